Source: an optimization exercise on an open RTL-to-GDS flow (aim: small area). Production flows keep margins and buffers that such runs may drop.
Where RTL was checked, it was by simulation tests only, not by an equivalence proof against the original.
Runs are listed by start time; runs that overlapped did not see each other's results, and the first one shown may already differ from the original design.
Some runs may be left out. An edit can pass the tests and still lose a function that they never use.
No functional check of the RTL was part of run 2.
Power is estimated from default activity; no workload was simulated.

File: run.sh
#!/bin/bash
# synth_recipe.tcl (not shown) runs the flow's synth.tcl, then flattens the netlist and writes it again
# the make line also repeats each setting of config.mk as NAME=value (left out here)
make -C /OpenROAD-flow-scripts/flow DESIGN_CONFIG=/design/flow/config.mk WORK_HOME=/design/flow/orfs CLKGATE_MAP_FILE= SYNTH_SCRIPT=/design/flow/synth_recipe.tcl finish
File: config.mk
export PLATFORM = sky130hd
export DESIGN_NAME = tdp1_core
export DESIGN_NICKNAME = tdp1_core
export VERILOG_FILES = /design/flow/design.v
export SDC_FILE = /design/flow/constraint.sdc
export NUM_CORES = 4
export LEC_CHECK = 0
export CAP_MARGIN = 20
export CORE_MARGIN = 2
export CORE_UTILIZATION = 40
export SLEW_MARGIN = 20
File: constraint.sdc
create_clock -name core_clock -period 100.0 [get_ports {clk}]
set_input_delay 20.0000 -clock core_clock [delete_from_list [all_inputs] [get_ports {clk}]]
set_output_delay 20.0000 -clock core_clock [all_outputs]
set_load 0.01 [all_outputs]
File: design.v
module tdp1_core #(
    parameter integer MAX_PULSES    = 8,
    parameter integer T_IDLE        = 200,
    parameter integer SAMPLE_PERIOD = 2,
    parameter         REST_LEVEL    = 1'b0,
    parameter integer FIFO_DEPTH    = 1
) (
    input  wire        clk,
    input  wire        rst,
    input  wire        rx_ir,
    input  wire        rx_rf,
    output reg         tx_out,
    output reg         tx_mode,
    input  wire        cmd_valid,
    input  wire [39:0] cmd_data,
    output wire        cmd_ready,
    input  wire        dir_valid,
    input  wire        dir_found,
    output reg         rsp_valid,
    output wire [7:0]  rsp_code,
    output reg  [31:0] rsp_data,
    input  wire        ld_valid,
    input  wire [7:0]  ld_data,
    input  wire        ld_last,
    input  wire        ld_err,
    output wire        ld_ready,
    output reg         ld_abort,
    output wire        out_valid,
    output reg  [7:0]  out_data,
    output wire        out_last,
    input  wire        out_ready,
    input  wire        out_fail,
    output wire        out_mode,
    output wire        out_trunc,
    output wire [30:0] out_index,
    output reg  [1:0]  ser_state,
    output reg  [15:0] range_errs,
    output reg  [15:0] store_fails,
    output reg  [15:0] pkts_out,
    output reg  [1:0]  ser_last,
    output reg  [15:0] next_seq,
    output wire [30:0] file_ctr
);
    localparam [2:0] RP_IDLE = 3'd0, RP_LOADING = 3'd1, RP_READY = 3'd2,
                     RP_PLAYING = 3'd3, RP_ERROR = 3'd4;
    localparam [2:0] E_NOT_FOUND = 3'd1, E_READ_ERROR = 3'd2, E_BAD_HEADER = 3'd3,
                     E_BAD_COUNT = 3'd4, E_BAD_SIZE = 3'd5, E_BAD_LEVEL = 3'd6,
                     E_BAD_DURATION = 3'd7;
    localparam [1:0] S_IDLE = 2'd0, S_CHECK = 2'd1, S_HEAD = 2'd2, S_DATA = 2'd3;
    function [15:0] sat16;
        input [15:0] v;
        sat16 = (&v) ? v : v + 16'd1;
    endfunction
    reg [31:0] ts;
    reg        div;
    reg [15:0] seal_seq;
    reg [1:0]  s1, s2;
    reg [1:0]  cap_active;
    reg [1:0]  fr_acc;
    reg [1:0]  last_level;
    reg [1:0]  trunc;
    reg [7:0]  count;           
    reg [63:0] t_start;
    reg [63:0] t_open;
    reg [31:0] lost_frames;
    reg [31:0] trunc_frames;
    reg [31:0] wrap_errs;
    reg [31:0] frames_sealed;
    reg [1:0]  wptr, rptr;
    reg [5:0]  fo;              
    reg [1:0]  ho;              
    reg [67:0] s_v;             
    reg [5:0]  s_nm1;           
    reg [1:0]  s_trunc;
    reg [5:0]  s_fo;
    reg [1:0]  s_ho;
    reg        rf_first;        
    reg        ser_lane;
    reg [2:0]  ser_idx;
    reg [4:0]  ser_byte;
    reg [30:0] oi;
    reg        oi_v;
    reg [2:0]  rp_state;
    reg [2:0]  rp_err;
    reg [31:0] rp_name;
    reg [3:0]  rp_n;
    reg [3:0]  rp_idx;
    reg [23:0] rp_timer;
    reg [199:0] rp_buf;         
    reg [5:0]  ld_pos;
    reg [3:0]  ld_cnt;          
    reg        ld_nz;
    reg        ld_r;
    reg [1:0]  rsp_c;
    assign rsp_code  = {{6{rsp_c[1] & rsp_c[0]}}, rsp_c};
    assign out_index = oi;
    assign file_ctr  = oi_v ? oi + 31'd1 : 31'd0;
    wire [7:0]  op  = cmd_data[39:32];
    wire [31:0] arg = cmd_data[31:0];
    assign cmd_ready = (op == 8'h10 && rp_state == RP_IDLE) ? dir_valid : 1'b1;
    assign ld_ready  = (rp_state == RP_LOADING);
    wire obs_tick = ~div;
    reg [6:0] prog;
    always @* begin
        case ({rp_n, rp_idx})
            8'h10: prog = 7'd0;
            8'h11: prog = 7'd100;
            8'h20: prog = 7'd0;
            8'h21: prog = 7'd50;
            8'h22: prog = 7'd100;
            8'h30: prog = 7'd0;
            8'h31: prog = 7'd33;
            8'h32: prog = 7'd66;
            8'h33: prog = 7'd100;
            8'h40: prog = 7'd0;
            8'h41: prog = 7'd25;
            8'h42: prog = 7'd50;
            8'h43: prog = 7'd75;
            8'h44: prog = 7'd100;
            8'h50: prog = 7'd0;
            8'h51: prog = 7'd20;
            8'h52: prog = 7'd40;
            8'h53: prog = 7'd60;
            8'h54: prog = 7'd80;
            8'h55: prog = 7'd100;
            8'h60: prog = 7'd0;
            8'h61: prog = 7'd16;
            8'h62: prog = 7'd33;
            8'h63: prog = 7'd50;
            8'h64: prog = 7'd66;
            8'h65: prog = 7'd83;
            8'h66: prog = 7'd100;
            8'h70: prog = 7'd0;
            8'h71: prog = 7'd14;
            8'h72: prog = 7'd28;
            8'h73: prog = 7'd42;
            8'h74: prog = 7'd57;
            8'h75: prog = 7'd71;
            8'h76: prog = 7'd85;
            8'h77: prog = 7'd100;
            8'h80: prog = 7'd0;
            8'h81: prog = 7'd12;
            8'h82: prog = 7'd25;
            8'h83: prog = 7'd37;
            8'h84: prog = 7'd50;
            8'h85: prog = 7'd62;
            8'h86: prog = 7'd75;
            8'h87: prog = 7'd87;
            8'h88: prog = 7'd100;
            default: prog = 7'd0;
        endcase
    end
    reg        st_ok;
    reg [31:0] st_val;
    always @* begin : status_read
        reg ln;
        st_ok  = 1'b1;
        st_val = 32'd0;
        ln     = arg[4];
        case (arg[7:0])
            8'h00, 8'h10:
                st_val = {12'd0, count[ln*4 +: 4], 11'd0, trunc[ln], last_level[ln],
                          1'b0, fr_acc[ln], cap_active[ln]};
            8'h01, 8'h11: st_val = {16'd0, lost_frames[ln*16 +: 16]};
            8'h02, 8'h12: st_val = {16'd0, trunc_frames[ln*16 +: 16]};
            8'h03, 8'h13: st_val = {16'd0, wrap_errs[ln*16 +: 16]};
            8'h04, 8'h14: st_val = {16'd0, frames_sealed[ln*16 +: 16]};
            8'h05, 8'h15: st_val = t_start[ln*32 +: 32];
            8'h06, 8'h16: st_val = t_open[ln*32 +: 32];
            8'h20:        st_val = ts;
            8'h21:        st_val = {16'd0, seal_seq};
            8'h30:        st_val = {9'd0, prog, 6'd0, tx_mode, tx_out,
                                    1'b0, rp_err, 1'b0, rp_state};
            8'h31:        st_val = rp_name;
            8'h32:        st_val = {12'd0, rp_n, 12'd0, rp_idx};
            8'h33:        st_val = {8'd0, rp_timer};
            default:      st_ok  = 1'b0;
        endcase
    end
    wire [31:0] el0 = ts - t_start[31:0];
    wire [31:0] el1 = ts - t_start[63:32];
    reg        n_rsp_valid;
    reg [1:0]  n_rsp_c;
    reg [31:0] n_rsp_data;
    reg [15:0] n_seal_seq;
    reg [1:0]  n_cap_active;
    reg [1:0]  n_fr_acc;
    reg [1:0]  n_last_level;
    reg [1:0]  n_trunc;
    reg [7:0]  n_count;
    reg [63:0] n_t_start;
    reg [63:0] n_t_open;
    reg [31:0] n_lost_frames;
    reg [31:0] n_trunc_frames;
    reg [31:0] n_wrap_errs;
    reg [31:0] n_frames_sealed;
    reg [1:0]  n_wptr;
    reg [5:0]  n_fo;
    reg [1:0]  n_ho;
    reg        n_rf_first;
    reg [1:0]  pw_en;
    reg [1:0]  push;
    reg [5:0]  p_nm1;
    reg [1:0]  p_trunc;
    reg [5:0]  p_fo;
    reg [1:0]  p_ho;
    reg [2:0]  n_rp_state;
    reg [2:0]  n_rp_err;
    reg [31:0] n_rp_name;
    reg        n_tx_mode;
    reg [3:0]  n_rp_n;
    reg [3:0]  n_rp_idx;
    reg [23:0] n_rp_timer;
    reg        n_tx_out;
    reg [5:0]  n_ld_pos;
    reg [3:0]  n_ld_cnt;
    reg        n_ld_nz;
    reg        n_ld_r;
    reg        n_ld_abort;
    reg        n_ts_load;
    reg        rb_we_b;
    reg        rb_we_l;
    reg [2:0]  rb_widx;
    reg [1:0]  rb_wbyte;
    wire [3:0]  rp_next  = rp_idx + 4'd1;
    wire [24:0] rb_word0 = rp_buf[24:0];
    wire [24:0] rb_wnext = rp_buf[rp_next[2:0]*25 +: 25];
    integer L;
    always @* begin : t_step
        reg        fire, legal, lane, start_ok;
        reg        lvl, ovf;
        reg [31:0] el;
        reg [3:0]  cnt, cnt_f;
        reg        trunc_f, sho;
        reg [2:0]  sfo;
        reg        fail;
        reg [2:0]  fcode;
        reg [7:0]  b;
        reg [5:0]  k;
        reg        klast;
        n_rsp_valid     = 1'b0;
        n_rsp_c         = rsp_c;
        n_rsp_data      = rsp_data;
        n_seal_seq      = seal_seq;
        n_cap_active    = cap_active;
        n_fr_acc        = fr_acc;
        n_last_level    = last_level;
        n_t_start       = t_start;
        n_t_open        = t_open;
        n_count         = count;
        n_trunc         = trunc;
        n_lost_frames   = lost_frames;
        n_trunc_frames  = trunc_frames;
        n_wrap_errs     = wrap_errs;
        n_frames_sealed = frames_sealed;
        n_wptr          = wptr;
        n_fo            = fo;
        n_ho            = ho;
        n_rf_first      = rf_first;
        pw_en           = 2'b00;
        push            = 2'b00;
        p_nm1           = 6'd0;
        p_trunc         = 2'b00;
        p_fo            = 6'd0;
        p_ho            = 2'b00;
        n_rp_state = rp_state;
        n_rp_err   = rp_err;
        n_rp_name  = rp_name;
        n_tx_mode  = tx_mode;
        n_rp_n     = rp_n;
        n_rp_idx   = rp_idx;
        n_rp_timer = rp_timer;
        n_tx_out   = tx_out;
        n_ld_pos   = ld_pos;
        n_ld_cnt   = ld_cnt;
        n_ld_nz    = ld_nz;
        n_ld_r     = ld_r;
        n_ld_abort = 1'b0;
        n_ts_load  = 1'b0;
        rb_we_b    = 1'b0;
        rb_we_l    = 1'b0;
        rb_widx    = 3'd0;
        rb_wbyte   = 2'd0;
        lvl = 1'b0; ovf = 1'b0; el = 32'd0; cnt = 4'd0; cnt_f = 4'd0;
        trunc_f = 1'b0; sho = 1'b0; sfo = 3'd0;
        fail = 1'b0; fcode = 3'd0; b = 8'd0; k = 6'd0; klast = 1'b0;
        fire     = cmd_valid & cmd_ready;
        lane     = arg[0];
        start_ok = 1'b0;
        legal    = 1'b1;
        if (fire) begin
            n_rsp_valid = 1'b1;
            n_rsp_c     = 2'd0;
            n_rsp_data  = 32'd0;
            case (op)
                8'h00: legal = (arg == 32'd0);
                8'h01, 8'h02, 8'h03, 8'h21: legal = (arg[31:1] == 31'd0);
                8'h10: legal = 1'b1;
                8'h11, 8'h12, 8'h13: legal = (arg == 32'd0);
                8'h20: legal = (arg[31:8] == 24'd0) && st_ok;
                8'h22: legal = 1'b1;
                default: legal = 1'b0;
            endcase
            if (!legal) begin
                n_rsp_c = 2'd3;
            end else begin
                case (op)
                    8'h01: begin  
                        if (!cap_active[lane]) begin
                            n_cap_active[lane]      = 1'b1;
                            n_fr_acc[lane]          = 1'b0;
                            n_last_level[lane]      = 1'b0;
                            n_count[lane*4 +: 4]    = 4'd0;
                            n_trunc[lane]           = 1'b0;
                        end
                    end
                    8'h02: begin  
                        if (cap_active[lane]) begin
                            n_cap_active[lane]      = 1'b0;
                            n_fr_acc[lane]          = 1'b0;
                            n_last_level[lane]      = 1'b0;
                            n_count[lane*4 +: 4]    = 4'd0;
                            n_trunc[lane]           = 1'b0;
                        end
                    end
                    8'h03: n_rsp_data = {31'd0, cap_active[lane]};
                    8'h10: begin  
                        if (rp_state != RP_IDLE) begin
                            n_rsp_c    = 2'd1;
                            n_rsp_data = {29'd0, rp_state};
                        end else begin
                            n_rp_name  = arg;
                            n_rp_err   = 3'd0;
                            n_rp_n     = 4'd0;
                            n_rp_idx   = 4'd0;
                            n_rp_timer = 24'd0;
                            n_ld_pos   = 6'd0;
                            n_ld_cnt   = 4'd0;
                            n_ld_r     = 1'b0;
                            if (dir_found) begin
                                n_rp_state = RP_LOADING;
                                start_ok   = 1'b1;
                            end else begin
                                n_rp_state = RP_ERROR;
                                n_rp_err   = E_NOT_FOUND;
                                n_rsp_c    = 2'd2;
                            end
                        end
                    end
                    8'h11: begin  
                        if (rp_state == RP_LOADING) n_ld_abort = 1'b1;
                        n_tx_out   = 1'b0;
                        n_rp_state = RP_IDLE;
                        n_rp_err   = 3'd0;
                        n_rp_n     = 4'd0;
                        n_rp_idx   = 4'd0;
                        n_rp_timer = 24'd0;
                    end
                    8'h12: n_rsp_data = {29'd0, rp_state};
                    8'h13: n_rsp_data = {25'd0, prog};
                    8'h20: n_rsp_data = st_val;
                    8'h22: n_ts_load = 1'b1;
                    8'h21: begin  
                        n_lost_frames[lane*16 +: 16]   = 16'd0;
                        n_trunc_frames[lane*16 +: 16]  = 16'd0;
                        n_wrap_errs[lane*16 +: 16]     = 16'd0;
                        n_frames_sealed[lane*16 +: 16] = 16'd0;
                    end
                    default: ;
                endcase
            end
        end
        for (L = 0; L < 2; L = L + 1) begin
            if (obs_tick && n_cap_active[L]) begin
                lvl = s2[L];
                el  = (L == 0) ? el0 : el1;
                ovf = |el[31:24];
                cnt = n_count[L*4 +: 4];
                if (n_fr_acc[L] && ((|el[31:8]) || el[7:0] >= 8'd200) && cnt != 4'd0) begin
                    cnt_f   = cnt;
                    trunc_f = n_trunc[L];
                    sfo     = n_fo[L*3 +: 3];
                    sho     = n_ho[L];
                    if (!cnt[3]) begin
                        pw_en[L] = 1'b1;
                        if (!sho && ovf) begin
                            sho = 1'b1;
                            sfo = cnt[2:0];
                        end
                        cnt_f = cnt + 4'd1;
                    end else begin
                        trunc_f = 1'b1;
                    end
                    if (wptr[L] == rptr[L]) begin
                        push[L]            = 1'b1;
                        n_wptr[L]          = ~wptr[L];
                        p_nm1[L*3 +: 3]    = cnt_f[2:0] - 3'd1;
                        p_trunc[L]         = trunc_f;
                        p_fo[L*3 +: 3]     = sfo;
                        p_ho[L]            = sho;
                        n_seal_seq         = n_seal_seq + 16'd1;
                        n_frames_sealed[L*16 +: 16] = sat16(n_frames_sealed[L*16 +: 16]);
                        if (trunc_f)
                            n_trunc_frames[L*16 +: 16] = sat16(n_trunc_frames[L*16 +: 16]);
                    end else begin
                        n_lost_frames[L*16 +: 16] = sat16(n_lost_frames[L*16 +: 16]);
                    end
                    n_fr_acc[L]          = 1'b0;
                    n_last_level[L]      = 1'b0;
                    n_count[L*4 +: 4]    = 4'd0;
                    n_trunc[L]           = 1'b0;
                end
                if (lvl != n_last_level[L]) begin
                    if (!n_fr_acc[L]) begin
                        n_fr_acc[L]           = 1'b1;
                        n_last_level[L]       = lvl;
                        n_t_start[L*32 +: 32] = ts;
                        n_t_open[L*32 +: 32]  = ts;
                        n_count[L*4 +: 4]     = 4'd0;
                        n_trunc[L]            = 1'b0;
                        n_ho[L]               = 1'b0;
                    end else begin
                        cnt = n_count[L*4 +: 4];
                        if (!cnt[3]) begin
                            pw_en[L] = 1'b1;
                            if (!n_ho[L] && ovf) begin
                                n_ho[L]         = 1'b1;
                                n_fo[L*3 +: 3]  = cnt[2:0];
                            end
                            n_count[L*4 +: 4] = cnt + 4'd1;
                        end else begin
                            n_trunc[L] = 1'b1;
                        end
                        n_last_level[L]       = lvl;
                        n_t_start[L*32 +: 32] = ts;
                    end
                end
            end
        end
        if (push[0])      n_rf_first = wptr[1] ^ rptr[1];
        else if (push[1]) n_rf_first = 1'b0;
        for (L = 0; L < 2; L = L + 1) begin
            if ((&ts) && n_fr_acc[L]) begin
                n_wrap_errs[L*16 +: 16] = sat16(n_wrap_errs[L*16 +: 16]);
                n_fr_acc[L]             = 1'b0;
                n_last_level[L]         = 1'b0;
                n_count[L*4 +: 4]       = 4'd0;
                n_trunc[L]              = 1'b0;
            end
        end
        if (!start_ok) begin
            case (n_rp_state)
                RP_LOADING: begin
                    if (ld_err) begin
                        n_rp_state = RP_ERROR;
                        n_rp_err   = E_READ_ERROR;
                        n_rp_n     = 4'd0;
                        n_ld_abort = 1'b1;
                    end else if (ld_valid) begin
                        b = ld_data;
                        if (ld_pos == 6'd0) begin
                            if (b != 8'h49 && b != 8'h52) begin
                                fail = 1'b1; fcode = E_BAD_HEADER;
                            end else n_ld_r = (b == 8'h52);
                        end else if (ld_pos == 6'd1) begin
                            if (!((!ld_r && b == 8'h52) || (ld_r && b == 8'h46))) begin
                                fail = 1'b1; fcode = E_BAD_HEADER;
                            end
                        end else if (ld_pos == 6'd2 || ld_pos == 6'd13) begin
                            if (b != 8'h3B) begin
                                fail = 1'b1; fcode = E_BAD_HEADER;
                            end
                        end else if (ld_pos >= 6'd3 && ld_pos <= 6'd12) begin
                            if (b < 8'h30 || b > 8'h39) begin
                                fail = 1'b1; fcode = E_BAD_HEADER;
                            end
                        end else if (ld_pos >= 6'd14 && ld_pos <= 6'd18) begin
                            if (b < 8'h30 || b > 8'h39) begin
                                fail = 1'b1; fcode = E_BAD_HEADER;
                            end else
                                n_ld_cnt = (ld_cnt != 4'd0) ? 4'hF : b[3:0];
                        end else if (ld_pos == 6'd19) begin
                            if (b != 8'h0A) begin
                                fail = 1'b1; fcode = E_BAD_HEADER;
                            end else if (ld_cnt == 4'd0 || ld_cnt > 4'd8) begin
                                fail = 1'b1; fcode = E_BAD_COUNT;
                            end
                        end
                        if (!fail && ld_pos <= 6'd19 && ld_last) begin
                            fail = 1'b1; fcode = E_BAD_SIZE;
                        end
                        if (!fail && ld_pos >= 6'd20) begin
                            k     = ld_pos - 6'd20;
                            klast = (k == {1'b0, ld_cnt[2:0] - 3'd1, 2'b11});
                            if (ld_last != klast) begin
                                fail = 1'b1; fcode = E_BAD_SIZE;
                            end else if (k[1:0] != 2'd3) begin
                                rb_we_b  = 1'b1;
                                rb_widx  = k[4:2];
                                rb_wbyte = k[1:0];
                                n_ld_nz  = (k[1:0] == 2'd0) ? (b != 8'd0) : (ld_nz | (b != 8'd0));
                            end else begin
                                if (b > 8'h01) begin
                                    fail = 1'b1; fcode = E_BAD_LEVEL;
                                end else if (!ld_nz) begin
                                    fail = 1'b1; fcode = E_BAD_DURATION;
                                end else begin
                                    rb_we_l = 1'b1;
                                    rb_widx = k[4:2];
                                end
                            end
                            if (!fail && klast) begin
                                n_rp_n     = ld_cnt;
                                n_rp_idx   = 4'd0;
                                n_tx_mode  = ld_r;
                                n_rp_state = RP_READY;
                            end
                        end
                        if (fail) begin
                            n_rp_state = RP_ERROR;
                            n_rp_err   = fcode;
                            n_rp_n     = 4'd0;
                            n_ld_abort = 1'b1;
                        end else begin
                            n_ld_pos = ld_pos + 6'd1;
                        end
                    end
                end
                RP_READY: begin
                    n_tx_out   = rb_word0[24];
                    n_rp_timer = rb_word0[23:0];
                    n_rp_idx   = 4'd0;
                    n_rp_state = RP_PLAYING;
                end
                RP_PLAYING: begin
                    if (rp_timer > 24'd1) begin
                        n_rp_timer = rp_timer - 24'd1;
                    end else if (rp_next < rp_n) begin
                        n_rp_idx   = rp_next;
                        n_tx_out   = rb_wnext[24];
                        n_rp_timer = rb_wnext[23:0];
                    end else begin
                        n_rp_idx   = rp_n;
                        n_tx_out   = 1'b0;
                        n_rp_timer = 24'd0;
                        n_rp_state = RP_IDLE;
                    end
                end
                default: ;
            endcase
        end
    end
    wire        ir_av   = wptr[0] ^ rptr[0];
    wire        rf_av   = wptr[1] ^ rptr[1];
    wire [2:0]  h_nm1   = ser_lane ? s_nm1[5:3] : s_nm1[2:0];
    wire [2:0]  h_fo    = ser_lane ? s_fo[5:3]  : s_fo[2:0];
    wire        h_ho    = s_ho[ser_lane];
    wire        h_trunc = s_trunc[ser_lane];
    wire [33:0] h_v     = ser_lane ? s_v[67:34] : s_v[33:0];
    wire        h_lastp = (ser_idx == h_nm1);
    wire [24:0] q = h_v[33:9];
    reg  [3:0]  dig;
    reg  [20:0] dsub;
    always @* begin
        if      (q >= 25'd17578125) begin dig = 4'd9; dsub = 21'd800909; end
        else if (q >= 25'd15625000) begin dig = 4'd8; dsub = 21'd944936; end
        else if (q >= 25'd13671875) begin dig = 4'd7; dsub = 21'd1088963; end
        else if (q >= 25'd11718750) begin dig = 4'd6; dsub = 21'd1232990; end
        else if (q >= 25'd9765625)  begin dig = 4'd5; dsub = 21'd1377017; end
        else if (q >= 25'd7812500)  begin dig = 4'd4; dsub = 21'd1521044; end
        else if (q >= 25'd5859375)  begin dig = 4'd3; dsub = 21'd1665071; end
        else if (q >= 25'd3906250)  begin dig = 4'd2; dsub = 21'd1809098; end
        else if (q >= 25'd1953125)  begin dig = 4'd1; dsub = 21'd1953125; end
        else                        begin dig = 4'd0; dsub = 21'd0; end
    end
    wire [20:0] rem_h  = q[20:0] - dsub;
    wire [29:0] rem    = {rem_h, h_v[8:0]};
    wire [33:0] v_next = {1'b0, rem, 3'b000} + {3'b000, rem, 1'b0};
    reg  [191:0] ring0, ring1, ring2, ring3;
    wire [1:0]   h_ring = {ser_lane, rptr[ser_lane]};
    reg  [23:0]  h_pulse;
    always @* begin
        case (h_ring)
            2'd0: h_pulse = ring0[23:0];
            2'd1: h_pulse = ring1[23:0];
            2'd2: h_pulse = ring2[23:0];
            default: h_pulse = ring3[23:0];
        endcase
    end
    reg [7:0] head_byte;
    always @* begin : header_bytes
        case (ser_byte)
            5'd0:  head_byte = ser_lane ? 8'h52 : 8'h49;
            5'd1:  head_byte = ser_lane ? 8'h46 : 8'h52;
            5'd2:  head_byte = 8'h3B;
            5'd3, 5'd4, 5'd5, 5'd6, 5'd7, 5'd8, 5'd9, 5'd10, 5'd11, 5'd12:
                   head_byte = {4'h3, dig};
            5'd13: head_byte = 8'h3B;
            5'd14, 5'd15, 5'd16, 5'd17: head_byte = 8'h30;
            5'd18: head_byte = {4'h3, {1'b0, h_nm1} + 4'd1};
            default: head_byte = 8'h0A;
        endcase
    end
    reg [7:0] data_byte;
    always @* begin : data_bytes
        case (ser_byte[1:0])
            2'd0: data_byte = h_pulse[7:0];
            2'd1: data_byte = h_pulse[15:8];
            2'd2: data_byte = h_pulse[23:16];
            default: data_byte = {7'd0, ~ser_idx[0]};
        endcase
    end
    always @* begin
        case (ser_state)
            S_HEAD:  out_data = head_byte;
            S_DATA:  out_data = data_byte;
            default: out_data = 8'h00;
        endcase
    end
    wire in_packet = ser_state[1];
    assign out_valid = in_packet;
    assign out_last  = (ser_state == S_DATA) && h_lastp && (ser_byte[1:0] == 2'd3);
    assign out_mode  = in_packet & ser_lane;
    assign out_trunc = in_packet & h_trunc;
    wire       adv   = out_ready & ~out_fail;
    wire [2:0] h_rot = 3'd6 - {h_nm1[1:0], 1'b0};
    wire rot_en = (ser_state == S_CHECK) ||
                  (ser_state == S_HEAD && adv && ser_byte < {2'b00, h_rot}) ||
                  (ser_state == S_DATA && adv && ser_byte[1:0] == 2'd3 && !h_lastp);
    wire dig_en = (ser_state == S_HEAD) && adv && ser_byte >= 5'd3 && ser_byte <= 5'd12;
    wire [3:0] r_wr  = {pw_en[1] &  wptr[1], pw_en[1] & ~wptr[1],
                        pw_en[0] &  wptr[0], pw_en[0] & ~wptr[0]};
    wire [3:0] r_rot = {rot_en &  ser_lane &  rptr[1], rot_en &  ser_lane & ~rptr[1],
                        rot_en & ~ser_lane &  rptr[0], rot_en & ~ser_lane & ~rptr[0]};
    always @(posedge clk) begin
        if (r_wr[0] | r_rot[0]) ring0 <= {r_wr[0] ? el0[23:0] : ring0[23:0], ring0[191:24]};
        if (r_wr[1] | r_rot[1]) ring1 <= {r_wr[1] ? el0[23:0] : ring1[23:0], ring1[191:24]};
        if (r_wr[2] | r_rot[2]) ring2 <= {r_wr[2] ? el1[23:0] : ring2[23:0], ring2[191:24]};
        if (r_wr[3] | r_rot[3]) ring3 <= {r_wr[3] ? el1[23:0] : ring3[23:0], ring3[191:24]};
    end
    integer i;
    always @(posedge clk) begin
        for (i = 0; i < 2; i = i + 1) begin
            if (push[i]) begin
                s_v[i*34 +: 34]  <= {2'b00, t_open[i*32 +: 32]};
                s_nm1[i*3 +: 3]  <= p_nm1[i*3 +: 3];
                s_trunc[i]       <= p_trunc[i];
                s_fo[i*3 +: 3]   <= p_fo[i*3 +: 3];
                s_ho[i]          <= p_ho[i];
            end else if (dig_en && ser_lane == i) begin
                s_v[i*34 +: 34]  <= v_next;
            end
        end
        rf_first <= n_rf_first;
        fo       <= n_fo;
        ho       <= n_ho;
        ld_nz    <= n_ld_nz;
        for (i = 0; i < 8; i = i + 1) begin
            if (rb_we_b && rb_widx == i) rp_buf[i*25 + rb_wbyte*8 +: 8] <= ld_data;
            if (rb_we_l && rb_widx == i) rp_buf[i*25 + 24] <= ld_data[0];
        end
    end
    always @(posedge clk) begin
        if (rst) begin
            ts            <= 32'd0;
            div           <= 1'b0;
            seal_seq      <= 16'd0;
            s1            <= 2'b00;
            s2            <= 2'b00;
            cap_active    <= 2'b00;
            fr_acc        <= 2'b00;
            last_level    <= 2'b00;
            t_start       <= 64'd0;
            t_open        <= 64'd0;
            count         <= 8'd0;
            trunc         <= 2'b00;
            lost_frames   <= 32'd0;
            trunc_frames  <= 32'd0;
            wrap_errs     <= 32'd0;
            frames_sealed <= 32'd0;
            wptr          <= 2'b00;
            rp_state      <= RP_IDLE;
            rp_err        <= 3'd0;
            rp_name       <= 32'd0;
            tx_mode       <= 1'b0;
            rp_n          <= 4'd0;
            rp_idx        <= 4'd0;
            rp_timer      <= 24'd0;
            tx_out        <= 1'b0;
            ld_pos        <= 6'd0;
            ld_cnt        <= 4'd0;
            ld_r          <= 1'b0;
            ld_abort      <= 1'b0;
            rsp_valid     <= 1'b0;
            rsp_c         <= 2'd0;
            rsp_data      <= 32'd0;
        end else begin
            ts            <= n_ts_load ? arg : ts + 32'd1;
            div           <= ~div;
            s1            <= {rx_rf, rx_ir};
            s2            <= s1;
            seal_seq      <= n_seal_seq;
            cap_active    <= n_cap_active;
            fr_acc        <= n_fr_acc;
            last_level    <= n_last_level;
            t_start       <= n_t_start;
            t_open        <= n_t_open;
            count         <= n_count;
            trunc         <= n_trunc;
            lost_frames   <= n_lost_frames;
            trunc_frames  <= n_trunc_frames;
            wrap_errs     <= n_wrap_errs;
            frames_sealed <= n_frames_sealed;
            wptr          <= n_wptr;
            rp_state      <= n_rp_state;
            rp_err        <= n_rp_err;
            rp_name       <= n_rp_name;
            tx_mode       <= n_tx_mode;
            rp_n          <= n_rp_n;
            rp_idx        <= n_rp_idx;
            rp_timer      <= n_rp_timer;
            tx_out        <= n_tx_out;
            ld_pos        <= n_ld_pos;
            ld_cnt        <= n_ld_cnt;
            ld_r          <= n_ld_r;
            ld_abort      <= n_ld_abort;
            rsp_valid     <= n_rsp_valid;
            rsp_c         <= n_rsp_c;
            rsp_data      <= n_rsp_data;
        end
    end
    always @(posedge clk) begin
        if (rst) begin
            ser_state   <= S_IDLE;
            ser_lane    <= 1'b0;
            ser_idx     <= 3'd0;
            ser_byte    <= 5'd0;
            next_seq    <= 16'd0;
            oi          <= 31'd0;
            oi_v        <= 1'b0;
            range_errs  <= 16'd0;
            store_fails <= 16'd0;
            pkts_out    <= 16'd0;
            ser_last    <= 2'd0;
            rptr        <= 2'b00;
        end else begin
            case (ser_state)
                S_IDLE: begin
                    if (ir_av && (!rf_av || !rf_first)) begin
                        ser_lane  <= 1'b0;
                        ser_idx   <= 3'd0;
                        ser_state <= S_CHECK;
                    end else if (rf_av) begin
                        ser_lane  <= 1'b1;
                        ser_idx   <= 3'd0;
                        ser_state <= S_CHECK;
                    end
                end
                S_CHECK: begin
                    if (h_ho && ser_idx == h_fo) begin
                        range_errs <= sat16(range_errs);
                        ser_last   <= 2'd2;
                        rptr[ser_lane] <= ~rptr[ser_lane];
                        next_seq   <= next_seq + 16'd1;
                        ser_idx    <= 3'd0;
                        ser_byte   <= 5'd0;
                        ser_state  <= S_IDLE;
                    end else if (h_lastp) begin
                        oi         <= file_ctr;
                        oi_v       <= 1'b1;
                        ser_idx    <= 3'd0;
                        ser_byte   <= 5'd0;
                        ser_state  <= S_HEAD;
                    end else begin
                        ser_idx    <= ser_idx + 3'd1;
                    end
                end
                S_HEAD, S_DATA: begin
                    if (out_fail) begin
                        store_fails <= sat16(store_fails);
                        ser_last    <= 2'd3;
                        rptr[ser_lane] <= ~rptr[ser_lane];
                        next_seq    <= next_seq + 16'd1;
                        ser_idx     <= 3'd0;
                        ser_byte    <= 5'd0;
                        ser_state   <= S_IDLE;
                    end else if (out_ready) begin
                        if (ser_state == S_HEAD) begin
                            if (ser_byte == 5'd19) begin
                                ser_byte  <= 5'd0;
                                ser_state <= S_DATA;
                            end else
                                ser_byte  <= ser_byte + 5'd1;
                        end else if (ser_byte[1:0] != 2'd3) begin
                            ser_byte <= ser_byte + 5'd1;
                        end else if (!h_lastp) begin
                            ser_byte <= 5'd0;
                            ser_idx  <= ser_idx + 3'd1;
                        end else begin
                            pkts_out  <= sat16(pkts_out);
                            ser_last  <= 2'd1;
                            rptr[ser_lane] <= ~rptr[ser_lane];
                            next_seq  <= next_seq + 16'd1;
                            ser_idx   <= 3'd0;
                            ser_byte  <= 5'd0;
                            ser_state <= S_IDLE;
                        end
                    end
                end
            endcase
        end
    end
endmodule
==> summary.txt, run 1 <==
Outcome
The flow ran to the end and the layout has no timing, DRC or antenna violations.

Timing
The final critical delay including setup and external delays is 42710 ps. The count of final max-slew check failures is 0. The hold violation count in the final report is 0. Setup violations remaining at the end of the flow were counted as 0. The maximum achievable frequency is 0.0234 GHz. The period utilization is 42.7%. The relative slew slack is 16.4%. Hold timing on the final database bottoms out at a slack of 401 ps.

Setup repair after global routing left no endpoint under its margin. After routing, the total negative slack on setup checks comes to 0 ps. The transition time of the tightest slew-check pin is 1250 ps.

The final setup skew is 63.1 ps.

Yosys
The adder and majority gate portion of the synthesized area is 2.83%. The dominant register cell in the synthesized netlist is sky130_fd_sc_hd__edfxtp_1. After synthesis the netlist holds a flip-flop and latch count of 1619. The synthesized netlist contains 106 unique library cells. The synthesized design spends more area on one cell type than any other, namely sky130_fd_sc_hd__edfxtp_1.

Of the total synthesized cell area, the portion taken by XOR and XNOR cells is 3.89%. The post-synthesis sequential area ratio is 52.6%. The async set or reset register ratio after synthesis is 0%.

Counting every instance in the synthesized netlist gives 7593. The portion of synthesized cell area occupied by the leading cell type is 33.1%. The share of synthesized cell area in and, or, nand and nor gates is 16.0%. Of the post-synthesis cell area, the part taken by muxes is 7.23%. The area of the mapped netlist is 0.0779 mm2. Sorting the synthesized cells by area gives the leading types as sky130_fd_sc_hd__edfxtp_1 (33%), sky130_fd_sc_hd__dfxtp_1 (20%), sky130_fd_sc_hd__nand2_1 (4.7%). By area, the combinational part of the netlist is dominated by simple AND/OR/NAND/NOR gates. The compound-cell area share of the yosys netlist is 14.3%. For this run, the number of Yosys warnings is 1. The mean cell area of the mapped netlist is 10.3 um2. The count of flip-flops with a built-in enable after synthesis is 859. The number of nets handed over by synthesis was 7826.

Job
The number of violations of the max-capacitance limit is 0.

Global route
The global-route usage over all layers is 26.2%. After global routing the overflow that remains totals 0. The pin count of the biggest net entering global routing is 220. The via count of the first global-routing pass was 58400.

The first global-routing pass estimated 391 mm of wire. The initial antenna violation count is 9.

Final layout
After filler insertion, the fill cell instance count of the layout stands at 18000. After the last flow step, the layout net total stands at 7950. The area growth from synthesis to layout is 14.6%.

The post-route netlist has 9.15% of its cells at a drive strength greater than 1. The top cell types in the final layout, fill and taps aside, are sky130_fd_sc_hd__nand2_1 (982), sky130_fd_sc_hd__edfxtp_1 (859), sky130_fd_sc_hd__dfxtp_1 (757), sky130_fd_sc_hd__nor2_1 (698), sky130_fd_sc_hd__a21oi_1 (477). The most common library cell in the layout ignoring fill and taps is sky130_fd_sc_hd__nand2_1.

Power and ir drop
Dividing total power by cell area gives a power density of 16.6 mW/mm2. The fraction of power consumed by sequential logic is 48.1%. For this design the static power due to leakage is 28.0 nW. Combinational cells account for 6.0% of the total power. The relative contribution of the clock network to total power is 45.8%. For this design the total switching power over the nets is 0.000352 W. The worst vdd rail ir drop is 0.0201 mV. Internal power comes to 0.00113 W. In this run switching power makes up 23.8% of total power.

Worst setup path
By startpoint and endpoint, the worst setup path is classified as in2out. STA classifies the critical path endpoint as a primary output. At the worst endpoint, the arrival time is 22710 ps. STA classifies the critical path startpoint as an input port. Data on the critical path is required at its endpoint by 80000 ps. The highest net fanout along the worst path is 6.

Routing
Wires add up to 269 mm. The first-iteration detailed-routing DRC count is 6565. The routed layout has 62000 vias. In this run the remaining antenna-violating nets after routing total 0.

Using the TritonRoute via totals, the vias-per-cell ratio works out to 5.95. The average wire length per cell after detail routing is 25.8 um. The first detailed-routing pass ran for 6 iterations. The post-detailed-route DRC marker count is 0.

Floorplan
The die width is 445 um. The number of placed I/O pins is 248. The die covers 0.198 mm2. The core box area is 0.194 mm2. From bottom edge to top edge, the die measures 445 um.

Once the floorplan was initialized, standard cells occupied 40.1% of the core. The row count is 162.

Placement
Buffers placed on the I/O ports in this run total 247. The congestion estimate from routability-driven global placement came to 0.982. Detailed placement ended at an HPWL of 192 mm.

Clock tree
The CTS tree is built. After clock tree synthesis, the repair step resized 0 gates. The clock reaches the later pin of the worst-skew pair after 850 ps. The number of buffers on the longest clock path is 3.

The number of H-tree levels is 4. The number of clock sinks is 1619. The post-CTS clock slew at the launch and capture registers of the worst setup and hold paths is 60 ps. The tree is rooted in a sky130_fd_sc_hd__clkbuf_16. Clock tree synthesis inserted a total of 175 buffers. After clock tree synthesis, the flow added hold-fix buffers numbering 0. In this run the post-CTS setup repair buffer count came out at 0.

Hold path
The tightest min-delay check is of the reg2reg type.
sequential cells by signal, indices dropped and copies added, names as in the netlist, 8 cells and up, named ones only:
register,cells
trunc_frames,32
lost_frames,32
frames_sealed,32
s_v,68
rp_buf,199
t_open,64
ring2,192
ring1,192
ring0,192
pkts_out,16
next_seq,16
rp_name,32
count,8
store_fails,16
ring3,192
ts,32
range_errs,16
t_start,64
oi,31
rsp_data,32
seal_seq,16
wrap_errs,32
rp_timer,24
cells in the mapped netlist, types with 19 or more instances:
cell type / n
sky130_fd_sc_hd__a222oi_1: 31
sky130_fd_sc_hd__nor2_1: 705
sky130_fd_sc_hd__o2111ai_1: 21
sky130_fd_sc_hd__xor2_1: 161
sky130_fd_sc_hd__nand3_1: 212
sky130_fd_sc_hd__o22ai_1: 38
sky130_fd_sc_hd__mux2_2: 82
sky130_fd_sc_hd__nand2_1: 986
sky130_fd_sc_hd__nor3b_1: 25
sky130_fd_sc_hd__and4_1: 26
sky130_fd_sc_hd__a21o_1: 54
sky130_fd_sc_hd__nand2b_1: 45
sky130_fd_sc_hd__nor3_1: 118
sky130_fd_sc_hd__ha_1: 169
sky130_fd_sc_hd__mux2_4: 30
sky130_fd_sc_hd__inv_1: 193
sky130_fd_sc_hd__a31oi_1: 61
sky130_fd_sc_hd__xnor2_1: 185
sky130_fd_sc_hd__clkbuf_1: 375
sky130_fd_sc_hd__and3_1: 109
sky130_fd_sc_hd__or3_1: 56
sky130_fd_sc_hd__a221oi_1: 36
sky130_fd_sc_hd__edfxtp_1: 859
sky130_fd_sc_hd__nand4_1: 87
sky130_fd_sc_hd__dfxtp_1: 760
sky130_fd_sc_hd__buf_1: 36
sky130_fd_sc_hd__a32oi_1: 41
sky130_fd_sc_hd__o221ai_1: 19
sky130_fd_sc_hd__o21ai_0: 360
sky130_fd_sc_hd__o21a_1: 37
sky130_fd_sc_hd__nor2b_1: 52
sky130_fd_sc_hd__a32o_1: 19
sky130_fd_sc_hd__mux4_2: 82
sky130_fd_sc_hd__nor4_1: 51
sky130_fd_sc_hd__o211ai_1: 47
sky130_fd_sc_hd__a22o_1: 36
sky130_fd_sc_hd__mux2i_1: 239
sky130_fd_sc_hd__and2_1: 106
sky130_fd_sc_hd__a22oi_1: 140
sky130_fd_sc_hd__a21oi_1: 477
sky130_fd_sc_hd__a211oi_1: 82
sky130_fd_sc_hd__or2_2: 25
logic make-up after synthesis:
logic type | count (synthesis)
buffers and inverters | 642
XOR/XNOR | 346
AO/OA/AOI/OAI | 1693
multiplexers | 435
flip-flops | 1619
adder cells (fa/ha/maj) | 174
AND/OR/NAND/NOR | 2684
routing by layer:
layer | part of all wire [%] | GRT usage, % | wire length (um)
met5 | 0.021 | 0 | 57
met3 | 7.4 | 4.67 | 19900
met1 | 40 | 33.9 | 108000
met2 | 45 | 40.6 | 121000
met4 | 7.2 | 16.8 | 19300
cell type report:
class	count	area [um2]	area share (%)
sequential	1619	41000	45.9
inverter	200	751	0.841
antenna	6	15.0	0.0168
tap	2542	3180	3.56
clock inverter	94	1240	1.39
timing repair buffer	389	3590	4.02
clock buffer	231	4810	5.38
multi-input combinational	5332	34700	38.9
stage by stage:
stage	cells	util [%]	cell area [um2]	total power, W	setup slack, ps
6_report	10400	45.9	89300	0.00148	57290
5_1_grt	10400	45.9	89300	0.00152	57210
4_1_cts	10400	45.9	89300	0.00149	57360
2_1_floorplan	7593	-	77900	0.000792	58780
3_5_place_dp	10100	42.8	83200	0.000815	57380
3_3_place_gp	10100	42.8	83200	0.000814	57280
worst paths after layout:
path | start | end | slack [ps] | cells after the start
worst max-delay path | cmd_data[37] | cmd_ready | 57290 | 6
worst min-delay path | ring0[92]$_DFFE_PP_ | ring0[68]$_DFFE_PP_ | 400 | 0
worst max register to register | ser_lane$_SDFFE_PP0P_ | s_v[33]$_SDFFE_PP0P_ | 90640 | 34
worst min register to register | ring0[92]$_DFFE_PP_ | ring0[68]$_DFFE_PP_ | 400 | 0
worst max-delay path: stages:
cell	delay, ps
sky130_fd_sc_hd__clkdlybuf4s50_1	510
sky130_fd_sc_hd__nor3_1	430
sky130_fd_sc_hd__nand2_1	150
sky130_fd_sc_hd__or3_1	690
sky130_fd_sc_hd__or2_2	430
sky130_fd_sc_hd__clkdlybuf4s50_1	490
power groups by stage:
stage / logic (W) / registers, W / clock network [W]
after floorplan: 0.0000515 / 0.000741 / 0
after global placement: 0.0000882 / 0.000726 / 0
after detailed placement: 0.0000892 / 0.000726 / 0
after CTS: 0.0000893 / 0.000712 / 0.000692
after global routing: 0.0000950 / 0.000712 / 0.000718
final: 0.0000893 / 0.000712 / 0.000678
==> inputs of run 2 (changes only) <==
--- a/design.v
+++ b/design.v
@@ -9,7 +9,7 @@
     input  wire        rst,
     input  wire        rx_ir,
     input  wire        rx_rf,
-    output reg         tx_out,
+    output wire        tx_out,
     output reg         tx_mode,
     input  wire        cmd_valid,
     input  wire [39:0] cmd_data,
@@ -38,7 +38,7 @@
     output reg  [15:0] store_fails,
     output reg  [15:0] pkts_out,
     output reg  [1:0]  ser_last,
-    output reg  [15:0] next_seq,
+    output wire [15:0] next_seq,
     output wire [30:0] file_ctr
 );
     localparam [2:0] RP_IDLE = 3'd0, RP_LOADING = 3'd1, RP_READY = 3'd2,
@@ -85,7 +85,6 @@
     reg [31:0] rp_name;
     reg [3:0]  rp_n;
     reg [3:0]  rp_idx;
-    reg [23:0] rp_timer;
     reg [199:0] rp_buf;         
     reg [5:0]  ld_pos;
     reg [3:0]  ld_cnt;          
@@ -94,6 +93,10 @@
     reg [1:0]  rsp_c;
     assign rsp_code  = {{6{rsp_c[1] & rsp_c[0]}}, rsp_c};
     assign out_index = oi;
+    assign next_seq  = seal_seq - {15'd0, wptr[0] ^ rptr[0]} - {15'd0, wptr[1] ^ rptr[1]};
+    wire        playing  = (rp_state == RP_PLAYING);
+    wire [23:0] rp_timer = playing ? rp_buf[23:0] : 24'd0;
+    assign tx_out = playing & rp_buf[24];
     assign file_ctr  = oi_v ? oi + 31'd1 : 31'd0;
     wire [7:0]  op  = cmd_data[39:32];
     wire [31:0] arg = cmd_data[31:0];
@@ -210,8 +213,7 @@
     reg        n_tx_mode;
     reg [3:0]  n_rp_n;
     reg [3:0]  n_rp_idx;
-    reg [23:0] n_rp_timer;
-    reg        n_tx_out;
+    reg        rb_dec;
     reg [5:0]  n_ld_pos;
     reg [3:0]  n_ld_cnt;
     reg        n_ld_nz;
@@ -222,9 +224,8 @@
     reg        rb_we_l;
     reg [2:0]  rb_widx;
     reg [1:0]  rb_wbyte;
+    reg        rb_shift;
     wire [3:0]  rp_next  = rp_idx + 4'd1;
-    wire [24:0] rb_word0 = rp_buf[24:0];
-    wire [24:0] rb_wnext = rp_buf[rp_next[2:0]*25 +: 25];
     integer L;
     always @* begin : t_step
         reg        fire, legal, lane, start_ok;
@@ -269,8 +270,7 @@
         n_tx_mode  = tx_mode;
         n_rp_n     = rp_n;
         n_rp_idx   = rp_idx;
-        n_rp_timer = rp_timer;
-        n_tx_out   = tx_out;
+        rb_dec     = 1'b0;
         n_ld_pos   = ld_pos;
         n_ld_cnt   = ld_cnt;
         n_ld_nz    = ld_nz;
@@ -281,6 +281,7 @@
         rb_we_l    = 1'b0;
         rb_widx    = 3'd0;
         rb_wbyte   = 2'd0;
+        rb_shift   = 1'b0;
         lvl = 1'b0; ovf = 1'b0; el = 32'd0; cnt = 4'd0; cnt_f = 4'd0;
         trunc_f = 1'b0; sho = 1'b0; sfo = 3'd0;
         fail = 1'b0; fcode = 3'd0; b = 8'd0; k = 6'd0; klast = 1'b0;
@@ -333,7 +334,6 @@
                             n_rp_err   = 3'd0;
                             n_rp_n     = 4'd0;
                             n_rp_idx   = 4'd0;
-                            n_rp_timer = 24'd0;
                             n_ld_pos   = 6'd0;
                             n_ld_cnt   = 4'd0;
                             n_ld_r     = 1'b0;
@@ -349,12 +349,10 @@
                     end
                     8'h11: begin  
                         if (rp_state == RP_LOADING) n_ld_abort = 1'b1;
-                        n_tx_out   = 1'b0;
                         n_rp_state = RP_IDLE;
                         n_rp_err   = 3'd0;
                         n_rp_n     = 4'd0;
                         n_rp_idx   = 4'd0;
-                        n_rp_timer = 24'd0;
                     end
                     8'h12: n_rsp_data = {29'd0, rp_state};
                     8'h13: n_rsp_data = {25'd0, prog};
@@ -496,7 +494,8 @@
                                 fail = 1'b1; fcode = E_BAD_SIZE;
                             end else if (k[1:0] != 2'd3) begin
                                 rb_we_b  = 1'b1;
-                                rb_widx  = k[4:2];
+                                rb_shift = (k[1:0] == 2'd0);
+                                rb_widx  = ld_cnt[2:0] - 3'd1;
                                 rb_wbyte = k[1:0];
                                 n_ld_nz  = (k[1:0] == 2'd0) ? (b != 8'd0) : (ld_nz | (b != 8'd0));
                             end else begin
@@ -506,7 +505,7 @@
                                     fail = 1'b1; fcode = E_BAD_DURATION;
                                 end else begin
                                     rb_we_l = 1'b1;
-                                    rb_widx = k[4:2];
+                                    rb_widx = ld_cnt[2:0] - 3'd1;
                                 end
                             end
                             if (!fail && klast) begin
@@ -527,22 +526,17 @@
                     end
                 end
                 RP_READY: begin
-                    n_tx_out   = rb_word0[24];
-                    n_rp_timer = rb_word0[23:0];
                     n_rp_idx   = 4'd0;
                     n_rp_state = RP_PLAYING;
                 end
                 RP_PLAYING: begin
-                    if (rp_timer > 24'd1) begin
-                        n_rp_timer = rp_timer - 24'd1;
+                    if (rp_buf[23:0] > 24'd1) begin
+                        rb_dec     = 1'b1;
                     end else if (rp_next < rp_n) begin
+                        rb_shift   = 1'b1;
                         n_rp_idx   = rp_next;
-                        n_tx_out   = rb_wnext[24];
-                        n_rp_timer = rb_wnext[23:0];
                     end else begin
                         n_rp_idx   = rp_n;
-                        n_tx_out   = 1'b0;
-                        n_rp_timer = 24'd0;
                         n_rp_state = RP_IDLE;
                     end
                 end
@@ -623,8 +617,9 @@
     assign out_mode  = in_packet & ser_lane;
     assign out_trunc = in_packet & h_trunc;
     wire       adv   = out_ready & ~out_fail;
-    wire [2:0] h_rot = 3'd6 - {h_nm1[1:0], 1'b0};
-    wire rot_en = (ser_state == S_CHECK) ||
+    wire [3:0] chk_sum = {1'b0, ser_idx} + {1'b0, h_nm1};
+    wire [2:0] h_rot   = h_nm1[2] ? 3'd0 : (3'd6 - {h_nm1[1:0], 1'b0});
+    wire rot_en = (ser_state == S_CHECK && chk_sum < 4'd7) ||
                   (ser_state == S_HEAD && adv && ser_byte < {2'b00, h_rot}) ||
                   (ser_state == S_DATA && adv && ser_byte[1:0] == 2'd3 && !h_lastp);
     wire dig_en = (ser_state == S_HEAD) && adv && ser_byte >= 5'd3 && ser_byte <= 5'd12;
@@ -633,12 +628,13 @@
     wire [3:0] r_rot = {rot_en &  ser_lane &  rptr[1], rot_en &  ser_lane & ~rptr[1],
                         rot_en & ~ser_lane &  rptr[0], rot_en & ~ser_lane & ~rptr[0]};
     always @(posedge clk) begin
-        if (r_wr[0] | r_rot[0]) ring0 <= {r_wr[0] ? el0[23:0] : ring0[23:0], ring0[191:24]};
-        if (r_wr[1] | r_rot[1]) ring1 <= {r_wr[1] ? el0[23:0] : ring1[23:0], ring1[191:24]};
-        if (r_wr[2] | r_rot[2]) ring2 <= {r_wr[2] ? el1[23:0] : ring2[23:0], ring2[191:24]};
-        if (r_wr[3] | r_rot[3]) ring3 <= {r_wr[3] ? el1[23:0] : ring3[23:0], ring3[191:24]};
+        if (r_wr[0] | r_rot[0]) ring0 <= {el0[23:0], ring0[191:24]};
+        if (r_wr[1] | r_rot[1]) ring1 <= {el0[23:0], ring1[191:24]};
+        if (r_wr[2] | r_rot[2]) ring2 <= {el1[23:0], ring2[191:24]};
+        if (r_wr[3] | r_rot[3]) ring3 <= {el1[23:0], ring3[191:24]};
     end
-    integer i;
+    integer i, j;
+    wire [23:0] rb_dur_dec = rp_buf[23:0] - 24'd1;
     always @(posedge clk) begin
         for (i = 0; i < 2; i = i + 1) begin
             if (push[i]) begin
@@ -656,8 +652,14 @@
         ho       <= n_ho;
         ld_nz    <= n_ld_nz;
         for (i = 0; i < 8; i = i + 1) begin
-            if (rb_we_b && rb_widx == i) rp_buf[i*25 + rb_wbyte*8 +: 8] <= ld_data;
-            if (rb_we_l && rb_widx == i) rp_buf[i*25 + 24] <= ld_data[0];
+            for (j = 0; j < 3; j = j + 1)
+                if (rb_shift || (rb_we_b && rb_wbyte == j && rb_widx == i) || (rb_dec && i == 0))
+                    rp_buf[i*25 + j*8 +: 8] <= (rb_dec && i == 0) ? rb_dur_dec[j*8 +: 8] :
+                                               (i == 7 || (rb_we_b && rb_wbyte == j && rb_widx == i))
+                                               ? ld_data : rp_buf[(i+1)*25 + j*8 +: 8];
+            if (rb_shift || (rb_we_l && rb_widx == i))
+                rp_buf[i*25 + 24] <= (i == 7 || (rb_we_l && rb_widx == i))
+                                     ? ld_data[0] : rp_buf[(i+1)*25 + 24];
         end
     end
     always @(posedge clk) begin
@@ -685,8 +687,6 @@
             tx_mode       <= 1'b0;
             rp_n          <= 4'd0;
             rp_idx        <= 4'd0;
-            rp_timer      <= 24'd0;
-            tx_out        <= 1'b0;
             ld_pos        <= 6'd0;
             ld_cnt        <= 4'd0;
             ld_r          <= 1'b0;
@@ -718,8 +718,6 @@
             tx_mode       <= n_tx_mode;
             rp_n          <= n_rp_n;
             rp_idx        <= n_rp_idx;
-            rp_timer      <= n_rp_timer;
-            tx_out        <= n_tx_out;
             ld_pos        <= n_ld_pos;
             ld_cnt        <= n_ld_cnt;
             ld_r          <= n_ld_r;
@@ -735,7 +733,6 @@
             ser_lane    <= 1'b0;
             ser_idx     <= 3'd0;
             ser_byte    <= 5'd0;
-            next_seq    <= 16'd0;
             oi          <= 31'd0;
             oi_v        <= 1'b0;
             range_errs  <= 16'd0;
@@ -761,7 +758,6 @@
                         range_errs <= sat16(range_errs);
                         ser_last   <= 2'd2;
                         rptr[ser_lane] <= ~rptr[ser_lane];
-                        next_seq   <= next_seq + 16'd1;
                         ser_idx    <= 3'd0;
                         ser_byte   <= 5'd0;
                         ser_state  <= S_IDLE;
@@ -780,7 +776,6 @@
                         store_fails <= sat16(store_fails);
                         ser_last    <= 2'd3;
                         rptr[ser_lane] <= ~rptr[ser_lane];
-                        next_seq    <= next_seq + 16'd1;
                         ser_idx     <= 3'd0;
                         ser_byte    <= 5'd0;
                         ser_state   <= S_IDLE;
@@ -800,7 +795,6 @@
                             pkts_out  <= sat16(pkts_out);
                             ser_last  <= 2'd1;
                             rptr[ser_lane] <= ~rptr[ser_lane];
-                            next_seq  <= next_seq + 16'd1;
                             ser_idx   <= 3'd0;
                             ser_byte  <= 5'd0;
                             ser_state <= S_IDLE;
--- a/config.mk
+++ b/config.mk
@@ -7,5 +7,6 @@
 export LEC_CHECK = 0
 export CAP_MARGIN = 20
 export CORE_MARGIN = 2
-export CORE_UTILIZATION = 40
+export CORE_UTILIZATION = 65
+export CTS_BUF_LIST = sky130_fd_sc_hd__clkbuf_4 sky130_fd_sc_hd__clkbuf_8
 export SLEW_MARGIN = 20
==> summary.txt, run 2 <==
Timing
In the final timing run, aggregate negative setup slack is 0 ps. The hold violation count in the final report is 0. The clock period could shrink to 42470 ps. The relative slew slack is 18.0%. The final critical path takes up 42.5% of the cycle. Setup violations remaining at the end of the flow were counted as 0. On the final layout, the worst clock skew is 47.5 ps. Setup repair after global routing left no endpoint under its margin.

The count of final max-slew check failures is 0. The maximum achievable frequency is 0.0235 GHz. At the pin with the least slew margin, the transition time is 1220 ps.

Yosys
Synthesis produced a netlist with a net count of 6963. Counting distinct cell types in the post-synthesis netlist gives 111. Sorting the synthesized cells by area gives the leading types as sky130_fd_sc_hd__edfxtp_1 (43%), sky130_fd_sc_hd__dfxtp_1 (14%), sky130_fd_sc_hd__nor2_1 (3.8%).

After Yosys synthesis, full adders, half adders and majority gates account for 3.01% of the synthesized area. Of the total synthesized cell area, the portion taken by AND, OR, NAND and NOR gates is 15.3%. The count of synthesis-stage warnings from yosys is 5. After synthesis, the share of cell area in mux cells is 6.64%.

The xor and xnor area share after synthesis is 4.27%. The mapped netlist covers 0.0738 mm2. The post-synthesis sequential area ratio is 57.2%. Summed over its instances, the top area cell type makes up 43.1% of the synthesized netlist area. The compound-cell area share of the yosys netlist is 10.6%. Ranked by instance count, the synthesized netlist is headed by sky130_fd_sc_hd__edfxtp_1 (1058), sky130_fd_sc_hd__nor2_1 (756), sky130_fd_sc_hd__nand2_1 (718), sky130_fd_sc_hd__dfxtp_1 (520), sky130_fd_sc_hd__a21oi_1 (415). The async set or reset register ratio after synthesis is 0%.

The count of state elements after synthesis is 1578. The cell with the most instances after synthesis is sky130_fd_sc_hd__edfxtp_1. After synthesis, the largest family of logic cells by area is simple AND/OR/NAND/NOR gates. Yosys mapped a number of flops with a built-in enable equal to 1058.

Among all flip-flop cells after synthesis, the most frequent one is sky130_fd_sc_hd__edfxtp_1. Of all cell types, the one taking the most synthesized area is sky130_fd_sc_hd__edfxtp_1. The average instance in the mapped netlist occupies 11.0 um2. The number of instances in the synthesized netlist is 6730.

Hold path
The min-delay analysis places its worst path in the category reg2reg. The beginning of the worst hold path is ring3[184]$_DFFE_PP_.

Clock tree
The clock drives 1578 sinks. The number of gates resized after CTS is 0. For the worst-skew pair, the clock arrives at the later sink with an insertion delay of 960 ps. TritonCTS created 240 clock buffers. TritonCTS built the clock tree. The post-CTS clock slew at the launch and capture registers of the worst setup and hold paths is 70 ps. The longest clock path from root to sink contains 3 buffers. The cts-stage hold buffer count is 0.

CTS placed an instance of sky130_fd_sc_hd__clkbuf_8 at the clock tree root. The number of H-tree levels is 4. The total setup buffers inserted after CTS is 0.

Routing
The final routed wirelength across all metal layers is 201 mm. The pre-antenna-repair detailed-routing pass consisted of 8 iterations. The first routing iteration left 6370 violations.

The post-detailed-route DRC marker count is 0. The via density per instance is 6.29. The routed layout has 54600 vias.

Dividing the detail-routed wire length by the instance count gives 23.1 um. The count of nets left with antenna violations once routing finished came out at 0.

Final layout
The library cells used most frequently in the layout, excluding fill and tap cells, are sky130_fd_sc_hd__edfxtp_1 (1058), sky130_fd_sc_hd__nor2_1 (752), sky130_fd_sc_hd__nand2_1 (717), sky130_fd_sc_hd__dfxtp_1 (518), sky130_fd_sc_hd__a21oi_1 (414). The layout overhead on the synthesized area is 12.1%. The most common library cell in the layout ignoring fill and taps is sky130_fd_sc_hd__edfxtp_1.

In the final layout, the share of cells above drive strength 1 is 11.2%. The register with the most flip-flops in the final layout is rp_buf. The final layout contains 7195 nets. The register with the most flip-flops in the layout has 200 of them. The end-of-flow core utilization is 73.5%.

Floorplan
248 I/O pins were placed. Measured along the y axis, the die boundary spans 341 um. The area of the die is 0.116 mm2. The core region is 0.112 mm2. Row generation in the floorplan step produced 123 rows.

The initial core utilization is 65.6%. The die width is 341 um.

Placement
The HPWL after detailed placement is 142 mm. In this run the tool buffered the top-level ports with 247 buffer cells. The last weighted congestion value of the routability-driven placer is 0.988.

Worst setup path
The critical path ends at cmd_ready. STA puts the critical path data arrival time at 22470 ps. The critical path in this run is classified as in2out. The reg-to-reg setup timing slack is 90090 ps. The critical path starts at cmd_data[36].

The worst register-to-register path begins at ser_lane$_SDFFE_PP0P_. Of all nets on the critical path, the largest fanout is 8. Data on the critical path is required at its endpoint by 80000 ps. The nature of the critical path startpoint is an input port.

The worst reg-to-reg path cell count is 32. The endpoint of the most critical register-to-register path is s_v[31]$_DFFE_PP_. STA classifies the critical path endpoint as a primary output.

Global route
In the global route stage, overall resource usage came out at 33.9%. Entering global routing, the biggest net connects 189 pins. The via count of the first global-routing pass is 51100. The total overflow left after global routing is 0. The first global-routing pass estimated 303 mm of wire. The initial antenna violation count is 6.

Power and ir drop
The switching power is 0.000287 W. The total leakage power is 29.4 nW. VDD sags by at most 0.0144 mV.

In this run, the clock network consumes 42.8% of the power. The portion of total power attributed to combinational logic is 3.5%. Per report_power, the sequential group accounts for 53.7% of the total.

The cell-internal power is 0.000999 W. Dividing total power by cell area gives a power density of 15.6 mW/mm2. Net switching is 22.3% of the power.

Outcome
The flow ran to the end and the layout has no timing, DRC or antenna violations.

Job
The number of violations of the max-capacitance limit is 0.
## run 2: cell types whose count changed in the layout (fill, tap and decap cells not counted), sizes merged, moves of 50 or more
cell	previous run	this run
clkbuf	232	348
a21oi	481	416
o21ai	370	231
mux4	82	32
a22oi	140	62
dfxtp	760	520
edfxtp	859	1058
nand2	986	719
mux2	114	184
nor2	706	759
## run 2: area by class of cell
class                           instances  area (um2)
Antenna cell                            7        17.5
Clock buffer                          347        4250
Clock inverter                        103         808
Fill cell                            7662       29800
Inverter                              211         795
Multi-Input combinational cell       4584       29500
Sequential cell                      1578       42200
Tap cell                             1500        1880
Timing Repair Buffer                  347        3250
## run 2: how the worst min path moves through the flow
stage	end	slack (ps)	depth (start not counted)
finish	ring3[160]$_DFFE_PP_	390	0
global route	ring0[38]$_DFFE_PP_	400	0
CTS	ring0[38]$_DFFE_PP_	390	0
detailed placement	ring0[124]$_DFFE_PP_	400	0
global placement	ring1[162]$_DFFE_PP_	400	0
floorplan	ring0[0]$_DFFE_PP_	400	0
## run 2: stage by stage
| stage | worst slack (ps) | power (W) | area, um2 | std cells | hold WS [ps] |
|---|---|---|---|---|---|
| floorplan | 58740 | 0.000729 | 73800 | 6730 | 400 |
| global placement | 57600 | 0.000748 | 77600 | 8218 | 400 |
| detailed placement | 57590 | 0.000748 | 77600 | 8218 | 405 |
| CTS | 57580 | 0.00129 | 82700 | 8668 | 394 |
| global route | 57380 | 0.00133 | 82700 | 8673 | 397 |
| finish | 57530 | 0.00129 | 82700 | 8677 | 393 |
## run 2: logic make-up (layout without fill, tap and decap cells)
| group | after synthesis | count (layout) |
|---|---|---|
| mux | 425 | 425 |
| flops | 1578 | 1578 |
| buf+inv | 568 | 1008 |
| compound gates | 1206 | 1206 |
| other cells | 0 | 7 |
| simple gates | 2419 | 2419 |
| fa+ha+maj | 174 | 174 |
| xor+xnor | 360 | 360 |
## run 2: power groups by stage
stage / Sequential (W) / Clock [W] / Combinational [W]
2_1_floorplan: 0.000704 / 0 / 0.0000241
3_3_place_gp: 0.000705 / 0 / 0.0000429
3_5_place_dp: 0.000705 / 0 / 0.0000434
4_1_cts: 0.000691 / 0.000558 / 0.0000436
5_1_grt: 0.000691 / 0.000587 / 0.0000471
6_report: 0.000691 / 0.000550 / 0.0000449
## run 2: routing by layer
metal  share of wire [%]  wire length, um  global-route usage (%)  vias up
li1                    -                -                       -    25100
met1                  42            83600                    48.5    26200
met2                  44            87800                    50.0     2824
met3                  10            21000                    8.14      477
met4                 4.1             8250                    14.1        0
met5                   0                0                       0        -
## run 2: critical path, stage by stage
cell	delay [ps]
sky130_fd_sc_hd__clkdlybuf4s50_1	600
sky130_fd_sc_hd__nor4b_2	390
sky130_fd_sc_hd__nand2_1	250
sky130_fd_sc_hd__or3_1	430
sky130_fd_sc_hd__or2_2	310
sky130_fd_sc_hd__clkdlybuf4s50_1	490
==> inputs of run 3 (changes only) <==
--- a/design.v
+++ b/design.v
@@ -47,9 +47,81 @@
                      E_BAD_COUNT = 3'd4, E_BAD_SIZE = 3'd5, E_BAD_LEVEL = 3'd6,
                      E_BAD_DURATION = 3'd7;
     localparam [1:0] S_IDLE = 2'd0, S_CHECK = 2'd1, S_HEAD = 2'd2, S_DATA = 2'd3;
-    function [15:0] sat16;
+    function [15:0] sat16;                  
         input [15:0] v;
-        sat16 = (&v) ? v : v + 16'd1;
+        reg t; integer k;
+        begin
+            t = ~(&v);
+            for (k = 0; k < 16; k = k + 1) begin
+                sat16[k] = v[k] ^ t;
+                t = t & v[k];
+            end
+        end
+    endfunction
+    function [15:0] inc16;                  
+        input [15:0] v;
+        reg t; integer k;
+        begin
+            t = 1'b1;
+            for (k = 0; k < 16; k = k + 1) begin
+                inc16[k] = v[k] ^ t;
+                t = t & v[k];
+            end
+        end
+    endfunction
+    function [7:0] inc8;                    
+        input [7:0] v;
+        reg t; integer k;
+        begin
+            t = 1'b1;
+            for (k = 0; k < 8; k = k + 1) begin
+                inc8[k] = v[k] ^ t;
+                t = t & v[k];
+            end
+        end
+    endfunction
+    function [31:0] inc32;                  
+        input [31:0] v; input ci;
+        reg t; integer k;
+        begin
+            t = ci;
+            for (k = 0; k < 32; k = k + 1) begin
+                inc32[k] = v[k] ^ t;
+                t = t & v[k];
+            end
+        end
+    endfunction
+    function [31:0] dec32;                  
+        input [31:0] v; input bi;
+        reg t; integer k;
+        begin
+            t = bi;
+            for (k = 0; k < 32; k = k + 1) begin
+                dec32[k] = v[k] ^ t;
+                t = t & ~v[k];
+            end
+        end
+    endfunction
+    function [33:0] add34;                  
+        input [33:0] a, b; input ci;
+        reg c; integer k;
+        begin
+            c = ci;
+            for (k = 0; k < 34; k = k + 1) begin
+                add34[k] = a[k] ^ b[k] ^ c;
+                c = (a[k] & b[k]) | ((a[k] | b[k]) & c);
+            end
+        end
+    endfunction
+    function ge32;                          
+        input [31:0] a, b;
+        reg g; integer k;
+        begin
+            g = 1'b1;
+            for (k = 0; k < 32; k = k + 1)
+                g = b[k] ? (a[k] & g) : (a[k] | g);
+            ge32 = g;
+        end
     endfunction
     reg [31:0] ts;
     reg        div;
@@ -93,11 +165,14 @@
     reg [1:0]  rsp_c;
     assign rsp_code  = {{6{rsp_c[1] & rsp_c[0]}}, rsp_c};
     assign out_index = oi;
-    assign next_seq  = seal_seq - {15'd0, wptr[0] ^ rptr[0]} - {15'd0, wptr[1] ^ rptr[1]};
+    wire [31:0] nseq_a = dec32({16'd0, seal_seq}, wptr[0] ^ rptr[0]);
+    wire [31:0] nseq_b = dec32(nseq_a, wptr[1] ^ rptr[1]);
+    assign next_seq  = nseq_b[15:0];
     wire        playing  = (rp_state == RP_PLAYING);
     wire [23:0] rp_timer = playing ? rp_buf[23:0] : 24'd0;
     assign tx_out = playing & rp_buf[24];
-    assign file_ctr  = oi_v ? oi + 31'd1 : 31'd0;
+    wire [31:0] oi_inc = inc32({1'b0, oi}, 1'b1);
+    assign file_ctr  = oi_v ? oi_inc[30:0] : 31'd0;
     wire [7:0]  op  = cmd_data[39:32];
     wire [31:0] arg = cmd_data[31:0];
     assign cmd_ready = (op == 8'h10 && rp_state == RP_IDLE) ? dir_valid : 1'b1;
@@ -180,8 +255,10 @@
             default:      st_ok  = 1'b0;
         endcase
     end
-    wire [31:0] el0 = ts - t_start[31:0];
-    wire [31:0] el1 = ts - t_start[63:32];
+    wire [33:0] el0_w = add34({2'b00, ts}, {2'b00, ~t_start[31:0]}, 1'b1);
+    wire [33:0] el1_w = add34({2'b00, ts}, {2'b00, ~t_start[63:32]}, 1'b1);
+    wire [31:0] el0 = el0_w[31:0];
+    wire [31:0] el1 = el1_w[31:0];
     reg        n_rsp_valid;
     reg [1:0]  n_rsp_c;
     reg [31:0] n_rsp_data;
@@ -225,7 +302,8 @@
     reg [2:0]  rb_widx;
     reg [1:0]  rb_wbyte;
     reg        rb_shift;
-    wire [3:0]  rp_next  = rp_idx + 4'd1;
+    wire [7:0]  rp_next8 = inc8({4'd0, rp_idx});
+    wire [3:0]  rp_next  = rp_next8[3:0];
     integer L;
     always @* begin : t_step
         reg        fire, legal, lane, start_ok;
@@ -374,7 +452,7 @@
                 el  = (L == 0) ? el0 : el1;
                 ovf = |el[31:24];
                 cnt = n_count[L*4 +: 4];
-                if (n_fr_acc[L] && ((|el[31:8]) || el[7:0] >= 8'd200) && cnt != 4'd0) begin
+                if (n_fr_acc[L] && ((|el[31:8]) || (el[7] & el[6] & (el[5] | el[4] | el[3]))) && cnt != 4'd0) begin
                     cnt_f   = cnt;
                     trunc_f = n_trunc[L];
                     sfo     = n_fo[L*3 +: 3];
@@ -385,18 +463,18 @@
                             sho = 1'b1;
                             sfo = cnt[2:0];
                         end
-                        cnt_f = cnt + 4'd1;
+                        cnt_f = inc8({4'd0, cnt});
                     end else begin
                         trunc_f = 1'b1;
                     end
                     if (wptr[L] == rptr[L]) begin
                         push[L]            = 1'b1;
                         n_wptr[L]          = ~wptr[L];
-                        p_nm1[L*3 +: 3]    = cnt_f[2:0] - 3'd1;
+                        p_nm1[L*3 +: 3]    = cnt[3] ? 3'd7 : cnt[2:0];
                         p_trunc[L]         = trunc_f;
                         p_fo[L*3 +: 3]     = sfo;
                         p_ho[L]            = sho;
-                        n_seal_seq         = n_seal_seq + 16'd1;
+                        n_seal_seq         = inc16(n_seal_seq);
                         n_frames_sealed[L*16 +: 16] = sat16(n_frames_sealed[L*16 +: 16]);
                         if (trunc_f)
                             n_trunc_frames[L*16 +: 16] = sat16(n_trunc_frames[L*16 +: 16]);
@@ -425,7 +503,7 @@
                                 n_ho[L]         = 1'b1;
                                 n_fo[L*3 +: 3]  = cnt[2:0];
                             end
-                            n_count[L*4 +: 4] = cnt + 4'd1;
+                            n_count[L*4 +: 4] = inc8({4'd0, cnt});
                         end else begin
                             n_trunc[L] = 1'b1;
                         end
@@ -468,28 +546,29 @@
                             if (b != 8'h3B) begin
                                 fail = 1'b1; fcode = E_BAD_HEADER;
                             end
-                        end else if (ld_pos >= 6'd3 && ld_pos <= 6'd12) begin
-                            if (b < 8'h30 || b > 8'h39) begin
+                        end else if (ge32({26'd0, ld_pos}, 32'd3) && !ge32({26'd0, ld_pos}, 32'd13)) begin
+                            if (!(b[7:4] == 4'h3 && (!b[3] || b[2:1] == 2'b00))) begin
                                 fail = 1'b1; fcode = E_BAD_HEADER;
                             end
-                        end else if (ld_pos >= 6'd14 && ld_pos <= 6'd18) begin
-                            if (b < 8'h30 || b > 8'h39) begin
+                        end else if (ge32({26'd0, ld_pos}, 32'd14) && !ge32({26'd0, ld_pos}, 32'd19)) begin
+                            if (!(b[7:4] == 4'h3 && (!b[3] || b[2:1] == 2'b00))) begin
                                 fail = 1'b1; fcode = E_BAD_HEADER;
                             end else
                                 n_ld_cnt = (ld_cnt != 4'd0) ? 4'hF : b[3:0];
                         end else if (ld_pos == 6'd19) begin
                             if (b != 8'h0A) begin
                                 fail = 1'b1; fcode = E_BAD_HEADER;
-                            end else if (ld_cnt == 4'd0 || ld_cnt > 4'd8) begin
+                            end else if (ld_cnt == 4'd0 || (ld_cnt[3] && ld_cnt[2:0] != 3'd0)) begin
                                 fail = 1'b1; fcode = E_BAD_COUNT;
                             end
                         end
-                        if (!fail && ld_pos <= 6'd19 && ld_last) begin
+                        if (!fail && !ge32({26'd0, ld_pos}, 32'd20) && ld_last) begin
                             fail = 1'b1; fcode = E_BAD_SIZE;
                         end
-                        if (!fail && ld_pos >= 6'd20) begin
-                            k     = ld_pos - 6'd20;
-                            klast = (k == {1'b0, ld_cnt[2:0] - 3'd1, 2'b11});
+                        if (!fail && ge32({26'd0, ld_pos}, 32'd20)) begin
+                            k     = {4'd0, ld_pos[1:0]};
+                            klast = (ld_pos[1:0] == 2'd3) &&
+                                    (ld_pos[5:2] == {ld_cnt[3] | ld_cnt[2], ~ld_cnt[2], ld_cnt[1:0]});
                             if (ld_last != klast) begin
                                 fail = 1'b1; fcode = E_BAD_SIZE;
                             end else if (k[1:0] != 2'd3) begin
@@ -499,7 +578,7 @@
                                 rb_wbyte = k[1:0];
                                 n_ld_nz  = (k[1:0] == 2'd0) ? (b != 8'd0) : (ld_nz | (b != 8'd0));
                             end else begin
-                                if (b > 8'h01) begin
+                                if (b[7:1] != 7'd0) begin
                                     fail = 1'b1; fcode = E_BAD_LEVEL;
                                 end else if (!ld_nz) begin
                                     fail = 1'b1; fcode = E_BAD_DURATION;
@@ -521,7 +600,7 @@
                             n_rp_n     = 4'd0;
                             n_ld_abort = 1'b1;
                         end else begin
-                            n_ld_pos = ld_pos + 6'd1;
+                            n_ld_pos = inc8({2'd0, ld_pos});
                         end
                     end
                 end
@@ -530,9 +609,9 @@
                     n_rp_state = RP_PLAYING;
                 end
                 RP_PLAYING: begin
-                    if (rp_buf[23:0] > 24'd1) begin
+                    if (|rp_buf[23:1]) begin
                         rb_dec     = 1'b1;
-                    end else if (rp_next < rp_n) begin
+                    end else if (!ge32({28'd0, rp_next}, {28'd0, rp_n})) begin
                         rb_shift   = 1'b1;
                         n_rp_idx   = rp_next;
                     end else begin
@@ -556,20 +635,20 @@
     reg  [3:0]  dig;
     reg  [20:0] dsub;
     always @* begin
-        if      (q >= 25'd17578125) begin dig = 4'd9; dsub = 21'd800909; end
-        else if (q >= 25'd15625000) begin dig = 4'd8; dsub = 21'd944936; end
-        else if (q >= 25'd13671875) begin dig = 4'd7; dsub = 21'd1088963; end
-        else if (q >= 25'd11718750) begin dig = 4'd6; dsub = 21'd1232990; end
-        else if (q >= 25'd9765625)  begin dig = 4'd5; dsub = 21'd1377017; end
-        else if (q >= 25'd7812500)  begin dig = 4'd4; dsub = 21'd1521044; end
-        else if (q >= 25'd5859375)  begin dig = 4'd3; dsub = 21'd1665071; end
-        else if (q >= 25'd3906250)  begin dig = 4'd2; dsub = 21'd1809098; end
-        else if (q >= 25'd1953125)  begin dig = 4'd1; dsub = 21'd1953125; end
-        else                        begin dig = 4'd0; dsub = 21'd0; end
-    end
-    wire [20:0] rem_h  = q[20:0] - dsub;
-    wire [29:0] rem    = {rem_h, h_v[8:0]};
-    wire [33:0] v_next = {1'b0, rem, 3'b000} + {3'b000, rem, 1'b0};
+        if      (ge32({7'd0, q}, 32'd17578125)) begin dig = 4'd9; dsub = 21'd800909; end
+        else if (ge32({7'd0, q}, 32'd15625000)) begin dig = 4'd8; dsub = 21'd944936; end
+        else if (ge32({7'd0, q}, 32'd13671875)) begin dig = 4'd7; dsub = 21'd1088963; end
+        else if (ge32({7'd0, q}, 32'd11718750)) begin dig = 4'd6; dsub = 21'd1232990; end
+        else if (ge32({7'd0, q}, 32'd9765625))  begin dig = 4'd5; dsub = 21'd1377017; end
+        else if (ge32({7'd0, q}, 32'd7812500))  begin dig = 4'd4; dsub = 21'd1521044; end
+        else if (ge32({7'd0, q}, 32'd5859375))  begin dig = 4'd3; dsub = 21'd1665071; end
+        else if (ge32({7'd0, q}, 32'd3906250))  begin dig = 4'd2; dsub = 21'd1809098; end
+        else if (ge32({7'd0, q}, 32'd1953125))  begin dig = 4'd1; dsub = 21'd1953125; end
+        else                                    begin dig = 4'd0; dsub = 21'd0; end
+    end
+    wire [33:0] rem_w  = add34({13'd0, q[20:0]}, {13'd0, ~dsub}, 1'b1);
+    wire [29:0] rem    = {rem_w[20:0], h_v[8:0]};
+    wire [33:0] v_next = add34({1'b0, rem, 3'b000}, {3'b000, rem, 1'b0}, 1'b0);
     reg  [191:0] ring0, ring1, ring2, ring3;
     wire [1:0]   h_ring = {ser_lane, rptr[ser_lane]};
     reg  [23:0]  h_pulse;
@@ -581,6 +660,7 @@
             default: h_pulse = ring3[23:0];
         endcase
     end
+    wire [7:0] h_n8 = inc8({5'd0, h_nm1});
     reg [7:0] head_byte;
     always @* begin : header_bytes
         case (ser_byte)
@@ -591,7 +671,7 @@
                    head_byte = {4'h3, dig};
             5'd13: head_byte = 8'h3B;
             5'd14, 5'd15, 5'd16, 5'd17: head_byte = 8'h30;
-            5'd18: head_byte = {4'h3, {1'b0, h_nm1} + 4'd1};
+            5'd18: head_byte = {4'h3, h_n8[3:0]};
             default: head_byte = 8'h0A;
         endcase
     end
@@ -617,12 +697,14 @@
     assign out_mode  = in_packet & ser_lane;
     assign out_trunc = in_packet & h_trunc;
     wire       adv   = out_ready & ~out_fail;
-    wire [3:0] chk_sum = {1'b0, ser_idx} + {1'b0, h_nm1};
-    wire [2:0] h_rot   = h_nm1[2] ? 3'd0 : (3'd6 - {h_nm1[1:0], 1'b0});
-    wire rot_en = (ser_state == S_CHECK && chk_sum < 4'd7) ||
-                  (ser_state == S_HEAD && adv && ser_byte < {2'b00, h_rot}) ||
+    wire [33:0] chk_sum = add34({31'd0, ser_idx}, {31'd0, h_nm1}, 1'b0);
+    wire chk_rot  = !(chk_sum[3] || chk_sum[2:0] == 3'd7);
+    wire head_rot = (ser_byte[4:2] == 3'd0) &&
+                    (h_nm1 == 3'd1 || (h_nm1 == 3'd2 && !ser_byte[1]));
+    wire rot_en = (ser_state == S_CHECK && chk_rot) ||
+                  (ser_state == S_HEAD && adv && head_rot) ||
                   (ser_state == S_DATA && adv && ser_byte[1:0] == 2'd3 && !h_lastp);
-    wire dig_en = (ser_state == S_HEAD) && adv && ser_byte >= 5'd3 && ser_byte <= 5'd12;
+    wire dig_en = (ser_state == S_HEAD) && adv && ge32({27'd0, ser_byte}, 32'd3) && !ge32({27'd0, ser_byte}, 32'd13);
     wire [3:0] r_wr  = {pw_en[1] &  wptr[1], pw_en[1] & ~wptr[1],
                         pw_en[0] &  wptr[0], pw_en[0] & ~wptr[0]};
     wire [3:0] r_rot = {rot_en &  ser_lane &  rptr[1], rot_en &  ser_lane & ~rptr[1],
@@ -634,7 +716,8 @@
         if (r_wr[3] | r_rot[3]) ring3 <= {el1[23:0], ring3[191:24]};
     end
     integer i, j;
-    wire [23:0] rb_dur_dec = rp_buf[23:0] - 24'd1;
+    wire [31:0] rb_dec32   = dec32({8'd0, rp_buf[23:0]}, 1'b1);
+    wire [23:0] rb_dur_dec = rb_dec32[23:0];
     always @(posedge clk) begin
         for (i = 0; i < 2; i = i + 1) begin
             if (push[i]) begin
@@ -695,7 +778,7 @@
             rsp_c         <= 2'd0;
             rsp_data      <= 32'd0;
         end else begin
-            ts            <= n_ts_load ? arg : ts + 32'd1;
+            ts            <= n_ts_load ? arg : inc32(ts, 1'b1);
             div           <= ~div;
             s1            <= {rx_rf, rx_ir};
             s2            <= s1;
@@ -727,6 +810,8 @@
             rsp_data      <= n_rsp_data;
         end
     end
+    wire [7:0] ser_byte_inc = inc8({3'd0, ser_byte});
+    wire [7:0] ser_idx_inc  = inc8({5'd0, ser_idx});
     always @(posedge clk) begin
         if (rst) begin
             ser_state   <= S_IDLE;
@@ -768,7 +853,7 @@
                         ser_byte   <= 5'd0;
                         ser_state  <= S_HEAD;
                     end else begin
-                        ser_idx    <= ser_idx + 3'd1;
+                        ser_idx    <= ser_idx_inc[2:0];
                     end
                 end
                 S_HEAD, S_DATA: begin
@@ -785,12 +870,12 @@
                                 ser_byte  <= 5'd0;
                                 ser_state <= S_DATA;
                             end else
-                                ser_byte  <= ser_byte + 5'd1;
+                                ser_byte  <= ser_byte_inc[4:0];
                         end else if (ser_byte[1:0] != 2'd3) begin
-                            ser_byte <= ser_byte + 5'd1;
+                            ser_byte <= ser_byte_inc[4:0];
                         end else if (!h_lastp) begin
                             ser_byte <= 5'd0;
-                            ser_idx  <= ser_idx + 3'd1;
+                            ser_idx  <= ser_idx_inc[2:0];
                         end else begin
                             pkts_out  <= sat16(pkts_out);
                             ser_last  <= 2'd1;
==> summary.txt, run 3 <==
Power and ir drop
The relative contribution of the clock network to total power is 40.5%. The fraction of power consumed by sequential logic is 52.7%. The overall power of the completed layout is 0.00133 W. VDD sags by at most 0.0124 mV. The analysis attributes to cell leakage a power of 29.7 nW. Per report_power, the combinational group accounts for 6.7% of the total.

For this design the total switching power over the nets is 0.000312 W. The internal power of the cells totals 0.00102 W. In this run switching power makes up 23.5% of total power. The cell area power density is 16.6 mW/mm2.

Final layout
Of the cells placed in the final design, the portion with a size suffix greater than 1 is 11.8%. Ranked by flip-flop count, first place goes to rp_buf. The number of nets in the layout is 6780. Leaving out fill and tap cells, the most frequent cells in the layout are sky130_fd_sc_hd__edfxtp_1 (1058), sky130_fd_sc_hd__nand2_1 (1031), sky130_fd_sc_hd__dfxtp_1 (518), sky130_fd_sc_hd__a21oi_1 (455), sky130_fd_sc_hd__ha_1 (348). The number of non-filler instances in the completed layout is 7873. The final instance area is 0.0803 mm2.

Leaving out fill and tap cells, the most frequent cell in the layout is sky130_fd_sc_hd__edfxtp_1. Compared with the post-synthesis result, the final layout area differs by 12.2%. The number of flip-flops under the largest register name is 200.

Global route
The pin count of the biggest net entering global routing is 201. The global routing met2 resource utilization is 49.4%. The via count of the first global-routing pass is 46300. The first-pass GRT wire length is 270 mm.

In this run the most used layer during global routing was met2. For met3 alone, demand over resource in global routing was 6.29%. Global routing consumed, on the met1 layer, 42.8% of the routing resources.

The initial antenna violation count is 4. The total overflow left after global routing is 0. Global routing consumed, over all layers together, 31.4% of the routing resources.

Timing
Setup violations remaining at the end of the flow were counted as 0. The hold violation count in the final report was 0. The transition time of the tightest slew-check pin is 1300 ps. The period utilization is 42.2%. Headroom to the max-slew limit came out at 13.0%. Setup repair after global routing left no endpoint under its margin.

Across the routed clock network, the largest skew measured is 55.7 ps. The final critical delay including setup and external delays is 42200 ps. The count of final max-slew check failures is 0. The worst path setup slack after routing is 57800 ps. The maximum achievable frequency is 0.0237 GHz. The total negative slack for setup checks is 0 ps.

Yosys
Synthesis handed over a netlist of 6026 instances. sky130_fd_sc_hd__edfxtp_1 takes more of the synthesized area than any other cell. The unique cell type count in the Yosys netlist is 105. The mean cell area of the mapped netlist is 11.9 um2. Counting every net in the synthesized netlist gives 6542. Of the synthesized area, sequential elements account for 58.9%. The count of state elements after synthesis is 1578. The count of flip-flops with a built-in enable after synthesis is 1058.

By area the synthesized netlist is led by sky130_fd_sc_hd__edfxtp_1 (44%), sky130_fd_sc_hd__dfxtp_1 (15%), sky130_fd_sc_hd__ha_1 (6.1%). The count of synthesis-stage warnings from yosys is 5. The async set or reset register ratio after synthesis is 0%.

The dominant register cell in the synthesized netlist is sky130_fd_sc_hd__edfxtp_1. Counting instances in the post-synthesis netlist gives the leading cell types as sky130_fd_sc_hd__edfxtp_1 (1058), sky130_fd_sc_hd__nand2_1 (1033), sky130_fd_sc_hd__dfxtp_1 (520), sky130_fd_sc_hd__a21oi_1 (456), sky130_fd_sc_hd__ha_1 (348). In the post-synthesis netlist, the cell with the most instances is sky130_fd_sc_hd__edfxtp_1.

The portion of synthesized cell area occupied by the leading cell type is 44.4%. The area of the mapped netlist is 0.0716 mm2.

Clock tree
Hold repair after CTS inserted 0 buffers. Once the clock tree was built, the setup fixing pass inserted 0 buffers. The number of buffers created by CTS is 236. Clock-pin slew was measured on the worst setup and hold paths at 60 ps. The root buffer cell chosen for the clock tree is sky130_fd_sc_hd__clkbuf_8. The number of gates resized after CTS is 0. The clock passes through at most 3 buffers. The clock drives 1578 sinks. The CTS tree is built. The H-tree generated during clock tree synthesis spans 4 levels. The clock latency reported for the late side of the worst-skew pair is 960 ps.

Routing
The final routed wirelength across all metal layers is 178 mm. Across all layers, the routed design uses 48200 vias. The via density per instance is 6.12.

After the first detailed-routing iteration, the DRC count stood at 5306. For this run, design rule violations remaining after detail routing come to 0. The average wire length per cell after detail routing is 22.6 um. Once detail routing completed, the nets flagged for antenna violations numbered 0. The first detailed-routing pass ran for 8 iterations.

Worst setup path
The arrival time reported for the critical path endpoint is 22200 ps. The nature of the critical path startpoint is an input port. The type of the setup path with the least slack is in2out.

The endpoint kind of the worst setup timing path is a primary output. The cell that appears most often on the critical path is sky130_fd_sc_hd__clkdlybuf4s50_1. Along the worst path, the maximum fanout reaches 10. The stage delay of the slowest cell on the critical path is 620 ps. Walking the worst path, the cells encountered are clkdlybuf4s50_1 > nor4b_2 > nand4_1 > or2_1 > clkdlybuf4s50_1. The cell with the largest stage delay on the worst path is sky130_fd_sc_hd__clkdlybuf4s50_1.

The data required time of the critical path is 80000 ps.

Floorplan
The number of placed I/O pins is 248. The area of the die is 0.113 mm2. The core box area is 0.109 mm2. In this run the core area contains 121 standard-cell rows.

The initial core utilization is 65.7%. The die width is 336 um. The die is 336 um tall.

Placement
The congestion estimate from routability-driven global placement came to 0.952. Summed over all nets, the half-perimeter wirelength after detailed placement is 123 mm. Input and output buffers added on the ports amount to 247. Before CTS, the worst setup slack after placement is 57820 ps. Counting tap cells, the placed design contains a total of 7436 instances. Summing all placed instances gives a cell area of 0.0753 mm2.

Job
The number of violations of the max-capacitance limit is 0.

Hold path
The path class of the tightest hold or removal check is reg2reg.

Outcome
The flow ran to the end and the layout has no timing, DRC or antenna violations.
## run 3: cells by family (layout without fill, tap and decap cells)
kind of cell | count (synthesis) | after routing | synth area share, %
AO/OA/AOI/OAI | 965 | 965 | 8.50
XOR/XNOR | 37 | 37 | 0.493
adder cells (fa/ha/maj) | 458 | 458 | 9.13
buffers and inverters | 574 | 1003 | 3.18
flip-flops | 1578 | 1578 | 58.9
multiplexers | 438 | 438 | 6.98
other | 0 | 4 | 0
AND/OR/NAND/NOR | 1976 | 1976 | 12.8
## run 3: metrics by stage
stage          hold slack (ps)  util [%]
6_report                   395      73.7
3_5_place_dp               405      69.1
2_1_floorplan              400         -
3_3_place_gp               400      69.1
4_1_cts                    368      73.6
5_1_grt                    379      73.7
## run 3: final cells by class
class	count	area [um2]
sequential	1578	42200
inverter	240	903
tap	1414	1770
fill	7426	28700
clock buffer	341	4160
antenna	4	10.0
clock inverter	88	792
multi-input combinational	3874	27300
timing repair buffer	334	3200
## run 3: power groups by stage
| stage | logic, W | registers, W | clock network, W |
|---|---|---|---|
| after global placement | 0.0000865 | 0.000715 | 0 |
| after detailed placement | 0.0000878 | 0.000715 | 0 |
| after global routing | 0.0000993 | 0.000701 | 0.000576 |
| after CTS | 0.0000886 | 0.000701 | 0.000548 |
| final | 0.0000893 | 0.000701 | 0.000539 |
| after floorplan | 0.0000570 | 0.000715 | 0 |
## run 3: worst max-delay path, delay by kind of cell
| kind | cells | cell delay [ps] |
|---|---|---|
| buffers and inverters | 2 | 1110 |
| AND/OR/NAND/NOR | 3 | 1090 |
## run 3: final timing paths
check	from	end	slack [ps]	cells past startpoint
worst max-delay path	cmd_data[36]	cmd_ready	57800	5
worst min register to register	ring0[176]$_DFFE_PP_	ring0[152]$_DFFE_PP_	390	0
worst min-delay path	ring0[176]$_DFFE_PP_	ring0[152]$_DFFE_PP_	390	0
worst max register to register	ts[0]$_SDFF_PP0_	seal_seq[15]$_SDFF_PP0_	81450	62
## run 3: layer usage
metal	wire, um	up-vias
met3	14700	382
met2	82400	2061
met5	0	-
li1	-	22300
met1	73400	23400
met4	7710	0
==> inputs of run 4 (changes only) <==
==> flow/run.sh (new file) <==
#!/bin/bash
set -e
export CTS_ARGS="-sink_clustering_enable -repair_clock_nets -dont_use_dummy_load -buf_list {sky130_fd_sc_hd__clkbuf_4 sky130_fd_sc_hd__clkbuf_8}"
export BUFFER_PORTS_ARGS="-buffer_cell sky130_fd_sc_hd__buf_1"
bash standard.sh > standard_flow.log 2>&1
==> standard.sh (new file) <==
#!/bin/bash
# synth_recipe.tcl (not shown) runs the flow's synth.tcl, then flattens the netlist and writes it again
# the make line also repeats each setting of config.mk as NAME=value (left out here)
make -C /OpenROAD-flow-scripts/flow DESIGN_CONFIG=/design/flow/config.mk WORK_HOME=/design/flow/orfs CLKGATE_MAP_FILE= SYNTH_SCRIPT=/design/flow/synth_recipe.tcl "${@:-finish}"
removed: run.sh
==> summary.txt, run 4 <==
Outcome
The flow ran to the end and the layout has no timing, DRC or antenna violations.

Power and ir drop
Dividing total power by cell area gives a power density of 15.7 mW/mm2. The worst vdd rail ir drop is 0.0127 mV. The total leakage power is 28.3 nW.

Clock tree
For this design, the CTS-stage hold fixing added 0 buffers. Counting along the longest clock path gives a buffer depth of 3. The total setup buffers inserted after CTS is 0. After clock tree synthesis, the clock-pin slew on the worst setup and hold paths is 60 ps. The cell chosen for the clock root is sky130_fd_sc_hd__clkbuf_8. The number of H-tree levels is 4. The clock latency reported for the late side of the worst-skew pair is 930 ps. The number of gates resized after CTS is 0. TritonCTS built the clock tree.

The number of buffers created by CTS is 238. The clock drives 1578 sinks.

Hold path
In this run the worst hold path is classified as reg2reg.

Worst setup path
The highest net fanout along the worst path is 10. The data required time of the critical path is 80000 ps. The type of the setup path with the least slack is in2out. At the worst endpoint, the arrival time is 21550 ps.

The worst setup path is captured at a primary output. The nature of the critical path startpoint is an input port.

Routing
The highest routed metal layer is met5. The number of search-and-repair iterations in the first detailed-routing pass is 6. Using the TritonRoute via totals, the vias-per-cell ratio works out to 6.20. The detailed router put a total of 72.6 mm of wire on met1. The overall via count from detail_route is 47700. Summed over all nets, wire length on met3 after detailed routing comes to 15.6 mm. Dividing the detail-routed wire length by the instance count gives 23.0 um. Detailed routing placed a total of 80.8 mm of wire on met2.

In this run the remaining antenna-violating nets after routing total 0. After detailed routing, the number of remaining DRC violations is 0. The final routed wirelength across all metal layers is 177 mm. In this run, the number of DRC markers left after iteration 0 of detailed routing was 4939.

Floorplan
The core region is 0.109 mm2. From bottom edge to top edge, the die measures 336 um. The die width is 336 um. 248 I/O pins were placed. The floorplan step defined a die boundary enclosing 0.113 mm2.

The row count is 121. For this configuration, the core starts out at a cell density of 65.7%.

Global route
The global-route usage over all layers is 31.3%. The first-pass GRT wire length is 268 mm. Global routing finished with a remaining overflow of 0. Entering global routing, the biggest net connects 192 pins. The via count of the first global-routing pass was 45600.

The initial antenna violation count is 7.

Timing
For the pin with the worst max-slew slack, the measured transition is 1270 ps. Setup violations remaining at the end of the flow were counted as 0. The final hold slack is 343 ps. After layout, the worst path uses 41.6% of the clock period.

After layout, the minimum clock period comes to 41550 ps. Setup repair after global routing left no endpoint under its margin. The final setup skew is 128 ps.

The hold violation count in the final report was 0. The count of final max-slew check failures is 0. The maximum achievable frequency is 0.0241 GHz. The relative slew slack is 14.6%.

The total negative slack for setup checks is 0 ps.

Yosys
In the synthesized netlist, the cells that appear most often are sky130_fd_sc_hd__edfxtp_1 (1058), sky130_fd_sc_hd__nand2_1 (1033), sky130_fd_sc_hd__dfxtp_1 (520), sky130_fd_sc_hd__a21oi_1 (456), sky130_fd_sc_hd__ha_1 (348). The multiplexer area fraction after synthesis is 6.98%. Ranked by total cell area, the synthesized netlist is headed by sky130_fd_sc_hd__edfxtp_1 (44%), sky130_fd_sc_hd__dfxtp_1 (15%), sky130_fd_sc_hd__ha_1 (6.1%). Among all flip-flop cells after synthesis, the most frequent one is sky130_fd_sc_hd__edfxtp_1. The portion of synthesized cell area occupied by the leading cell type is 44.4%.

sky130_fd_sc_hd__edfxtp_1 takes more of the synthesized area than any other cell. The mean cell area of the mapped netlist is 11.9 um2. Of the total synthesized cell area, the portion taken by AND, OR, NAND and NOR gates is 12.8%. The adder and majority gate portion of the synthesized area is 9.13%.

By instance count, the leading cell after synthesis is sky130_fd_sc_hd__edfxtp_1. Yosys mapped a number of flops with a built-in enable equal to 1058. The compound-cell area share of the yosys netlist is 8.50%. The count of state elements after synthesis is 1578. The xor and xnor area share after synthesis is 0.493%. The number of instances in the synthesized netlist is 6026. The count of synthesis-stage warnings from yosys is 5. The post-synthesis sequential area ratio is 58.9%.

The number of nets produced by synthesis is 6542. The area of the mapped netlist is 0.0716 mm2. After synthesis, the largest family of logic cells by area is simple AND/OR/NAND/NOR gates. The async set or reset register ratio after synthesis is 0%. Synthesis instantiated 105 different standard cells from the library.

Final layout
In the layout the commonest cells are sky130_fd_sc_hd__edfxtp_1 (1058), sky130_fd_sc_hd__nand2_1 (1031), sky130_fd_sc_hd__dfxtp_1 (518), sky130_fd_sc_hd__a21oi_1 (455), sky130_fd_sc_hd__ha_1 (348). rp_buf holds more flip-flops than any other register. Compared with the post-synthesis result, the final layout area differs by 7.76%. The most common library cell in the layout ignoring fill and taps is sky130_fd_sc_hd__edfxtp_1. The number of nets in the layout is 6787. The final instance area is 0.0772 mm2. In the final layout, the share of cells above drive strength 1 is 9.83%.

The register with the most flip-flops in the layout has 200 of them.

Job
Across the run, the number of max-cap violations was 0.

Placement
The HPWL after detailed placement is 124 mm. Port buffering added 247 buffers. At the end of routability-driven placement, the weighted congestion stood at 0.953. The standard cell area after detailed placement is 0.0738 mm2.
==> run 4: cell type report <==
class                      count  area [um2]
antenna                        8        20.0
clock buffer                 238        3280
fill                        7820       31800
inverter                     240         903
multi-input combinational   3874       27300
sequential                  1578       42200
tap                         1414        1770
timing repair buffer         339        1690
==> run 4: report_power, final <==
group / leakage [nW] / switching, W / internal, W
Clock: 1.71 / 0.000214 / 0.000208
Combinational: 12.8 / 0.0000563 / 0.0000279
Sequential: 13.8 / 0.00000327 / 0.000699
Total: 28.3 / 0.000274 / 0.000934
==> run 4: routing by layer <==
layer	vias to the layer above	GRT usage, %
li1	22100	-
met1	23100	43.1
met2	2060	48.4
met3	397	6.56
met4	2	14.1
met5	-	0
==> run 4: critical path, cell delays in order <==
cell and delay [ps]:
sky130_fd_sc_hd__buf_1 270, sky130_fd_sc_hd__nor4b_2 470, sky130_fd_sc_hd__nand4_1 330, sky130_fd_sc_hd__or2_1 340, sky130_fd_sc_hd__buf_1 140
==> run 4: path summary, 6_finish.rpt <==
kind                                  end  cells past startpoint  slack (ps)                  from
hold / removal       ring1[142]$_DFFE_PP_                      0         340  ring1[166]$_DFFE_PP_
setup reg to reg  seal_seq[15]$_SDFF_PP0_                     62       80760      ts[0]$_SDFF_PP0_
setup / recovery                cmd_ready                      5       58450          cmd_data[36]
hold reg to reg      ring1[142]$_DFFE_PP_                      0         340  ring1[166]$_DFFE_PP_
==> run 4: kinds of logic after synthesis <==
| kind of cell | count (synthesis) |
|---|---|
| simple gates | 1976 |
| flops | 1578 |
| compound gates | 965 |
| buf+inv | 574 |
| fa+ha+maj | 458 |
| mux | 438 |
| xor+xnor | 37 |
==> run 4: through the flow <==
stage               instances  total power (W)  util, %  setup WS, ps
floorplan                6026         0.000772        -         58990
global placement         7442         0.000796     67.7         58550
detailed placement       7443         0.000798     67.7         58500
CTS                      7681          0.00122     70.7         58490
global route             7688          0.00125     70.8         58300
finish                   7691          0.00121     70.8         58450
==> inputs of run 5 (changes only) <==
==> flow/run.sh (replaced) <==
#!/bin/bash
set -e
export CTS_ARGS="-sink_clustering_enable -repair_clock_nets -dont_use_dummy_load -sink_clustering_size 20 -sink_clustering_max_diameter 50 -buf_list {sky130_fd_sc_hd__clkbuf_8 sky130_fd_sc_hd__clkbuf_16}"
export BUFFER_PORTS_ARGS="-buffer_cell sky130_fd_sc_hd__buf_1"
bash standard.sh > standard_flow.log 2>&1
--- a/config.mk
+++ b/config.mk
@@ -8,5 +8,5 @@
 export CAP_MARGIN = 20
 export CORE_MARGIN = 2
 export CORE_UTILIZATION = 65
-export CTS_BUF_LIST = sky130_fd_sc_hd__clkbuf_4 sky130_fd_sc_hd__clkbuf_8
+export CTS_BUF_LIST = sky130_fd_sc_hd__clkbuf_8 sky130_fd_sc_hd__clkbuf_16
 export SLEW_MARGIN = 20
==> summary.txt, run 5 <==
Worst setup path
The worst reg-to-reg path cell count is 62. The worst setup path is launched from an input port. Data on the critical path is required at its endpoint by 80000 ps. The origin of the worst setup path is cmd_data[36]. STA puts the critical path data arrival time at 21570 ps. The worst register-to-register path begins at ts[0]$_SDFF_PP0_. STA classifies the critical path endpoint as a primary output. The type of the setup path with the least slack is in2out. In this run the worst path has a maximum fanout of 10.

Yosys
The post-synthesis sequential area ratio is 58.9%. The dominant register cell in the synthesized netlist is sky130_fd_sc_hd__edfxtp_1. The cell area that synthesis handed to floorplanning was 0.0716 mm2.

The cell with the most instances after synthesis is sky130_fd_sc_hd__edfxtp_1. Synthesis produced a netlist with a net count of 6542. The unique cell type count in the Yosys netlist is 105. Dividing the synthesized area by the synthesized cell count gives 11.9 um2. The count of synthesis-stage warnings from yosys is 5. The count of state elements after synthesis is 1578. The portion of synthesized cell area occupied by the leading cell type is 44.4%. Yosys attributes the largest share of cell area to sky130_fd_sc_hd__edfxtp_1 (44%), sky130_fd_sc_hd__dfxtp_1 (15%), sky130_fd_sc_hd__ha_1 (6.1%). In the synthesized netlist the async set-or-reset flop fraction comes to 0%. sky130_fd_sc_hd__edfxtp_1 takes more of the synthesized area than any other cell.

The synthesized design contains 1058 enable-type register cells. Synthesis produced a netlist whose cell count is 6026. By count the netlist is led by sky130_fd_sc_hd__edfxtp_1 (1058), sky130_fd_sc_hd__nand2_1 (1033), sky130_fd_sc_hd__dfxtp_1 (520), sky130_fd_sc_hd__a21oi_1 (456), sky130_fd_sc_hd__ha_1 (348).

Clock tree
The number of buffers on the longest clock path is 3. TritonCTS built the clock tree. At the later pin of the worst-skew pair, clock insertion delay measures 780 ps.

The number of clock buffers added by TritonCTS is 146. Post-CTS repair changed the size of 0 cells. Once the clock tree was built, the setup fixing pass inserted 0 buffers. The post-CTS clock slew at the launch and capture registers of the worst setup and hold paths is 60 ps. In this run the clock root is driven by a sky130_fd_sc_hd__clkbuf_16.

In this run, post-CTS hold repair placed 0 buffers. The tree built by TritonCTS fans out to 1578 sinks. The number of H-tree levels is 4.

Floorplan
The die height is 336 um. For this configuration, the core starts out at a cell density of 65.7%. The floorplan step defined a die boundary enclosing 0.113 mm2. In this run the core area contains 121 standard-cell rows.

The die width is 336 um. In this run the count of I/O pins placed on the die edge is 248. After floorplanning, the core was sized to cover 0.109 mm2.

Routing
The number of nets with antenna violations after detailed routing is 0. The overall via count from detail_route is 47300. The first detailed-routing pass ran for 7 iterations. Using the TritonRoute via totals, the vias-per-cell ratio works out to 6.23. The first-iteration detailed-routing DRC count is 5293.

The post-detailed-route DRC marker count is 0. Summed over all layers, the routed wires come to 178 mm. The average wire length per cell after detail routing is 23.5 um.

Final layout
The post-route netlist has 8.48% of its cells at a drive strength greater than 1. The register with the highest flop count is rp_buf. Relative to the synthesized area, the layout overhead comes to 8.27%. The most common library cell in the layout ignoring fill and taps is sky130_fd_sc_hd__edfxtp_1. Cells fill 71.1% of the core in the end. The number of nets in the layout is 6695. Leaving out fill and tap cells, the most frequent cells in the layout are sky130_fd_sc_hd__edfxtp_1 (1058), sky130_fd_sc_hd__nand2_1 (1031), sky130_fd_sc_hd__dfxtp_1 (518), sky130_fd_sc_hd__a21oi_1 (455), sky130_fd_sc_hd__ha_1 (348). The number of flip-flops under the largest register name is 200. The fill cell instance count of the final layout is 7776.

Once layout is complete, the cells apart from fillers number 7594. With fillers left out, the area of the finished cells amounts to 0.0775 mm2.

Placement
The number of buffers added on ports is 247. The HPWL after detailed placement is 124 mm. The placed cell count is 7443.

The standard cell area after detailed placement is 0.0738 mm2. The last weighted congestion value of the routability-driven placer is 0.953.

Hold path
The count of cells along the worst hold path is 0. The startpoint identified for the worst hold timing path is ring2[185]$_DFFE_PP_. The path class of the tightest hold or removal check is reg2reg.

Global route
The first global-routing pass estimated 269 mm of wire. Global routing finished with a remaining overflow of 0. Global routing consumed, over all layers together, 31.6% of the routing resources. Entering global routing, the biggest net connects 192 pins. The initial antenna violation count is 4.

The via count of the first global-routing pass is 45100.

Job
The number of violations of the max-capacitance limit is 0.

Timing
The transition time of the tightest slew-check pin is 1190 ps. Setup repair after global routing left no endpoint under its margin. The hold violation count in the final report came to 0. On the final layout, the worst clock skew is 75.2 ps. Static timing analysis puts the maximum clock frequency at 0.0241 GHz. The count of final max-slew check failures is 0. The period utilization is 41.6%. The relative slew slack is 20.1%. The smallest clock period supported by the final layout is computed as 41570 ps.

Setup violations remaining at the end of the flow were counted as 0. After routing, the total negative slack on setup checks comes to 0 ps.

Power and ir drop
The total leakage power is 28.4 nW. In this run the power density over the cells is 16.2 mW/mm2. VDD sags by at most 0.0179 mV.

Outcome
The flow ran to the end and the layout has no timing, DRC or antenna violations.
==> run 5: cell count changes in the layout (fill, tap and decap cells not counted) <==
cell and delta:
sky130_fd_sc_hd__clkbuf_8 -238, sky130_fd_sc_hd__clkbuf_16 +146, sky130_fd_sc_hd__diode_2 -5
==> run 5: final cells by class <==
class / instances / area, um2 / share of cell area [%]
Timing Repair Buffer: 339 / 1690 / 2.18
Multi-Input combinational cell: 3874 / 27300 / 35.2
Inverter: 240 / 903 / 1.17
Antenna cell: 3 / 7.51 / 0.00968
Sequential cell: 1578 / 42200 / 54.4
Tap cell: 1414 / 1770 / 2.28
Clock buffer: 146 / 3650 / 4.71
==> run 5: worst max-delay path: stages <==
cell and delay [ps]:
sky130_fd_sc_hd__buf_1 260, sky130_fd_sc_hd__nor4b_2 480, sky130_fd_sc_hd__nand4_1 340, sky130_fd_sc_hd__or2_1 340, sky130_fd_sc_hd__buf_1 140
==> run 5: worst paths after layout <==
kind,endpoint,slack [ps]
max reg2reg,seal_seq[15]$_SDFF_PP0_,80710
min reg2reg,ring2[161]$_DFFE_PP_,350
min,ring2[161]$_DFFE_PP_,350
max,cmd_ready,58430
==> run 5: metal layers <==
metal | vias to the layer above | track usage (%) | wire length [um]
met3 | 380 | 5.90 | 14600
met4 | 2 | 13.4 | 7720
li1 | 22000 | - | -
met2 | 1909 | 50.0 | 83000
met5 | - | 0 | 11
met1 | 23100 | 43.2 | 72900
==> run 5: power breakdown <==
group	leakage [nW]	internal [W]	switching [W]
Combinational	12.8	0.0000279	0.0000567
Clock	1.80	0.000255	0.000216
Sequential	13.8	0.000698	0.00000338
Total	28.4	0.000981	0.000276
==> run 5: through the flow <==
step | total power (W) | worst slack [ps] | hold WS (ps)
floorplan | 0.000772 | 58990 | 400
global placement | 0.000796 | 58550 | 400
detailed placement | 0.000798 | 58500 | 405
CTS | 0.00126 | 58490 | 353
global route | 0.00130 | 58300 | 370
finish | 0.00126 | 58430 | 348
==> run 5: kinds of logic after synthesis <==
family	Yosys count	synth area share (%)
xor gates and xnor gates	37	0.493
adders and majority gates	458	9.13
muxes	438	6.98
AOI/OAI and AO/OA	965	8.50
buffers and inverters	574	3.18
and+or+nand+nor	1976	12.8
DFF	1578	58.9
==> inputs of run 6 (changes only) <==
==> flow/run.sh (replaced) <==
#!/bin/bash
set -e
export CTS_ARGS="-sink_clustering_enable -repair_clock_nets -dont_use_dummy_load -sink_clustering_size 16 -sink_clustering_max_diameter 40 -buf_list {sky130_fd_sc_hd__clkbuf_16}"
export BUFFER_PORTS_ARGS="-buffer_cell sky130_fd_sc_hd__buf_1"
bash standard.sh > standard_flow.log 2>&1
--- a/config.mk
+++ b/config.mk
@@ -8,5 +8,5 @@
 export CAP_MARGIN = 20
 export CORE_MARGIN = 2
 export CORE_UTILIZATION = 65
-export CTS_BUF_LIST = sky130_fd_sc_hd__clkbuf_8 sky130_fd_sc_hd__clkbuf_16
+export CTS_BUF_LIST = sky130_fd_sc_hd__clkbuf_16
 export SLEW_MARGIN = 20
==> summary.txt, run 6 <==
Timing
Setup violations remaining at the end of the flow were counted as 0. The hold violation count in the final report was 0. The period utilization is 41.6%.

The final setup skew is 82.9 ps. Setup total negative slack on the finished layout was measured at 0 ps. The maximum achievable frequency is 0.0241 GHz. Setup slack closes at 58440 ps. Setup repair after global routing left no endpoint under its margin. The count of final max-slew check failures came to 0. The final critical delay including setup and external delays is 41560 ps. The transition time of the tightest slew-check pin is 1230 ps. The relative slew slack is 17.2%.

Worst setup path
The startpoint identified for the worst register-to-register timing path is ts[0]$_SDFF_PP0_. The worst register-to-register path ends at seal_seq[15]$_SDFF_PP0_. The data required time of the critical path is 80000 ps.

The count of buffering cells on the critical path with inverters included is 2. The worst reg-to-reg path cell count is 62. The highest net fanout along the worst path is 10. The endpoint kind of the worst setup timing path is a primary output.

The reg-to-reg setup timing slack is 80730 ps. The most frequent cell on the critical path is sky130_fd_sc_hd__buf_1. The arrival time reported for the critical path endpoint is 21560 ps. The family with the most delay on the worst path is simple AND/OR/NAND/NOR gates. The nature of the critical path startpoint is an input port.

The type of the setup path with the least slack is in2out. The stage delay of the slowest cell on the critical path is 480 ps. Traced cell by cell, the critical path runs through buf_1 > nor4b_2 > nand4_1 > or2_1 > buf_1. The slowest stage of the critical path belongs to the cell sky130_fd_sc_hd__nor4b_2.

Clock tree
The number of H-tree levels is 4. The cell chosen for the clock root is sky130_fd_sc_hd__clkbuf_16. After clock tree synthesis, the clock-pin slew on the worst setup and hold paths is 60 ps. TritonCTS built the clock tree.

The number of gates resized after CTS is 0. In this run the deepest clock path goes through 3 buffers. The clock reaches the later pin of the worst-skew pair after 790 ps. The number of buffers created by CTS is 175.

The number of clock sinks is 1578. Hold repair after CTS inserted 0 buffers. Buffers added to address setup during post-CTS repair amount to 0.

Final layout
Cells fill 71.8% of the core in the end. The layout overhead on the synthesized area is 9.35%. The register with the highest flop count is rp_buf. The register with the most flip-flops in the layout has 200 of them. The library cells used most frequently in the layout, excluding fill and tap cells, are sky130_fd_sc_hd__edfxtp_1 (1058), sky130_fd_sc_hd__nand2_1 (1031), sky130_fd_sc_hd__dfxtp_1 (518), sky130_fd_sc_hd__a21oi_1 (455), sky130_fd_sc_hd__ha_1 (348). Leaving out fill and tap cells, the most frequent cell in the layout is sky130_fd_sc_hd__edfxtp_1. After the last flow step, the layout net total stands at 6726. The count of cells in the finished layout, fillers not included, comes to 7632. The post-route netlist has 8.92% of its cells at a drive strength greater than 1.

Yosys
In the synthesized netlist the dominant register cell turns out to be sky130_fd_sc_hd__edfxtp_1. The synthesized design contains 1058 enable-type register cells. The count of synthesis-stage warnings from yosys is 5.

The number of instances in the synthesized netlist is 6026. By area the synthesized netlist is led by sky130_fd_sc_hd__edfxtp_1 (44%), sky130_fd_sc_hd__dfxtp_1 (15%), sky130_fd_sc_hd__ha_1 (6.1%). The async set or reset register ratio after synthesis is 0%.

Averaged over all synthesized cells, the footprint is 11.9 um2. For this run, the register share of the synthesized area comes to 58.9%. The area of the mapped netlist is 0.0716 mm2. The count of state elements after synthesis is 1578. By count the netlist is led by sky130_fd_sc_hd__edfxtp_1 (1058), sky130_fd_sc_hd__nand2_1 (1033), sky130_fd_sc_hd__dfxtp_1 (520), sky130_fd_sc_hd__a21oi_1 (456), sky130_fd_sc_hd__ha_1 (348).

In the post-synthesis netlist, the cell with the most instances is sky130_fd_sc_hd__edfxtp_1. The number of nets produced by synthesis is 6542. The top cell type by area accounts for 44.4% of the synthesized area. The post-synthesis cell type with the largest combined area is sky130_fd_sc_hd__edfxtp_1. Yosys mapped the design onto 105 distinct sky130hd cell types.

Power and ir drop
The total leakage power is 28.7 nW. The worst vdd rail ir drop is 0.0165 mV. Power spread over the standard cell area amounts to 16.8 mW/mm2.

Global route
The initial antenna violation count was 8. Global routing used 31.9% of the available tracks across all layers. The pin count of the biggest net entering global routing is 192. The via count of the first global-routing pass is 45800. The first global-routing pass estimated 273 mm of wire. After global routing the overflow that remains totals 0.

Placement
The placed cell count is 7443. OpenSTA, run right after detailed placement, puts the worst setup slack at 58500 ps. The number of buffers added on ports is 247.

At the end of routability-driven placement, the weighted congestion stood at 0.953. The HPWL after detailed placement is 124 mm.

Routing
The number of nets with antenna violations after detailed routing is 0. The overall via count from detail_route is 47700. The number of search-and-repair iterations in the first detailed-routing pass is 9. The average wire length per cell after detail routing is 23.6 um.

The post-detailed-route DRC marker count is 0. The via density per instance is 6.25. The first-iteration detailed-routing DRC count is 5271. For this block, the routed nets add up to 180 mm of wire.

Floorplan
The floorplan step set the die height to 336 um. The die is 336 um wide. After floorplanning, the core was divided into 121 placement rows. The area of the die is 0.113 mm2. The initial utilization of the core area, before any placement, comes to 65.7%. 248 I/O pins were placed. The total area inside the core boundary comes to 0.109 mm2.

Hold path
The kind of path behind the tightest hold check is reg2reg. The count of cells along the worst hold path is 0. The path with the worst hold slack has its endpoint at ring3[68]$_DFFE_PP_. In this run the most critical hold path is launched from ring3[92]$_DFFE_PP_.

Job
The number of violations of the max-capacitance limit is 0.

Outcome
The flow ran to the end and the layout has no timing, DRC or antenna violations.
run 6: cell counts after synthesis:
Identical to the previous run, type by type.
run 6: metal layers:
metal	track usage, %	up-vias	wire (um)
met2	50.2	2007	83900
met5	0	-	11
met4	14.1	2	7870
met1	43.7	23200	73300
li1	-	22000	-
met3	6.05	403	15300
run 6: logic make-up after synthesis:
family	after synthesis	share of synthesized area (%)
and+or+nand+nor	1976	12.8
DFF	1578	58.9
buffers and inverters	574	3.18
muxes	438	6.98
AOI/OAI and AO/OA	965	8.50
adders and majority gates	458	9.13
xor gates and xnor gates	37	0.493
run 6: through the flow:
step | power, W | hold WS, ps | area (um2)
floorplan | 0.000772 | 400 | 71600
detailed placement | 0.000798 | 405 | 73800
finish | 0.00132 | 371 | 78300
CTS | 0.00132 | 369 | 78200
global placement | 0.000796 | 400 | 73800
global route | 0.00136 | 367 | 78300
run 6: final cells by class:
cell class,count,area [um2]
Multi-Input combinational cell,3874,27300
Clock buffer,175,4380
Inverter,240,903
Timing Repair Buffer,341,1720
Sequential cell,1578,42200
Tap cell,1414,1770
Fill cell,7664,30700
Antenna cell,10,25.0
run 6: where the power goes:
| part | leakage, nW | switching [W] | total, W | internal (W) |
|---|---|---|---|---|
| Sequential | 13.8 | 0.00000339 | 0.000702 | 0.000699 |
| Combinational | 12.8 | 0.0000566 | 0.0000846 | 0.0000279 |
| Clock | 2.16 | 0.000226 | 0.000530 | 0.000304 |
| Total | 28.7 | 0.000286 | 0.00132 | 0.00103 |
run 6: worst max-delay path by stage:
| stage | from | to | slack [ps] | depth (start not counted) |
|---|---|---|---|---|
| 2_1_floorplan | cmd_data[36] | cmd_ready | 58990 | 4 |
| 3_3_place_gp | cmd_data[36] | cmd_ready | 58550 | 5 |
| 3_5_place_dp | cmd_data[36] | cmd_ready | 58500 | 5 |
| 4_1_cts | cmd_data[36] | cmd_ready | 58510 | 5 |
| 5_1_grt | cmd_data[36] | cmd_ready | 58310 | 5 |
| 6_report | cmd_data[36] | cmd_ready | 58440 | 5 |
==> inputs of run 7 (changes only) <==
==> flow/run.sh (replaced) <==
#!/bin/bash
set -e
export CTS_ARGS="-sink_clustering_enable -repair_clock_nets -dont_use_dummy_load -buf_list {sky130_fd_sc_hd__clkbuf_8 sky130_fd_sc_hd__clkbuf_16}"
export BUFFER_PORTS_ARGS="-buffer_cell sky130_fd_sc_hd__buf_1"
bash standard.sh > standard_flow.log 2>&1
--- a/config.mk
+++ b/config.mk
@@ -8,5 +8,5 @@
 export CAP_MARGIN = 20
 export CORE_MARGIN = 2
 export CORE_UTILIZATION = 65
-export CTS_BUF_LIST = sky130_fd_sc_hd__clkbuf_16
+export CTS_BUF_LIST = sky130_fd_sc_hd__clkbuf_8 sky130_fd_sc_hd__clkbuf_16
 export SLEW_MARGIN = 20
==> summary.txt, run 7 <==
Final layout
The net count of the finished layout is 6708. The area growth from synthesis to layout is 8.71%. The layout has 7739 filler cells. In the final layout, the multi-input gates occupy 0.0273 mm2. Cells with a size suffix above 1 make up 8.68% of the layout.

Leaving out fill and tap cells, the most frequent cells in the layout are sky130_fd_sc_hd__edfxtp_1 (1058), sky130_fd_sc_hd__nand2_1 (1031), sky130_fd_sc_hd__dfxtp_1 (518), sky130_fd_sc_hd__a21oi_1 (455), sky130_fd_sc_hd__ha_1 (348). The flip-flop and latch area is 0.0422 mm2. The end-of-flow core utilization is 71.4%. The most common library cell in the layout ignoring fill and taps is sky130_fd_sc_hd__edfxtp_1. Counting flops per register, the top entry is rp_buf. The number of flip-flops under the largest register name is 200.

Clock tree
The CTS tree is built. TritonCTS created 158 clock buffers. The cts-stage hold buffer count is 0.

Counting every sink on the clock net gives 1578. Clock-pin slew was measured on the worst setup and hold paths at 60 ps. The number of buffers on the longest clock path is 3. In this run, post-CTS repair resized a total of 0 instances. The cell chosen for the clock root is sky130_fd_sc_hd__clkbuf_16. The H-tree was split into 4 levels. Clock latency on the worst-skew pair, taken at its later pin, is 790 ps.

Post-CTS timing repair inserted 0 buffers for setup.

Worst setup path
STA classifies the critical path startpoint as an input port. The worst reg-to-reg path cell count is 62. The origin of the worst setup path is cmd_data[36]. The type of the setup path with the least slack is in2out. The endpoint identified for the worst register-to-register timing path is seal_seq[15]$_SDFF_PP0_.

The cell with the largest stage delay on the worst path is sky130_fd_sc_hd__nor4b_2. In this run the worst setup path terminates at cmd_ready. By instance count, the cell type seen most on the critical path is sky130_fd_sc_hd__buf_1. The highest net fanout along the worst path is 10. The worst reg2reg path startpoint is ts[0]$_SDFF_PP0_. The reg-to-reg setup timing slack is 80650 ps. The signal on the critical path passes through buf_1 > nor4b_2 > nand4_1 > or2_1 > buf_1. The count of buffering cells on the critical path with inverters included is 2. STA classifies the critical path endpoint as a primary output.

The stage delay of the slowest cell on the critical path is 480 ps. In this design, the largest share of critical-path delay is due to simple AND/OR/NAND/NOR gates. The arrival time reported for the critical path endpoint is 21570 ps.

The instance count on the critical path is 5. The data required time of the critical path is 80000 ps.

Global route
met2 is the most crowded layer. The initial antenna violation count is 3. Global routing consumed, over all layers together, 31.8% of the routing resources. The overflow left after global routing is 0. Entering global routing, the biggest net connects 192 pins. The first-pass GRT wire length is 272 mm. The global routing met2 resource utilization is 49.9%. The met3 track utilization from global routing is 5.88%. The met1 track demand over resource is 43.9%. The via count of the first global-routing pass is 45500.

Yosys
The post-synthesis sequential area ratio is 58.9%. The mean cell area of the mapped netlist is 11.9 um2. For this run, the leading register cell type out of synthesis is sky130_fd_sc_hd__edfxtp_1. The number of instances in the synthesized netlist is 6026. The count of synthesis-stage warnings from yosys is 5. By area the synthesized netlist is led by sky130_fd_sc_hd__edfxtp_1 (44%), sky130_fd_sc_hd__dfxtp_1 (15%), sky130_fd_sc_hd__ha_1 (6.1%).

The cell with the most instances after synthesis is sky130_fd_sc_hd__edfxtp_1. The xor and xnor area share after synthesis is 0.493%. In this run, synthesis produced a sequential element count of 1578. The multiplexer area fraction after synthesis is 6.98%. The unique cell type count in the Yosys netlist is 105.

Counting instances in the post-synthesis netlist gives the leading cell types as sky130_fd_sc_hd__edfxtp_1 (1058), sky130_fd_sc_hd__nand2_1 (1033), sky130_fd_sc_hd__dfxtp_1 (520), sky130_fd_sc_hd__a21oi_1 (456), sky130_fd_sc_hd__ha_1 (348). The dominant combinational cell family by area after synthesis is simple AND/OR/NAND/NOR gates. The count of flip-flops with a built-in enable after synthesis is 1058. The synthesized netlist devotes 8.50% of its cell area to compound gates. The async set or reset register ratio after synthesis is 0%. In this run the biggest area consumer among cell types represents 44.4% of the synthesized area. The post-synthesis cell type with the largest combined area is sky130_fd_sc_hd__edfxtp_1. The adder and majority gate portion of the synthesized area is 9.13%.

The share of synthesized cell area in and, or, nand and nor gates is 12.8%. The number of nets produced by synthesis is 6542. The mapped netlist covers 0.0716 mm2.

Floorplan
The area of the die is 0.113 mm2. The floorplan step defined a core boundary enclosing 0.109 mm2. The number of placed I/O pins is 248. Measured along the x axis, the die boundary spans 336 um. The die height is 336 um.

The initial core utilization is 65.7%. After floorplanning, the core was divided into 121 placement rows.

Power and ir drop
The total leakage power is 28.5 nW. Power spread over the standard cell area amounts to 16.5 mW/mm2. The overall power of the completed layout is 0.00128 W. The worst vdd rail ir drop is 0.0159 mV.

Timing
Hold is met by 377 ps. The final setup skew is 109 ps. The final critical path takes up 41.6% of the cycle. Based on the critical path, the design can be clocked at up to 0.0241 GHz. The transition time of the tightest slew-check pin is 1290 ps. The hold violation count in the final report is 0. Setup violations remaining at the end of the flow were counted as 0.

Setup repair after global routing left no endpoint under its margin. In the post-route analysis, the smallest setup slack over all paths is 58430 ps. The total negative slack for setup checks is 0 ps. The count of final max-slew check failures is 0. For the finished layout, the period the worst path requires is 41570 ps.

The relative slew slack is 13.5%.

Routing
After detailed routing, the average wire length per cell comes to 23.6 um. The first TritonRoute pass finished after 7 iterations. In the routed layout, each cell is associated on average with a via count of 6.23. The final routed wirelength across all metal layers is 179 mm. The detail route stage leaves a number of antenna-violating nets equal to 0. In the routed design, unresolved DRC markers number 0. The first routing iteration left 5070 violations. The overall via count from detail_route is 47400.

Outcome
The run finished with no timing, DRC or antenna violations.

Placement
The HPWL after detailed placement is 124 mm. OpenSTA, run right after detailed placement, puts the worst setup slack at 58500 ps. During placement, the flow inserted port buffers numbering 247. The last weighted congestion value of the routability-driven placer is 0.953.

Job
The number of violations of the max-capacitance limit is 0.

Hold path
The kind of path behind the tightest hold check is reg2reg.
## run 7: report_power, final
part	total [W]	switching (W)	internal [W]
combinational	0.0000844	0.0000566	0.0000278
clock	0.000495	0.000219	0.000276
sequential	0.000702	0.00000337	0.000698
## run 7: cells by family after synthesis
logic type,Yosys count
xor gates and xnor gates,37
DFF,1578
buffers and inverters,574
adders and majority gates,458
muxes,438
and+or+nand+nor,1976
AOI/OAI and AO/OA,965
## run 7: routing by layer
layer,share of wire [%],vias up
li1,-,22000
met1,41,23200
met2,46,1886
met3,7.9,372
met4,4.3,2
met5,0.0056,-
## run 7: worst min path at each step
stage	from	to	slack [ps]	cells past startpoint
floorplan	ring0[24]$_DFFE_PP_	ring0[0]$_DFFE_PP_	400	0
global placement	ring0[48]$_DFFE_PP_	ring0[24]$_DFFE_PP_	400	0
detailed placement	ring0[125]$_DFFE_PP_	ring0[101]$_DFFE_PP_	400	0
CTS	ring0[72]$_DFFE_PP_	ring0[48]$_DFFE_PP_	370	0
global route	ring0[72]$_DFFE_PP_	ring0[48]$_DFFE_PP_	380	0
finish	ring2[185]$_DFFE_PP_	ring2[161]$_DFFE_PP_	380	0
## run 7: layout make-up
cell class,instances,share of cell area (%)
repair buffers,340,2.19
flip-flops and latches,1578,54.2
inverters,240,1.16
diodes,3,0.00964
multi-input cells,3874,35.1
well taps,1414,2.27
clock buffers,158,5.08
## run 7: through the flow
stage               std cells  area, um2
finish                   7607      77800
global route             7606      77800
CTS                      7601      77800
detailed placement       7443      73800
global placement         7442      73800
floorplan                6026      71600

[what the ideal ports hide]
The flow's constraints put no driver on any port. The routed layouts listed below were extracted and timed again, unchanged, in two steps.
Step 1: set_driving_cell puts a clkbuf_16 on clk and a buf_2 on each other input, an assumption about the parent block.
Step 2, shift: input delay + t, output delay - t, t = (earliest + latest rising clock arrival at the registers) / 2. This alone moves slack from input paths to output paths.
Three values: ideal, step 1, step 2; two values: the first two.
| run | t (ns) | setup WS [ns] | worst slew at a driven data input, ns |
|---|---|---|---|
| run 1 | 0.903 | 57.288 / 57.259 / 57.259 | 0.18 |
| run 2 | 1.010 | 57.532 / 57.505 / 57.505 | 0.06 |
| run 3 | 1.002 | 57.802 / 57.779 / 57.779 | 0.14 |
| run 4 | 0.949 | 58.447 / 58.419 / 58.419 | 0.14 |
| run 5 | 0.822 | 58.428 / 58.400 / 58.400 | 0.13 |
| run 6 | 0.832 | 58.443 / 58.415 / 58.415 | 0.15 |
| run 7 | 0.814 | 58.431 / 58.403 / 58.403 | 0.13 |
After both steps every run listed still meets setup and hold. The setup slack of run 1, which loses most, moves by -0.029 ns with the drivers and by -0.029 ns with both steps.
